Background: an optimization exercise with open tools, aiming at small area. Do not read the settings as production practice. Only simulation tests tie the RTL to the original design; equivalence was not proved. Runs are listed by start time; runs that overlapped did not see each other's results, and the first one shown may already differ from the original design. The series may have gaps, and a smaller design here may also do less where the tests do not look.

==> flow/design.v <==
module stack_cpu (
    input  wire        clk,
    input  wire        rst,          
    input  wire [31:0] code_size,    
    output wire [31:0] code_addr,
    input  wire [31:0] code_rdata,
    output wire [1:0]  status,       
    output wire [2:0]  reason,       
    output wire [31:0] pc,
    output wire [4:0]  sp,
    input  wire [3:0]  stk_idx,
    output wire [31:0] stk_data
);
    localparam [3:0] S_CHK  = 4'd0,   
                     S_EX   = 4'd1,   
                     S_PCHK = 4'd2,   
                     S_PIMM = 4'd3,   
                     S_RST  = 4'd4,   
                     S_INC  = 4'd5,   
                     S_CJ   = 4'd6,   
                     S_MD1  = 4'd7,   
                     S_IT   = 4'd8,   
                     S_FIX  = 4'd9,   
                     S_DONE = 4'd10;
    reg  [3:0]   state;
    reg  [31:0]  pc_r;
    reg  [4:0]   sp_r;
    reg  [1:0]   status_r;
    reg  [2:0]   reason_r;
    reg  [3:0]   ph;
    reg  [511:0] ring;
    reg  [31:0]  A;
    reg  [31:0]  B;
    reg          lap;
    reg          take;
    assign code_addr = pc_r;
    assign pc        = pc_r;
    assign sp        = sp_r;
    assign status    = status_r;
    assign reason    = reason_r;
    wire st_chk  = (state == S_CHK);
    wire st_ex   = (state == S_EX);
    wire st_pchk = (state == S_PCHK);
    wire st_pimm = (state == S_PIMM);
    wire st_rst  = (state == S_RST);
    wire st_inc  = (state == S_INC);
    wire st_cj   = (state == S_CJ);
    wire st_md1  = (state == S_MD1);
    wire st_it   = (state == S_IT);
    wire st_fix  = (state == S_FIX);
    wire st_done = (state == S_DONE);
    wire [31:0] w = code_rdata;
    wire [4:0]  op = w[4:0];
    wire hi0    = (w[31:5] == 27'd0);
    wire valid  = hi0 && (op != 5'd0) && (op <= 5'd17);
    wire o_push = (op == 5'd1);
    wire o_pop  = (op == 5'd2);
    wire o_add  = (op == 5'd3);
    wire o_sub  = (op == 5'd4);
    wire o_mult = (op == 5'd5);
    wire o_div  = (op == 5'd6);
    wire o_mod  = (op == 5'd7);
    wire o_jmp  = (op == 5'd8) || (op == 5'd15);
    wire o_cmp  = (op >= 5'd9) && (op <= 5'd13);
    wire o_call = (op == 5'd14);
    wire o_nop  = (op == 5'd16);
    wire o_as   = o_add || o_sub;
    wire o_dm   = o_div || o_mod;
    wire o_md   = o_mult || o_dm;
    wire need1 = o_pop || o_jmp || o_call;
    wire need2 = o_as || o_md;
    wire need3 = o_cmp;
    wire underflow = (need1 && sp_r == 5'd0) ||
                     (need2 && sp_r <  5'd2) ||
                     (need3 && sp_r <  5'd3);
    wire [3:0] sp4 = sp_r[3:0];
    wire al0 = (ph          == sp4);         
    wire al1 = (ph + 4'd1   == sp4);         
    wire al2 = (ph + 4'd2   == sp4);         
    wire al3 = (ph + 4'd3   == sp4);         
    wire sel2 = (st_md1 && o_dm) || (st_it && o_mult) || (st_ex && o_cmp);
    wire [3:0] sel  = st_done ? stk_idx : (sp4 - (sel2 ? 4'd2 : 4'd1));
    wire [3:0] ridx = sel - ph;
    wire [31:0] R  = ring[{ridx, 5'd0} +: 32];
    wire [31:0] W0 = ring[31:0];
    wire [31:0] W1 = ring[63:32];
    assign stk_data = R;
    wire ex_as  = st_ex && o_as;
    wire ex_cmp = st_ex && o_cmp;
    wire ex_dm  = st_ex && o_dm;
    wire p_pc = st_chk || st_pchk || st_inc || st_cj || st_rst ||
                (st_ex && !(o_as || o_cmp || o_dm));
    wire p_x  = ex_as || ex_cmp;
    wire p_s  = st_it;
    wire s_in = o_dm && B[31];
    wire fix_neg = o_mult ? 1'b0 : (o_div ? (W0[31] ^ W1[31]) : W0[31]);
    wire q_r  = ex_as || ex_cmp || ex_dm || st_md1 || (st_it && (o_dm || B[31]));
    wire q_cs = st_chk || st_pchk;
    wire q_rd = st_pimm;
    wire q_a  = st_fix && !o_div;
    wire q_b  = st_fix && o_div;
    wire inv  = st_chk || st_pchk || st_rst || (ex_as && o_sub) || ex_cmp ||
                (st_md1 && o_dm && R[31]) || (st_it && o_dm && !R[31]) ||
                (st_fix && fix_neg);
    wire cin  = st_chk || st_pchk || st_inc || st_cj ||
                (st_ex && !(o_as || o_cmp || o_dm)) ||
                (ex_as && o_sub) || ex_cmp ||
                (st_md1 && o_dm && R[31]) || (st_it && o_dm && !R[31]) ||
                (st_fix && fix_neg);
    wire [31:0] P = ({32{p_pc}} & pc_r) | ({32{p_x}} & W0) |
                    ({32{p_s}} & {A[30:0], s_in});
    wire [31:0] Q = ({32{q_r}} & R) | ({32{q_cs}} & code_size) |
                    ({32{q_rd}} & code_rdata) | ({32{q_a}} & A) | ({32{q_b}} & B);
    wire [32:0] sum = {1'b0, P} + {1'b0, Q ^ {32{inv}}} + {32'd0, cin};
    wire [31:0] S    = sum[31:0];
    wire        cout = sum[32];
    wire        zero = (S == 32'd0);
    wire x31 = W0[31];
    wire y31 = R[31];
    wire ge  = (x31 ^ y31) ? ~x31 : cout;
    reg  cond;
    always @(*) begin
        case (op)
            5'd9:    cond = zero;
            5'd10:   cond = ge && !zero;
            5'd11:   cond = ge;
            5'd12:   cond = !ge;
            default: cond = !ge || zero;
        endcase
    end
    wire ins = (st_ex && ((o_call && al1) || (o_as && al2))) ||
               (st_pimm && al0) || st_fix;
    always @(posedge clk) begin
        ring <= {ins ? S : W0, ring[511:32]};
        A    <= (st_it && (o_mult || cout)) ? S : P;
        B    <= st_it ? {B[30:0], cout} : S;
    end
    always @(posedge clk) begin
        if (rst) begin
            state    <= S_CHK;
            pc_r     <= 32'd0;
            sp_r     <= 5'd0;
            status_r <= 2'd0;
            reason_r <= 3'd0;
            ph       <= 4'd0;
        end else begin
            ph <= ph + 4'd1;
            case (state)
                S_CHK: begin
                    if (cout) begin status_r <= 2'd2; reason_r <= 3'd4; state <= S_DONE; end
                    else      state <= S_EX;
                end
                S_EX: begin
                    if (!valid) begin
                        status_r <= 2'd2; reason_r <= 3'd1; state <= S_DONE;
                    end else if (o_push) begin
                        pc_r  <= S;
                        state <= S_PCHK;
                    end else if (underflow) begin
                        status_r <= 2'd2; reason_r <= 3'd2; state <= S_DONE;
                    end else if (o_pop) begin
                        sp_r  <= sp_r - 5'd1;
                        pc_r  <= S;
                        state <= S_CHK;
                    end else if (o_nop) begin
                        pc_r  <= S;
                        state <= S_CHK;
                    end else if (o_jmp) begin
                        sp_r  <= sp_r - 5'd1;
                        pc_r  <= R;
                        state <= S_CHK;
                    end else if (o_call) begin
                        if (al1) begin
                            pc_r  <= R;
                            state <= S_CHK;
                        end
                    end else if (o_as) begin
                        if (al2) begin
                            sp_r  <= sp_r - 5'd1;
                            state <= S_INC;
                        end
                    end else if (o_cmp) begin
                        if (al3) begin
                            take  <= cond;
                            state <= S_CJ;
                        end
                    end else if (o_mult) begin
                        state <= S_MD1;
                    end else if (o_dm) begin
                        if (zero) begin
                            sp_r  <= sp_r - 5'd2;
                            state <= S_INC;
                        end else
                            state <= S_MD1;
                    end else begin  
                        status_r <= 2'd1; state <= S_DONE;
                    end
                end
                S_PCHK: begin
                    if (cout)                begin reason_r <= 3'd4; state <= S_RST; end
                    else if (sp_r[4])        begin reason_r <= 3'd3; state <= S_RST; end
                    else                     state <= S_PIMM;
                end
                S_PIMM: begin
                    if (al0) begin
                        sp_r  <= sp_r + 5'd1;
                        state <= S_INC;
                    end
                end
                S_RST: begin
                    pc_r     <= S;
                    status_r <= 2'd2;
                    state    <= S_DONE;
                end
                S_INC: begin
                    pc_r  <= S;
                    state <= S_CHK;
                end
                S_CJ: begin
                    sp_r  <= sp_r - 5'd3;
                    pc_r  <= take ? R : S;
                    state <= S_CHK;
                end
                S_MD1: begin
                    lap <= 1'b0;
                    if (al3) state <= S_IT;
                end
                S_IT: begin
                    if (al3) begin
                        lap <= 1'b1;
                        if (lap) state <= S_FIX;
                    end
                end
                S_FIX: begin
                    sp_r  <= sp_r - 5'd1;
                    state <= S_INC;
                end
                default: ;  
            endcase
        end
    end
endmodule
==> flow/run.sh <==
#!/bin/bash
# synth_recipe.tcl (not shown) runs the flow's synth.tcl, then flattens the netlist and writes it again
# the make line also repeats each setting of config.mk as NAME=value (left out here)
make -C /OpenROAD-flow-scripts/flow DESIGN_CONFIG=/design/flow/config.mk WORK_HOME=/design/flow/orfs CLKGATE_MAP_FILE= SYNTH_SCRIPT=/design/flow/synth_recipe.tcl finish
==> flow/config.mk <==
export PLATFORM = sky130hd
export DESIGN_NAME = stack_cpu
export DESIGN_NICKNAME = stack_cpu
export VERILOG_FILES = /design/flow/design.v
export SDC_FILE = /design/flow/constraint.sdc
export NUM_CORES = 4
export LEC_CHECK = 0
export CAP_MARGIN = 20
export CORE_MARGIN = 2
export CORE_UTILIZATION = 40
export PLACE_DENSITY = 0.6
export SLEW_MARGIN = 20
==> flow/constraint.sdc <==
create_clock -name core_clock -period 12.0 [get_ports {clk}]
set_input_delay 2.4000 -clock core_clock [delete_from_list [all_inputs] [get_ports {clk}]]
set_output_delay 2.4000 -clock core_clock [all_outputs]
set_load 0.01 [all_outputs]
==> impl_metrics.tcl, run 1 <==
set metrics [dict create \
    synthTopCellsByArea "dfxtp_1 51%, mux4_2 12%, nand2_1 4.0%" \
    syn_inst 2303 \
    place_congestion 0.9502 \
    holdPathEnd "ring[91]" \
    syn_area_mm2 0.02448 \
    clock_skew_ps 18.44 \
    totalWireLength_um 71790 \
    yosys_warnings 1 \
    max_freq_mhz 89.99 \
    hold-path-cell-count 0 \
    drcViolationCount 0 \
    path_common_cell "inv_1" \
    synth.distinct_cells 85 \
    ff2ff_setup_slack_ps 2560 \
    synth_ff_type "dfxtp_1" \
    worstSetupPathType "in2reg" \
    clkLatencyLatePin_ps 600 \
    syn_nets 2422 \
    crit-reg2reg-launch "state[2]" \
    wl_per_cell_um 21.97 \
    synth_edf_count 2 \
    async_flop_share_pct 0 \
    antenna_cells 0 \
    period_minus_slack_ps 11110 \
    stdcell_count 3267 \
    coreArea_mm2 0.06047 \
    die_y_um 251.4 \
    antenna_found_initial 1 \
    critPathRequiredTime_ps 12450 \
    vias 18470 \
    cts.sinks 628 \
    worstMarginPinSlew_ps 1010 \
    startpoint_type "input pin" \
    r2r_cells 31 \
    row_count 90 \
    dp.cells 3147 \
    grt_pass1_vias 18630 \
    tritoncts "built" \
    utilization_pct 48.58 \
    track_usage_pct 22.76 \
    layout-drive-gt1-share_pct 14.25 \
    rsz0062_at_grt "no" \
    synth_area_per_cell_um2 10.63 \
    cp_slowest_cell "fa_4" \
    initial_core_util_pct 40.48 \
    pin_count 176 \
    max_slew_margin_pct 32.65 \
    post-synth-top-area-cell "dfxtp_1" \
    root_buffer "clkbuf_16" \
    syn_to_final_growth_pct 20.02 \
    worst_setup_path_end_kind "register" \
    arrival_ps 11570 \
    ys_ff_latch 628 \
    grt_pass1_wl_um 111700 \
    clkSlewWorstSetupHoldPaths_ps 60 \
    ys_seq_area_share_pct 51.44 \
    maxSlewViolCount 0 \
    nets 2552 \
    ant_nets 0 \
    clockBufferDepth 3 \
    min_path_type "reg2reg" \
    first_pass_iters 8 \
    vias_per_cell 5.653 \
    setup_viol 0 \
    cts_setup_buffers 0 \
    grt-ovfl-total 0 \
    ctsResizeCount 0 \
    cts-buffers-inserted 66 \
    maxCapViolations 0 \
    timing.final.crit_share_pct 92.60 \
    portBuffers 175 \
    hold_viol 0 \
    place_hpwl_um 51130 \
    postCtsHoldBufs 0 \
    grt_max_degree 84 \
    die_w_um 251.4 \
    status "complete, no violations" \
    cts_htree_levels 3 \
    synth_top_area_share_pct 51.20 \
    crit_fanout 11 \
    hp-start "ring[123]" \
    dr.first_iter.drc_count 1755 \
    worstReg2RegEnd "state[1]" \
    dieArea_mm2 0.06319 \
    fin_setup_tns_ps 0 \
    slowest_delay_ps 930 \
]
sequential cells by signal (all words and copies together), names as in the netlist:
name	count
A	32
B	32
lap	1
pc_r	32
ph	4
reason_r	3
ring	512
sp_r	5
state	4
status_r	2
take	1
Yosys cell counts, types with 25 or more instances:
master,instances
dfxtp_1,626
nand2_1,259
nor2_1,176
mux4_2,128
a21oi_1,123
clkbuf_1,121
o21ai_0,97
a211oi_1,68
nand3_1,68
a222oi_1,61
inv_1,61
xnor2_1,56
ha_1,46
a31oi_1,42
and2_1,33
buf_4,33
nor3_1,25
layout by cell type (no fill, tap or decap), types with 41 or more instances in the layout:
cell	count
a211oi_1	68
a21oi_1	121
a222oi_1	61
a31oi_1	41
buf_4	66
clkbuf_16	69
clkdlybuf4s50_1	174
dfxtp_1	626
ha_1	45
inv_1	60
mux4_2	128
nand2_1	259
nand3_1	68
nor2_1	175
o21ai_0	97
xnor2_1	54
critical path, delay by kind of cell:
kind	cells	cell delay (ps)
simple gates	8	2320
xor+xnor	2	780
compound gates	11	2700
buf+inv	5	890
mux	2	510
fa+ha+maj	4	1930
through the flow:
stage / instance area [um2] / hold slack [ps] / setup slack (ps)
2_1_floorplan: 24480 / 325.9 / 2150
3_3_place_gp: 27080 / 330.3 / 530.7
3_5_place_dp: 27080 / 330.9 / 478.1
4_1_cts: 29380 / 338.0 / 1048
5_1_grt: 29380 / 342.2 / 419.9
6_report: 29380 / 337.1 / 888.1
cell families (layout without fill, tap and decap cells):
kind of cell | after synthesis | after routing | share of synthesized area, %
DFF | 628 | 628 | 51.44
buffers and inverters | 245 | 427 | 4.417
muxes | 149 | 149 | 12.68
and+or+nand+nor | 653 | 653 | 12.05
xor gates and xnor gates | 80 | 80 | 2.863
AOI/OAI and AO/OA | 498 | 498 | 13.91
adders and majority gates | 50 | 50 | 2.638
per-layer routing:
| layer | GRT usage [%] | vias up | part of all wire (%) |
|---|---|---|---|
| met3 | 3.821 | 115 | 7.1 |
| met4 | 7.653 | 0 | 2.8 |
| met5 | 0 | - | 0 |
| li1 | - | 8628 | - |
| met1 | 31.35 | 9042 | 44 |
| met2 | 36.38 | 682 | 46 |
cell type report:
class / count / area, um2
multi-input combinational: 1430 / 10950
clock inverter: 25 / 312.8
timing repair buffer: 245 / 2322
inverter: 62 / 232.7
tap: 782 / 978.4
clock buffer: 95 / 1984
sequential: 628 / 12590
fill: 5432 / 31090
worst max-delay path by stage:
stage                     slack [ps]           from        to
after global placement           530  code_rdata[0]  state[1]
final                            890  code_rdata[0]  state[1]
after CTS                       1050  code_rdata[0]  state[1]
after detailed placement         480  code_rdata[0]  state[1]
after global routing             420  code_rdata[0]  state[1]
after floorplan                 2150  code_rdata[0]   sp_r[2]
Power of run 1 is left out: the tool's default activity adds up to more than one toggle a clock period on the data nets, which glitch-free logic cannot reach.
==> inputs of run 2 (changes only) <==
--- a/flow/design.v
+++ b/flow/design.v
@@ -21,7 +21,8 @@
                      S_MD1  = 4'd7,   
                      S_IT   = 4'd8,   
                      S_FIX  = 4'd9,   
-                     S_DONE = 4'd10;
+                     S_DONE = 4'd10,
+                     S_WAIT = 4'd11;  
     reg  [3:0]   state;
     reg  [31:0]  pc_r;
     reg  [4:0]   sp_r;
@@ -33,6 +34,7 @@
     reg  [31:0]  B;
     reg          lap;
     reg          take;
+    reg  [4:0]   op;      
     assign code_addr = pc_r;
     assign pc        = pc_r;
     assign sp        = sp_r;
@@ -49,10 +51,11 @@
     wire st_it   = (state == S_IT);
     wire st_fix  = (state == S_FIX);
     wire st_done = (state == S_DONE);
+    wire st_wait = (state == S_WAIT);
     wire [31:0] w = code_rdata;
-    wire [4:0]  op = w[4:0];
-    wire hi0    = (w[31:5] == 27'd0);
-    wire valid  = hi0 && (op != 5'd0) && (op <= 5'd17);
+    wire w_valid = (w[31:5] == 27'd0) && (w[4:0] != 5'd0) && (w[4:0] <= 5'd17);
+    always @(posedge clk) op <= w_valid ? w[4:0] : 5'd0;
+    wire valid  = (op != 5'd0);
     wire o_push = (op == 5'd1);
     wire o_pop  = (op == 5'd2);
     wire o_add  = (op == 5'd3);
@@ -74,14 +77,17 @@
                      (need2 && sp_r <  5'd2) ||
                      (need3 && sp_r <  5'd3);
     wire [3:0] sp4 = sp_r[3:0];
-    wire al0 = (ph          == sp4);         
-    wire al1 = (ph + 4'd1   == sp4);         
-    wire al2 = (ph + 4'd2   == sp4);         
-    wire al3 = (ph + 4'd3   == sp4);         
+    wire [3:0] gap = sp4 - ph;              
+    wire al0 = (gap == 4'd0);               
+    wire al1 = (gap == 4'd1);               
+    wire al2 = (gap == 4'd2);               
+    wire al3 = (gap == 4'd3);               
     wire sel2 = (st_md1 && o_dm) || (st_it && o_mult) || (st_ex && o_cmp);
     wire [3:0] sel  = st_done ? stk_idx : (sp4 - (sel2 ? 4'd2 : 4'd1));
     wire [3:0] ridx = sel - ph;
-    wire [31:0] R  = ring[{ridx, 5'd0} +: 32];
+    wire [15:0] roh = 16'd1 << ridx;
+    wire [31:0] R;
+    stack_rdmux u_rd (.words(ring), .sel(roh), .r(R));
     wire [31:0] W0 = ring[31:0];
     wire [31:0] W1 = ring[63:32];
     assign stk_data = R;
@@ -111,9 +117,9 @@
                     ({32{p_s}} & {A[30:0], s_in});
     wire [31:0] Q = ({32{q_r}} & R) | ({32{q_cs}} & code_size) |
                     ({32{q_rd}} & code_rdata) | ({32{q_a}} & A) | ({32{q_b}} & B);
-    wire [32:0] sum = {1'b0, P} + {1'b0, Q ^ {32{inv}}} + {32'd0, cin};
-    wire [31:0] S    = sum[31:0];
-    wire        cout = sum[32];
+    wire [33:0] sum = {1'b0, P, 1'b1} + {1'b0, Q ^ {32{inv}}, cin};
+    wire [31:0] S    = sum[32:1];
+    wire        cout = sum[33];
     wire        zero = (S == 32'd0);
     wire x31 = W0[31];
     wire y31 = R[31];
@@ -148,8 +154,9 @@
             case (state)
                 S_CHK: begin
                     if (cout) begin status_r <= 2'd2; reason_r <= 3'd4; state <= S_DONE; end
-                    else      state <= S_EX;
-                end
+                    else      state <= S_WAIT;
+                end
+                S_WAIT: state <= S_EX;
                 S_EX: begin
                     if (!valid) begin
                         status_r <= 2'd2; reason_r <= 3'd1; state <= S_DONE;
@@ -240,3 +247,15 @@
         end
     end
 endmodule
+module stack_rdmux (
+    input  wire [511:0] words,
+    input  wire [15:0]  sel,
+    output reg  [31:0]  r
+);
+    integer i;
+    always @(*) begin
+        r = 32'd0;
+        for (i = 0; i < 16; i = i + 1)
+            r = r | ({32{sel[i]}} & words[32*i +: 32]);
+    end
+endmodule
--- a/flow/config.mk
+++ b/flow/config.mk
@@ -10,3 +10,5 @@
 export CORE_UTILIZATION = 40
 export PLACE_DENSITY = 0.6
 export SLEW_MARGIN = 20
+export SYNTH_HIERARCHICAL = 1
+export SYNTH_MINIMUM_KEEP_SIZE = 0
==> run 2 against run 1 <==
Effect of this change: sequential share of layout area rose by 1.9 points; non-clock buffer count fell by 21; cell count rose by 1.6%; clock skew rose by 4.2 ps; global-route usage rose by 3.5 points; area after synthesis fell by 1.5%; first-iteration DRC count rose by 43%; design area fell by 3.6%; synthesized cell count rose by 3.9%.
==> impl_metrics.tcl, run 2 <==
set metrics [dict create \
    status "complete, no violations" \
    period_minus_slack_ps 11260 \
    coreArea_mm2 0.06002 \
    totalWireLength_um 84170 \
    drcViolationCount 0 \
    clkLatencyLatePin_ps 630 \
    ff2ff_setup_slack_ps 740 \
    syn_area_mm2 0.02411 \
    postCtsHoldBufs 0 \
    cts.sinks 633 \
    first_pass_iters 8 \
    holdPathEnd "ring[230]" \
    cts_setup_buffers 0 \
    layout_commonest_cell "dfxtp_1" \
    place_congestion 0.9655 \
    nets 2612 \
    hp-start "ring[262]" \
    max_freq_mhz 88.84 \
    clkSlewWorstSetupHoldPaths_ps 70 \
    synth_area_per_cell_um2 10.08 \
    worst_setup_path_end_kind "register" \
    pin_count 176 \
    grt_max_degree 59 \
    r2r_cells 34 \
    startpoint_type "register" \
    antenna_found_initial 2 \
    worstMarginPinSlew_ps 1198 \
    synthTopCellsByArea "dfxtp_1 52%, a221oi_1 4.7%, a22o_1 4.7%" \
    post-route-cell-area_mm2 0.02833 \
    post-synth-top-area-cell "dfxtp_1" \
    portBuffers 175 \
    arrival_ps 11780 \
    layout_common_cells "631 x dfxtp_1, 227 x nand2_1, 174 x clkdlybuf4s50_1" \
    cts_htree_levels 2 \
    ys_ff_latch 633 \
    synth_ff_type "dfxtp_1" \
    fin_setup_tns_ps 0 \
    path_common_cell "nand2_1" \
    max_slew_margin_pct 20.04 \
    place_hpwl_um 58830 \
    hold_viol 0 \
    min_path_type "reg2reg" \
    clockBufferDepth 3 \
    maxCapViolations 0 \
    placed_area_mm2 0.02628 \
    synth_edf_count 2 \
    die_y_um 249.5 \
    hold-path-cell-count 0 \
    ant_nets 0 \
    slowest_delay_ps 820 \
    dieArea_mm2 0.06227 \
    yosysMostFrequentCell "dfxtp_1" \
    layout-drive-gt1-share_pct 7.890 \
    dr.first_iter.drc_count 2501 \
    track_usage_pct 26.24 \
    timing.final.crit_share_pct 93.81 \
    async_flop_share_pct 0 \
    wl_per_cell_um 25.36 \
    die_w_um 249.5 \
    row_count 90 \
    worstSetupPathType "reg2reg" \
    grt_pass1_vias 19500 \
    critPathRequiredTime_ps 12520 \
    clock_skew_ps 22.60 \
    vias_per_cell 6.038 \
    syn_inst 2393 \
    synthTopCellsByCount "631 x dfxtp_1, 227 x nand2_1, 149 x nor2_1, 129 x a221oi_1, 129 x a22o_1" \
    syn_nets 2514 \
    ys_seq_area_share_pct 52.63 \
    grt_pass1_wl_um 125000 \
    crit_fanout 32 \
    cts-buffers-inserted 60 \
    maxSlewViolCount 0 \
    regMostFlops "ring" \
    tritoncts "built" \
    setup_viol 0 \
    initial_core_util_pct 40.18 \
    root_buffer "clkbuf_16" \
    syn_to_final_growth_pct 17.47 \
    crit-reg2reg-launch "state[1]" \
    yosys_warnings 8 \
    cp_slowest_cell "or4b_1" \
    worstReg2RegEnd "sp_r[4]" \
    rsz0062_at_grt "no" \
    vias 20040 \
    synth_top_area_share_pct 52.38 \
    synth.distinct_cells 92 \
    largest_reg_flops 512 \
    ctsResizeCount 0 \
    grt-ovfl-total 0 \
]
[run 2: worst max-delay path: cells and delay by family (launching register included)]
kind	cells	cell delay, ps
buffers and inverters	2	430
xor gates and xnor gates	3	510
DFF	1	540
AOI/OAI and AO/OA	11	3760
and+or+nand+nor	13	4250
adders and majority gates	4	1400
muxes	1	250
[run 2: Yosys stat by module, one instance, submodules excluded]
module,flops+latches,copies in the design,cells
stack_cpu,633,1,2057
stack_rdmux,0,1,336
[run 2: final cells by class]
cell class / instances / area [um2]
multi-input combinational: 1512 / 10270
timing repair buffer: 224 / 2115
fill: 5569 / 31690
antenna: 2 / 5.005
clock buffer: 84 / 1702
inverter: 60 / 225.2
clock inverter: 22 / 335.3
tap: 782 / 978.4
sequential: 633 / 12690
[run 2: metal layers]
layer  wire, um  vias to the layer above  GRT usage (%)
met5          0                        -              0
met4       2772                        0          8.468
met3       7179                      163          4.881
met2      37080                      931          40.96
met1      37140                     9825          36.66
li1           -                     9122              -
[run 2: per-stage QoR]
stage          util [%]  cells  hold WS [ps]  worst slack, ps
2_1_floorplan         -   2393         330.8             2562
3_3_place_gp      43.79   3211         332.5             1060
3_5_place_dp      43.79   3211         336.6            895.5
4_1_cts           47.19   3317         337.5             1023
5_1_grt           47.19   3317         344.8            162.6
6_report          47.20   3319         340.1            743.3
[run 2: worst max-delay path by stage]
stage,startpoint,to,slack [ps],cells after the start
floorplan,state[3],sp_r[4],2560,42
global placement,stk_idx[0],sp_r[4],1060,30
detailed placement,stk_idx[1],sp_r[4],900,28
CTS,state[1],sp_r[4],1020,33
global route,state[1],sp_r[4],160,34
finish,state[1],sp_r[4],740,34
[run 2: cells by family after synthesis]
| logic type | share of synthesized area, % |
|---|---|
| DFF | 52.63 |
| AOI/OAI and AO/OA | 23.10 |
| and+or+nand+nor | 12.15 |
| adders and majority gates | 2.812 |
| xor gates and xnor gates | 2.470 |
| buffers and inverters | 5.220 |
| muxes | 1.619 |
Power of run 2 is not shown: the default activity estimate is doubtful for this run.
==> inputs of run 3 (changes only) <==
==> flow/flow/run.sh (new file) <==
#!/bin/bash
set -euo pipefail
export BUFFER_PORTS_ARGS="-buffer_cell sky130_fd_sc_hd__buf_1"
export CTS_ARGS="-sink_clustering_enable -repair_clock_nets -dont_use_dummy_load -buf_list {sky130_fd_sc_hd__clkbuf_8} -sink_clustering_size 16 -sink_clustering_max_diameter 60"
bash standard.sh > flow_make.log 2>&1
==> flow/standard.sh (new file) <==
#!/bin/bash
# synth_recipe.tcl (not shown) runs the flow's synth.tcl, then flattens the netlist and writes it again
# the make line also repeats each setting of config.mk as NAME=value (left out here)
make -C /OpenROAD-flow-scripts/flow DESIGN_CONFIG=/design/flow/config.mk WORK_HOME=/design/flow/orfs CLKGATE_MAP_FILE= SYNTH_SCRIPT=/design/flow/synth_recipe.tcl "${@:-finish}"
removed: flow/run.sh
==> run 3 against run 2 <==
Effect of this change: still clean on timing, DRC and antenna; setup slack better by 190 ps; flip-flop and latch count unchanged; non-clock buffer count is 5 lower; hold slack worse by 47 ps; core utilization decreased by 4.1 points; via count down 0.89%; area after synthesis unchanged; first-iteration DRC count decreased by 5.6%; count of clock-buffer cells in the layout shrank 33; design area fell by 8.7%; clock skew rose by 77 ps; critical endpoint unchanged; largest cell class unchanged.
==> impl_metrics.tcl, run 3 <==
set metrics [dict create \
    min_path_type "reg2reg" \
    synth.distinct_cells 92 \
    utilization_pct 43.11 \
    cts-buffers-inserted 51 \
    setup_viol 0 \
    max_slew_margin_pct 35.78 \
    vias_per_cell 6.095 \
    place_congestion 1.008 \
    row_count 90 \
    synthTopCellsByArea "dfxtp_1 52%, a221oi_1 4.7%, a22o_1 4.7%" \
    syn_nets 2514 \
    ctsResizeCount 0 \
    status "complete, no violations" \
    synth_top_area_share_pct 52.38 \
    synth_ff_type "dfxtp_1" \
    syn_to_final_growth_pct 7.300 \
    initial_core_util_pct 40.18 \
    ys_seq_area_share_pct 52.63 \
    totalWireLength_um 83480 \
    period_minus_slack_ps 11070 \
    post-synth-top-area-cell "dfxtp_1" \
    async_flop_share_pct 0 \
    nets 2598 \
    ant_nets 0 \
    synth_area_per_cell_um2 10.08 \
    clkLatencyLatePin_ps 670 \
    postCtsHoldBufs 0 \
    die_w_um 249.5 \
    clock_skew_ps 99.21 \
    regMostFlops "ring" \
    clockBufferDepth 3 \
    cp_slowest_cell "dfxtp_1" \
    layout_commonest_cell "dfxtp_1" \
    dr.first_iter.drc_count 2362 \
    cts.sinks 633 \
    track_usage_pct 25.95 \
    antenna_found_initial 4 \
    root_buffer "clkbuf_8" \
    crit_fanout 20 \
    startpoint_type "register" \
    clkSlewWorstSetupHoldPaths_ps 90 \
    place_hpwl_um 58020 \
    layout-drive-gt1-share_pct 6.182 \
    path_common_cell "nand2_1" \
    worstMarginPinSlew_ps 948.3 \
    coreArea_mm2 0.06002 \
    pin_count 176 \
    drcViolationCount 0 \
    syn_area_mm2 0.02411 \
    worst-path-buf-inv 1 \
    timing.final.crit_share_pct 92.23 \
    worstSetupPathType "reg2reg" \
    slowest_delay_ps 780 \
    rsz0062_at_grt "no" \
    max_freq_mhz 90.36 \
    vias 19860 \
    layout_common_cells "631 x dfxtp_1, 227 x nand2_1, 174 x buf_1" \
    maxSlewViolCount 0 \
    wl_per_cell_um 25.62 \
    hold_viol 0 \
    cts_htree_levels 2 \
    synthTopCellsByCount "631 x dfxtp_1, 227 x nand2_1, 149 x nor2_1, 129 x a221oi_1, 129 x a22o_1" \
    fin_setup_tns_ps 0 \
    worst_setup_path_end_kind "register" \
    syn_inst 2393 \
    largest_reg_flops 512 \
    cts_setup_buffers 0 \
    grt-ovfl-total 0 \
    arrival_ps 11580 \
    ys_ff_latch 633 \
    die_y_um 249.5 \
    synth_edf_count 2 \
    grt_pass1_wl_um 122800 \
    tritoncts "built" \
    grt_max_degree 58 \
    crit_family "simple AND/OR/NAND/NOR gates" \
    maxCapViolations 0 \
    portBuffers 175 \
    dieArea_mm2 0.06227 \
    first_pass_iters 8 \
    yosys_warnings 8 \
    yosysMostFrequentCell "dfxtp_1" \
    critPathRequiredTime_ps 12520 \
    grt_pass1_vias 19070 \
]
run 3: cell counts after synthesis:
Identical to the previous run, type by type.
run 3: routing by layer:
| layer | vias up | share of wire (%) | wire length [um] | global-route usage [%] |
|---|---|---|---|---|
| met3 | 168 | 8.1 | 6792 | 5.632 |
| li1 | 9060 | - | - | - |
| met1 | 9765 | 45 | 37310 | 35.78 |
| met4 | 2 | 3.8 | 3187 | 9.931 |
| met2 | 867 | 43 | 36170 | 39.69 |
| met5 | - | 0.023 | 19 | 0 |
run 3: area by class of cell:
class                      instances  area [um2]
inverter                          60       225.2
fill                            5764       34150
sequential                       633       12690
tap                              782       978.4
multi-input combinational       1512       10280
clock buffer                      51       701.9
timing repair buffer             219       988.4
antenna                            2       5.005
run 3: logic make-up (layout without fill, tap and decap cells):
family,after synthesis,count (layout),synth area share (%)
compound gates,731,731,23.10
buf+inv,248,330,5.220
fa+ha+maj,52,52,2.812
mux,39,39,1.619
flops,633,633,52.63
other cells,0,2,0
simple gates,622,622,12.15
xor+xnor,68,68,2.470
run 3: per-module statistics from Yosys (local to each module, per instance):
| module | cell area [um2] | times used | flops+latches | cells inside |
|---|---|---|---|---|
| stack_cpu | 21310 | 1 | 633 | 2057 |
| stack_rdmux | 2809 | 1 | 0 | 336 |
run 3: final timing paths:
check / end / slack [ps] / cells past startpoint / start
min reg2reg: ring[448] / 290 / 0 / ring[480]
max: sp_r[4] / 930 / 36 / op[0]
max reg2reg: sp_r[4] / 930 / 36 / op[0]
min: ring[448] / 290 / 0 / ring[480]
run 3: per-stage QoR:
step	setup WS, ps	instances	cell area (um2)	hold WS [ps]
6_report	932.6	3259	25870	293.4
5_1_grt	226.2	3258	25870	291.3
4_1_cts	1123	3257	25870	288.3
3_5_place_dp	1223	3206	25170	336.8
3_3_place_gp	1383	3206	25170	333.3
2_1_floorplan	2562	2393	24110	330.8
Power of run 3 is not shown: the default activity estimate is doubtful for this run.
==> inputs of run 4 (changes only) <==
--- a/flow/design.v
+++ b/flow/design.v
@@ -18,6 +18,7 @@
                      S_RST  = 4'd4,   
                      S_INC  = 4'd5,   
                      S_CJ   = 4'd6,   
+                     S_CMP2 = 4'd12,  
                      S_MD1  = 4'd7,   
                      S_IT   = 4'd8,   
                      S_FIX  = 4'd9,   
@@ -47,6 +48,7 @@
     wire st_rst  = (state == S_RST);
     wire st_inc  = (state == S_INC);
     wire st_cj   = (state == S_CJ);
+    wire st_cmp2 = (state == S_CMP2);
     wire st_md1  = (state == S_MD1);
     wire st_it   = (state == S_IT);
     wire st_fix  = (state == S_FIX);
@@ -83,7 +85,8 @@
     wire al2 = (gap == 4'd2);               
     wire al3 = (gap == 4'd3);               
     wire sel2 = (st_md1 && o_dm) || (st_it && o_mult) || (st_ex && o_cmp);
-    wire [3:0] sel  = st_done ? stk_idx : (sp4 - (sel2 ? 4'd2 : 4'd1));
+    wire [3:0] sel  = st_done ? stk_idx :
+                      (sp4 - (st_cmp2 ? 4'd3 : sel2 ? 4'd2 : 4'd1));
     wire [3:0] ridx = sel - ph;
     wire [15:0] roh = 16'd1 << ridx;
     wire [31:0] R;
@@ -94,23 +97,23 @@
     wire ex_as  = st_ex && o_as;
     wire ex_cmp = st_ex && o_cmp;
     wire ex_dm  = st_ex && o_dm;
-    wire p_pc = st_chk || st_pchk || st_inc || st_cj || st_rst ||
-                (st_ex && !(o_as || o_cmp || o_dm));
-    wire p_x  = ex_as || ex_cmp;
+    wire p_pc = st_chk || st_pchk || st_inc || (st_cj && !take) || st_rst ||
+                (st_ex && !(o_as || o_cmp || o_dm || o_jmp));
+    wire p_x  = ex_as || ex_cmp || st_cmp2;
     wire p_s  = st_it;
     wire s_in = o_dm && B[31];
     wire fix_neg = o_mult ? 1'b0 : (o_div ? (W0[31] ^ W1[31]) : W0[31]);
-    wire q_r  = ex_as || ex_cmp || ex_dm || st_md1 || (st_it && (o_dm || B[31]));
+    wire q_r  = ex_as || (st_ex && o_jmp) || (st_cj && take) || ex_cmp || st_cmp2 || ex_dm || st_md1 || (st_it && (o_dm || B[31]));
     wire q_cs = st_chk || st_pchk;
     wire q_rd = st_pimm;
     wire q_a  = st_fix && !o_div;
     wire q_b  = st_fix && o_div;
-    wire inv  = st_chk || st_pchk || st_rst || (ex_as && o_sub) || ex_cmp ||
+    wire inv  = st_chk || st_pchk || st_rst || (ex_as && o_sub) || ex_cmp || st_cmp2 || ex_dm ||
                 (st_md1 && o_dm && R[31]) || (st_it && o_dm && !R[31]) ||
                 (st_fix && fix_neg);
-    wire cin  = st_chk || st_pchk || st_inc || st_cj ||
-                (st_ex && !(o_as || o_cmp || o_dm)) ||
-                (ex_as && o_sub) || ex_cmp ||
+    wire cin  = st_chk || st_pchk || st_inc || (st_cj && !take) ||
+                (st_ex && !(o_as || o_cmp || o_dm || o_jmp)) ||
+                (ex_as && o_sub) || ex_cmp || st_cmp2 || ex_dm ||
                 (st_md1 && o_dm && R[31]) || (st_it && o_dm && !R[31]) ||
                 (st_fix && fix_neg);
     wire [31:0] P = ({32{p_pc}} & pc_r) | ({32{p_x}} & W0) |
@@ -120,18 +123,18 @@
     wire [33:0] sum = {1'b0, P, 1'b1} + {1'b0, Q ^ {32{inv}}, cin};
     wire [31:0] S    = sum[32:1];
     wire        cout = sum[33];
-    wire        zero = (S == 32'd0);
+    wire        yzero = cout;
     wire x31 = W0[31];
     wire y31 = R[31];
     wire ge  = (x31 ^ y31) ? ~x31 : cout;
     reg  cond;
     always @(*) begin
         case (op)
-            5'd9:    cond = zero;
-            5'd10:   cond = ge && !zero;
-            5'd11:   cond = ge;
-            5'd12:   cond = !ge;
-            default: cond = !ge || zero;
+            5'd9:    cond = take && ge;       
+            5'd10:   cond = !ge;              
+            5'd11:   cond = take;             
+            5'd12:   cond = !take;            
+            default: cond = ge;               
         endcase
     end
     wire ins = (st_ex && ((o_call && al1) || (o_as && al2))) ||
@@ -174,7 +177,7 @@
                         state <= S_CHK;
                     end else if (o_jmp) begin
                         sp_r  <= sp_r - 5'd1;
-                        pc_r  <= R;
+                        pc_r  <= S;
                         state <= S_CHK;
                     end else if (o_call) begin
                         if (al1) begin
@@ -188,13 +191,13 @@
                         end
                     end else if (o_cmp) begin
                         if (al3) begin
-                            take  <= cond;
-                            state <= S_CJ;
+                            take  <= ge;
+                            state <= S_CMP2;
                         end
                     end else if (o_mult) begin
                         state <= S_MD1;
                     end else if (o_dm) begin
-                        if (zero) begin
+                        if (yzero) begin
                             sp_r  <= sp_r - 5'd2;
                             state <= S_INC;
                         end else
@@ -223,9 +226,13 @@
                     pc_r  <= S;
                     state <= S_CHK;
                 end
+                S_CMP2: begin
+                    take  <= cond;
+                    state <= S_CJ;
+                end
                 S_CJ: begin
                     sp_r  <= sp_r - 5'd3;
-                    pc_r  <= take ? R : S;
+                    pc_r  <= S;
                     state <= S_CHK;
                 end
                 S_MD1: begin
==> run 4 against run 3 <==
Effect of this change: still clean; die area decreased by 1.3%; count of clock-buffer cells in the layout increased by 2; flip-flop and latch count unchanged; maximum frequency increased by 3.2%; register-to-register slack improved by 340 ps; largest cell class unchanged.
==> impl_metrics.tcl, run 4 <==
set metrics [dict create \
    ctsResizeCount 0 \
    first_pass_iters 10 \
    clock_skew_ps 79.24 \
    totalWireLength_um 83810 \
    die_y_um 247.9 \
    synth_comb_area_leader "compound AO/OA/AOI/OAI gates" \
    min_path_type "reg2reg" \
    synth_ff_type "dfxtp_1" \
    initial_core_util_pct 40.41 \
    worst_setup_path_end_kind "register" \
    critPathRequiredTime_ps 12520 \
    worstSetupPathType "reg2reg" \
    startpoint "op[3]" \
    max_slew_margin_pct 29.23 \
    layout-drive-gt1-share_pct 7.522 \
    worstReg2RegEnd "A[18]" \
    r2r_cells 37 \
    clkLatencyLatePin_ps 680 \
    hold_viol 0 \
    crit_end "A[18]" \
    grt_pass1_wl_um 122100 \
    synthSimpleGateAreaFrac_pct 9.525 \
    rsz0062_at_grt "no" \
    place_hpwl_um 57200 \
    worstMarginPinSlew_ps 1058 \
    antenna_found_initial 3 \
    ys_ff_latch 633 \
    synth_compound_area_share_pct 22.46 \
    max_freq_mhz 93.25 \
    cts_setup_buffers 0 \
    syn_nets 2416 \
    clkSlewWorstSetupHoldPaths_ps 90 \
    maxSlewViolCount 0 \
    arrival_ps 11240 \
    multi_input_area_mm2 0.01010 \
    cp_slowest_cell "o21ai_4" \
    fin_ws_ps 1276 \
    num-fill-cells 5594 \
    grt-ovfl-total 0 \
    root_buffer "clkbuf_8" \
    synthXorXnorAreaFrac_pct 2.723 \
    status "complete, no violations" \
    clockBufferDepth 3 \
    cts_htree_levels 2 \
    grt_max_degree 67 \
    yosys_warnings 8 \
    track_usage_pct 26.59 \
    nets 2516 \
    postCtsHoldBufs 0 \
    synth_edf_count 2 \
    layout_commonest_cell "dfxtp_1" \
    synth_area_per_cell_um2 10.37 \
    regMostFlops "ring" \
    cts-buffers-inserted 53 \
    pre_cts_slack_ps 1193 \
    dr.first_iter.drc_count 2165 \
    setup_viol 0 \
    ant_nets 0 \
    post-synth-top-area-cell "dfxtp_1" \
    yosysMostFrequentCell "dfxtp_1" \
    synthTopCellsByArea "dfxtp_1 53%, a22o_1 4.7%, a221oi_1 4.6%" \
    vias_per_cell 6.070 \
    pin_count 176 \
    crit-reg2reg-launch "op[3]" \
    place_congestion 0.9521 \
    synth_top_area_share_pct 53.07 \
    whs_ps 282.4 \
    drcViolationCount 0 \
    slowest_delay_ps 850 \
    antenna_cells 0 \
    synthTopCellsByCount "631 x dfxtp_1, 197 x nand2_1, 128 x a22o_1, 126 x a221oi_1, 117 x a21oi_1" \
    async_flop_share_pct 0 \
    row_count 89 \
    ff2ff_setup_slack_ps 1280 \
    timing.final.crit_share_pct 89.37 \
    syn_inst 2295 \
    layout_common_cells "631 x dfxtp_1, 197 x nand2_1, 174 x buf_1" \
    maxCapViolations 0 \
    ys_seq_area_share_pct 53.32 \
    startpoint_type "register" \
    grt_pass1_vias 18760 \
    path_common_cell "buf_4" \
    fin_setup_tns_ps 0 \
    syn_area_mm2 0.02380 \
    synth.distinct_cells 81 \
    tritoncts "built" \
    portBuffers 175 \
    dieArea_mm2 0.06147 \
    die_w_um 247.9 \
    synth.area.mux_share_pct 3.942 \
    period_minus_slack_ps 10720 \
    syn_to_final_growth_pct 8.337 \
    vias 19220 \
    wl_per_cell_um 26.47 \
    seqCellArea_mm2 0.01269 \
    cts.sinks 633 \
    largest_reg_flops 512 \
    crit_fanout 32 \
    coreArea_mm2 0.05891 \
    synthAdderAreaFrac_pct 2.849 \
]
-- run 4: logic make-up (layout without fill, tap and decap cells) --
logic type / after synthesis / after routing
simple gates: 495 / 495
buf+inv: 249 / 347
compound gates: 705 / 705
flops: 633 / 633
fa+ha+maj: 52 / 52
xor+xnor: 74 / 74
mux: 87 / 87
-- run 4: how the worst min path moves through the flow --
stage,depth (start not counted),endpoint,slack [ps],startpoint
global route,0,ring[227],280,ring[259]
global placement,0,ring[282],330,ring[314]
finish,0,ring[227],280,ring[259]
CTS,0,ring[227],280,ring[259]
detailed placement,0,ring[293],340,ring[325]
floorplan,0,ring[126],330,ring[158]
-- run 4: stage by stage --
step / utilization [%] / cell area [um2] / cells
after detailed placement: 42.49 / 25030 / 3112
after global placement: 42.47 / 25020 / 3111
final: 43.78 / 25790 / 3166
after CTS: 43.73 / 25760 / 3165
after global routing: 43.78 / 25790 / 3166
after floorplan: - / 23800 / 2295
-- run 4: per-module statistics from Yosys (local to each module, per instance) --
module	copies in the design	cells	flops+latches	area, um2
stack_rdmux	1	336	0	2809
stack_cpu	1	1959	633	20990
-- run 4: cell type report --
class                   count  share of cell area (%)
flip-flops and latches    633                   49.22
multi-input cells        1413                   39.16
repair buffers            220                   3.969
well taps                 773                   3.751
clock buffers              53                   2.829
inverters                  74                   1.077
-- run 4: critical path, delay by kind of cell, from the launching register on --
| kind | cells | cell delay, ps |
|---|---|---|
| mux | 1 | 320 |
| compound gates | 16 | 4520 |
| flops | 1 | 300 |
| buf+inv | 5 | 1440 |
| fa+ha+maj | 4 | 1440 |
| simple gates | 8 | 1990 |
| xor+xnor | 3 | 530 |
-- run 4: layer usage --
| metal | up-vias | share of wire (%) | track usage [%] |
|---|---|---|---|
| li1 | 8680 | - | - |
| met5 | - | 0 | 0 |
| met2 | 886 | 45 | 42.09 |
| met3 | 157 | 8.0 | 3.958 |
| met4 | 0 | 3.9 | 10.30 |
| met1 | 9494 | 43 | 36.49 |
Power of run 4 is not shown: the default activity estimate is doubtful for this run.
==> inputs of run 5 (changes only) <==
--- a/flow/design.v
+++ b/flow/design.v
@@ -19,6 +19,7 @@
                      S_INC  = 4'd5,   
                      S_CJ   = 4'd6,   
                      S_CMP2 = 4'd12,  
+                     S_SV   = 4'd13,  
                      S_MD1  = 4'd7,   
                      S_IT   = 4'd8,   
                      S_FIX  = 4'd9,   
@@ -32,7 +33,7 @@
     reg  [3:0]   ph;
     reg  [511:0] ring;
     reg  [31:0]  A;
-    reg  [31:0]  B;
+    reg          neg;     
     reg          lap;
     reg          take;
     reg  [4:0]   op;      
@@ -49,6 +50,7 @@
     wire st_inc  = (state == S_INC);
     wire st_cj   = (state == S_CJ);
     wire st_cmp2 = (state == S_CMP2);
+    wire st_sv   = (state == S_SV);
     wire st_md1  = (state == S_MD1);
     wire st_it   = (state == S_IT);
     wire st_fix  = (state == S_FIX);
@@ -56,7 +58,7 @@
     wire st_wait = (state == S_WAIT);
     wire [31:0] w = code_rdata;
     wire w_valid = (w[31:5] == 27'd0) && (w[4:0] != 5'd0) && (w[4:0] <= 5'd17);
-    always @(posedge clk) op <= w_valid ? w[4:0] : 5'd0;
+    always @(posedge clk) if (st_wait) op <= w_valid ? w[4:0] : 5'd0;
     wire valid  = (op != 5'd0);
     wire o_push = (op == 5'd1);
     wire o_pop  = (op == 5'd2);
@@ -84,7 +86,8 @@
     wire al1 = (gap == 4'd1);               
     wire al2 = (gap == 4'd2);               
     wire al3 = (gap == 4'd3);               
-    wire sel2 = (st_md1 && o_dm) || (st_it && o_mult) || (st_ex && o_cmp);
+    wire sel2 = (st_sv && o_dm) || (st_it && o_mult) || (st_fix && o_dm) ||
+                (st_ex && o_cmp);
     wire [3:0] sel  = st_done ? stk_idx :
                       (sp4 - (st_cmp2 ? 4'd3 : sel2 ? 4'd2 : 4'd1));
     wire [3:0] ridx = sel - ph;
@@ -97,29 +100,32 @@
     wire ex_as  = st_ex && o_as;
     wire ex_cmp = st_ex && o_cmp;
     wire ex_dm  = st_ex && o_dm;
-    wire p_pc = st_chk || st_pchk || st_inc || (st_cj && !take) || st_rst ||
+    wire p_pc = st_chk || st_pchk || st_inc || (st_cj && !take) || st_rst || st_sv ||
                 (st_ex && !(o_as || o_cmp || o_dm || o_jmp));
     wire p_x  = ex_as || ex_cmp || st_cmp2;
     wire p_s  = st_it;
-    wire s_in = o_dm && B[31];
-    wire fix_neg = o_mult ? 1'b0 : (o_div ? (W0[31] ^ W1[31]) : W0[31]);
-    wire q_r  = ex_as || (st_ex && o_jmp) || (st_cj && take) || ex_cmp || st_cmp2 || ex_dm || st_md1 || (st_it && (o_dm || B[31]));
+    wire s_in = o_dm && pc_r[31];
+    wire fix_neg = !o_mult && neg;
+    wire md1_neg = st_md1 && o_dm && pc_r[31];
+    wire q_r  = ex_as || (st_ex && o_jmp) || (st_cj && take) || ex_cmp || st_cmp2 || ex_dm ||
+                (st_it && (o_dm || pc_r[31]));
     wire q_cs = st_chk || st_pchk;
-    wire q_rd = st_pimm;
+    wire q_rd = 1'b0;
+    wire p_rd = st_pimm;
     wire q_a  = st_fix && !o_div;
-    wire q_b  = st_fix && o_div;
+    wire q_pc = (st_fix && o_div) || (st_md1 && o_dm);
     wire inv  = st_chk || st_pchk || st_rst || (ex_as && o_sub) || ex_cmp || st_cmp2 || ex_dm ||
-                (st_md1 && o_dm && R[31]) || (st_it && o_dm && !R[31]) ||
+                md1_neg || (st_it && o_dm && !R[31]) ||
                 (st_fix && fix_neg);
     wire cin  = st_chk || st_pchk || st_inc || (st_cj && !take) ||
                 (st_ex && !(o_as || o_cmp || o_dm || o_jmp)) ||
                 (ex_as && o_sub) || ex_cmp || st_cmp2 || ex_dm ||
-                (st_md1 && o_dm && R[31]) || (st_it && o_dm && !R[31]) ||
+                md1_neg || (st_it && o_dm && !R[31]) ||
                 (st_fix && fix_neg);
     wire [31:0] P = ({32{p_pc}} & pc_r) | ({32{p_x}} & W0) |
-                    ({32{p_s}} & {A[30:0], s_in});
+                    ({32{p_s}} & {A[30:0], s_in}) | ({32{p_rd}} & code_rdata);
     wire [31:0] Q = ({32{q_r}} & R) | ({32{q_cs}} & code_size) |
-                    ({32{q_rd}} & code_rdata) | ({32{q_a}} & A) | ({32{q_b}} & B);
+                    ({32{q_rd}} & code_rdata) | ({32{q_a}} & A) | ({32{q_pc}} & pc_r);
     wire [33:0] sum = {1'b0, P, 1'b1} + {1'b0, Q ^ {32{inv}}, cin};
     wire [31:0] S    = sum[32:1];
     wire        cout = sum[33];
@@ -137,12 +143,12 @@
             default: cond = ge;               
         endcase
     end
+    wire sv_go = o_mult ? al1 : al2;
     wire ins = (st_ex && ((o_call && al1) || (o_as && al2))) ||
-               (st_pimm && al0) || st_fix;
+               (st_pimm && al0) || (st_sv && sv_go) || st_fix;
     always @(posedge clk) begin
         ring <= {ins ? S : W0, ring[511:32]};
         A    <= (st_it && (o_mult || cout)) ? S : P;
-        B    <= st_it ? {B[30:0], cout} : S;
     end
     always @(posedge clk) begin
         if (rst) begin
@@ -195,13 +201,13 @@
                             state <= S_CMP2;
                         end
                     end else if (o_mult) begin
-                        state <= S_MD1;
+                        state <= S_SV;
                     end else if (o_dm) begin
                         if (yzero) begin
                             sp_r  <= sp_r - 5'd2;
                             state <= S_INC;
                         end else
-                            state <= S_MD1;
+                            state <= S_SV;
                     end else begin  
                         status_r <= 2'd1; state <= S_DONE;
                     end
@@ -235,17 +241,27 @@
                     pc_r  <= S;
                     state <= S_CHK;
                 end
+                S_SV: begin
+                    if (sv_go) begin
+                        pc_r  <= R;
+                        neg   <= o_div ? (W0[31] ^ W1[31]) : W0[31];
+                        state <= S_MD1;
+                    end
+                end
                 S_MD1: begin
+                    if (o_dm) pc_r <= S;     
                     lap <= 1'b0;
                     if (al3) state <= S_IT;
                 end
                 S_IT: begin
+                    pc_r <= {pc_r[30:0], cout};
                     if (al3) begin
                         lap <= 1'b1;
                         if (lap) state <= S_FIX;
                     end
                 end
                 S_FIX: begin
+                    pc_r  <= R;              
                     sp_r  <= sp_r - 5'd1;
                     state <= S_INC;
                 end
==> run 5 against run 4 <==
Effect of this change: die area decreased by 3.5%; synthesized cell count is 5.8% lower; sequential share of layout area fell by 0.20 points; cell count down 5.1%; global-route usage decreased by 1.8 points; maximum frequency up 6.6%; hold slack improved by 25 ps; core utilization is 0.055 points lower; critical path depth decreased by 5; flip-flop and latch count shrank 31; first-iteration DRC count increased by 4.1%; largest cell class unchanged; area after synthesis fell by 3.6%.
==> impl_metrics.tcl, run 5 <==
set metrics [dict create \
    status "complete, no violations" \
    worstMarginPinSlew_ps 1126 \
    synth_edf_count 8 \
    crit_fanout 31 \
    place_hpwl_um 50870 \
    num-fill-cells 5466 \
    syn_to_final_growth_pct 7.835 \
    antenna_found_initial 1 \
    timing.final.crit_share_pct 83.80 \
    arrival_ps 10550 \
    post-synth-top-area-cell "dfxtp_1" \
    hold-path-cell-count 0 \
    cts.sinks 602 \
    ys_seq_area_share_pct 52.86 \
    fin_ws_ps 1944 \
    synthSimpleGateAreaFrac_pct 10.25 \
    hp-start "ring[193]" \
    dieArea_mm2 0.05931 \
    ant_nets 0 \
    synthAdderAreaFrac_pct 2.955 \
    min_path_type "reg2reg" \
    grt-ovfl-total 0 \
    period_minus_slack_ps 10060 \
    drcViolationCount 0 \
    coreArea_mm2 0.05660 \
    track_usage_pct 24.80 \
    cts-buffers-inserted 48 \
    totalWireLength_um 75600 \
    syn_nets 2283 \
    synthTopCellsByArea "dfxtp_1 52%, a221oi_1 5.4%, a22o_1 4.9%" \
    vias 18260 \
    synthTopCellsByCount "594 x dfxtp_1, 201 x nand2_1, 141 x a221oi_1, 129 x a22o_1, 119 x nor2_1" \
    tritoncts "built" \
    die_y_um 243.5 \
    pre_cts_slack_ps 1903 \
    slowest_delay_ps 760 \
    r2r_cells 32 \
    yosys_warnings 8 \
    cp_slowest_cell "a221oi_1" \
    max_slew_margin_pct 24.63 \
    crit-reg2reg-launch "op[0]" \
    ys_ff_latch 602 \
    synth.area.mux_share_pct 3.598 \
    largestRegisters "ring x512, A x32, pc_r x32" \
    ff2ff_setup_slack_ps 1940 \
    worstReg2RegEnd "A[18]" \
    cts_htree_levels 2 \
    seqCellArea_mm2 0.01213 \
    initial_core_util_pct 40.54 \
    startpoint "op[0]" \
    ctsResizeCount 0 \
    rsz0062_at_grt "no" \
    pin_count 176 \
    layout_common_cells "594 x dfxtp_1, 201 x nand2_1, 174 x buf_1" \
    synthXorXnorAreaFrac_pct 2.786 \
    synth_comb_area_leader "compound AO/OA/AOI/OAI gates" \
    syn_inst 2162 \
    postCtsHoldBufs 0 \
    maxSlewViolCount 0 \
    clockBufferDepth 3 \
    maxCapViolations 0 \
    max_freq_mhz 99.45 \
    hold_viol 0 \
    synth_ff_type "dfxtp_1" \
    clock_skew_ps 60.86 \
    synth_area_per_cell_um2 10.61 \
    grt_pass1_wl_um 113500 \
    holdPathEnd "ring[161]" \
    clkSlewWorstSetupHoldPaths_ps 100 \
    row_count 87 \
    layout-drive-gt1-share_pct 8.630 \
    syn_area_mm2 0.02295 \
    grt_max_degree 67 \
    wl_per_cell_um 25.16 \
    path_common_cell "nand2_1" \
    die_w_um 243.5 \
    setup_viol 0 \
    dr.first_iter.drc_count 2254 \
    synth_compound_area_share_pct 22.47 \
    root_buffer "clkbuf_8" \
    cts_setup_buffers 0 \
    layout_commonest_cell "dfxtp_1" \
    synth.distinct_cells 79 \
    worstSetupPathType "reg2reg" \
    regMostFlops "ring" \
    place_congestion 0.9006 \
    async_flop_share_pct 0 \
    vias_per_cell 6.078 \
    largest_reg_flops 512 \
    multi_input_area_mm2 0.009828 \
    critPathRequiredTime_ps 12500 \
    synth_top_area_share_pct 51.82 \
    portBuffers 175 \
    first_pass_iters 12 \
    worst_setup_path_end_kind "register" \
    startpoint_type "register" \
    yosysMostFrequentCell "dfxtp_1" \
    nets 2371 \
    grt_pass1_vias 17960 \
    fin_setup_tns_ps 0 \
    clkLatencyLatePin_ps 670 \
]
==> run 5: changes by cell type after synthesis, moves of 19 or more <==
| cell | previous run | this run |
|---|---|---|
| mux2_2 | 26 | 58 |
| inv_1 | 73 | 46 |
| a211oi_1 | 21 | 40 |
| a222oi_1 | 54 | 90 |
| o21ai_0 | 102 | 46 |
| a21oi_1 | 117 | 58 |
| dfxtp_1 | 631 | 594 |
| mux2i_1 | 54 | 6 |
==> run 5: per-module statistics from Yosys, one instance, submodules excluded <==
module       copies in the design  cell area [um2]
stack_rdmux                     1             2809
stack_cpu                       1            20140
==> run 5: worst max path at each step <==
stage | to | slack, ps | depth (start not counted)
2_1_floorplan | take | 2910 | 30
3_3_place_gp | A[19] | 1820 | 33
3_5_place_dp | A[19] | 1900 | 31
4_1_cts | A[18] | 1870 | 34
5_1_grt | A[18] | 1420 | 35
6_report | A[18] | 1940 | 32
==> run 5: kinds of logic (layout without fill, tap and decap cells) <==
kind of cell    count (synthesis)  count (layout)
xor+xnor                       73              73
simple gates                  509             509
other cells                     0               1
buf+inv                       224             310
mux                            73              73
compound gates                629             629
fa+ha+maj                      52              52
flops                         602             602
==> run 5: through the flow <==
step | area [um2] | cells | hold slack (ps) | utilization (%)
6_report | 24750 | 3005 | 307.0 | 43.72
4_1_cts | 24720 | 3003 | 310.8 | 43.67
2_1_floorplan | 22950 | 2162 | 330.8 | -
3_3_place_gp | 24030 | 2954 | 332.2 | 42.45
5_1_grt | 24750 | 3005 | 296.7 | 43.72
3_5_place_dp | 24060 | 2955 | 336.7 | 42.50
==> run 5: worst max-delay path, delay by kind of cell, from the launching register on <==
family                   cells  cell delay, ps
multiplexers                 1             330
buffers and inverters        3             760
AND/OR/NAND/NOR             12            2810
XOR/XNOR                     3             460
adder cells (fa/ha/maj)      3            1290
flip-flops                   1             680
AO/OA/AOI/OAI               10            3550
==> run 5: layout make-up <==
| type | instances | share of cell area (%) |
|---|---|---|
| sequential | 602 | 49.02 |
| multi-input combinational | 1336 | 39.71 |
| timing repair buffer | 216 | 4.065 |
| tap | 756 | 3.822 |
| clock buffer | 48 | 2.669 |
| inverter | 46 | 0.6977 |
| antenna | 1 | 0.01011 |
==> run 5: layer usage <==
layer / track usage [%] / part of all wire (%) / vias up / wire length, um
met4: 8.232 / 3.0 / 0 / 2296
met1: 34.60 / 45 / 8977 / 33880
li1: - / - / 8314 / -
met5: 0 / 0 / - / 0
met2: 38.10 / 44 / 843 / 33060
met3: 5.310 / 8.4 / 129 / 6360
Power of run 5 is not shown: the default activity estimate is doubtful for this run.
==> inputs of run 6 (changes only) <==
--- a/flow/design.v
+++ b/flow/design.v
@@ -23,12 +23,12 @@
                      S_MD1  = 4'd7,   
                      S_IT   = 4'd8,   
                      S_FIX  = 4'd9,   
-                     S_DONE = 4'd10,
+                     S_HALT = 4'd10,  
+                     S_FLT  = 4'd14,  
                      S_WAIT = 4'd11;  
     reg  [3:0]   state;
     reg  [31:0]  pc_r;
     reg  [4:0]   sp_r;
-    reg  [1:0]   status_r;
     reg  [2:0]   reason_r;
     reg  [3:0]   ph;
     reg  [511:0] ring;
@@ -40,7 +40,7 @@
     assign code_addr = pc_r;
     assign pc        = pc_r;
     assign sp        = sp_r;
-    assign status    = status_r;
+    assign status    = {st_flt, st_halt};
     assign reason    = reason_r;
     wire st_chk  = (state == S_CHK);
     wire st_ex   = (state == S_EX);
@@ -54,7 +54,9 @@
     wire st_md1  = (state == S_MD1);
     wire st_it   = (state == S_IT);
     wire st_fix  = (state == S_FIX);
-    wire st_done = (state == S_DONE);
+    wire st_halt = (state == S_HALT);
+    wire st_flt  = (state == S_FLT);
+    wire st_done = st_halt || st_flt;
     wire st_wait = (state == S_WAIT);
     wire [31:0] w = code_rdata;
     wire w_valid = (w[31:5] == 27'd0) && (w[4:0] != 5'd0) && (w[4:0] <= 5'd17);
@@ -155,25 +157,24 @@
             state    <= S_CHK;
             pc_r     <= 32'd0;
             sp_r     <= 5'd0;
-            status_r <= 2'd0;
             reason_r <= 3'd0;
             ph       <= 4'd0;
         end else begin
             ph <= ph + 4'd1;
             case (state)
                 S_CHK: begin
-                    if (cout) begin status_r <= 2'd2; reason_r <= 3'd4; state <= S_DONE; end
+                    if (cout) begin reason_r <= 3'd4; state <= S_FLT; end
                     else      state <= S_WAIT;
                 end
                 S_WAIT: state <= S_EX;
                 S_EX: begin
                     if (!valid) begin
-                        status_r <= 2'd2; reason_r <= 3'd1; state <= S_DONE;
+                        reason_r <= 3'd1; state <= S_FLT;
                     end else if (o_push) begin
                         pc_r  <= S;
                         state <= S_PCHK;
                     end else if (underflow) begin
-                        status_r <= 2'd2; reason_r <= 3'd2; state <= S_DONE;
+                        reason_r <= 3'd2; state <= S_FLT;
                     end else if (o_pop) begin
                         sp_r  <= sp_r - 5'd1;
                         pc_r  <= S;
@@ -209,7 +210,7 @@
                         end else
                             state <= S_SV;
                     end else begin  
-                        status_r <= 2'd1; state <= S_DONE;
+                        state <= S_HALT;
                     end
                 end
                 S_PCHK: begin
@@ -225,8 +226,7 @@
                 end
                 S_RST: begin
                     pc_r     <= S;
-                    status_r <= 2'd2;
-                    state    <= S_DONE;
+                    state    <= S_FLT;
                 end
                 S_INC: begin
                     pc_r  <= S;
==> run 6 against run 5 <==
Effect of this change: still clean on timing, DRC and antenna; clock skew up 37 ps; first-iteration DRC count up 12%; via count up 3.4%; die area up 0.55%; register-to-register slack better by 150 ps; flip-flop and latch count down 2; routed wire length up 6.0%; highest routed layer unchanged.
==> impl_metrics.tcl, run 6 <==
set metrics [dict create \
    status "complete, no violations" \
    syn_nets 2338 \
    ys_seq_area_share_pct 52.40 \
    yosysMostFrequentCell "dfxtp_1" \
    hold-path-cell-count 0 \
    pin_count 176 \
    crit_fanout 32 \
    synthTopCellsByCount "592 x dfxtp_1, 223 x nand2_1, 135 x a221oi_1, 128 x a22o_1, 119 x nor2_1" \
    wl_per_cell_um 26.17 \
    slowest_delay_ps 660 \
    dr.first_iter.drc_count 2521 \
    startpoint_type "register" \
    grt_max_degree 66 \
    layout_common_cells "592 x dfxtp_1, 223 x nand2_1, 174 x buf_1" \
    synth_compound_area_share_pct 23.07 \
    maxCapViolations 0 \
    min_path_type "reg2reg" \
    grt-ovfl-total 0 \
    tritoncts "built" \
    nets 2419 \
    num-fill-cells 5520 \
    initial_core_util_pct 40.23 \
    setup_viol 0 \
    grt_pass1_wl_um 118000 \
    synthSimpleGateAreaFrac_pct 11.61 \
    worstSetupPathType "reg2reg" \
    synth_comb_area_leader "compound AO/OA/AOI/OAI gates" \
    synth_ff_type "dfxtp_1" \
    root_buffer "clkbuf_8" \
    track_usage_pct 26.02 \
    syn_area_mm2 0.02308 \
    fin_setup_tns_ps 0 \
    cp_slowest_cell "dfxtp_1" \
    largest_reg_flops 512 \
    worstMarginPinSlew_ps 1088 \
    vias_per_cell 6.168 \
    clock_skew_ps 97.79 \
    synth_area_per_cell_um2 10.41 \
    cts_htree_levels 2 \
    die_y_um 244.2 \
    synthTopCellsByArea "dfxtp_1 51%, a221oi_1 5.1%, a22o_1 4.9%" \
    critPathRequiredTime_ps 12500 \
    worst_setup_path_end_kind "register" \
    first_pass_iters 10 \
    yosys_warnings 8 \
    maxSlewViolCount 0 \
    arrival_ps 10400 \
    synthAdderAreaFrac_pct 2.895 \
    syn_inst 2217 \
    coreArea_mm2 0.05737 \
    drcViolationCount 0 \
    max_slew_margin_pct 26.77 \
    layout-drive-gt1-share_pct 7.230 \
    period_minus_slack_ps 9908 \
    utilization_pct 43.26 \
    max_freq_mhz 100.9 \
    synth_top_area_share_pct 51.36 \
    dieArea_mm2 0.05963 \
    place_congestion 0.9538 \
    synth.distinct_cells 92 \
    vias 18890 \
    timing.final.crit_share_pct 82.57 \
    rsz0062_at_grt "no" \
    clkLatencyLatePin_ps 690 \
    antenna_found_initial 1 \
    place_hpwl_um 54430 \
    grt_pass1_vias 18290 \
    r2r_cells 34 \
    ant_nets 0 \
    postCtsHoldBufs 0 \
    synth.area.mux_share_pct 2.348 \
    cts_setup_buffers 0 \
    regMostFlops "ring" \
    syn_to_final_growth_pct 7.536 \
    placed_area_mm2 0.02415 \
    whs_ps 302.2 \
    portBuffers 175 \
    ctsResizeCount 0 \
    totalWireLength_um 80140 \
    synthXorXnorAreaFrac_pct 2.695 \
    row_count 88 \
    largestRegisters "ring x512, A x32, pc_r x32" \
    cts.sinks 600 \
    post-synth-top-area-cell "dfxtp_1" \
    async_flop_share_pct 0 \
    post-route-cell-area_mm2 0.02482 \
    die_w_um 244.2 \
    clkSlewWorstSetupHoldPaths_ps 100 \
    layout_commonest_cell "dfxtp_1" \
    synth_edf_count 8 \
    hold_viol 0 \
    cts-buffers-inserted 48 \
    clockBufferDepth 3 \
    ys_ff_latch 600 \
]
==> run 6: cell count changes after synthesis, moves of 11 or more <==
cell      delta
xnor2_1     -36
xor2_1      +34
mux2_2      -32
a21oi_1     +22
nand2_1     +22
o21ai_0     +20
a211oi_1    -11
buf_2       +11
==> run 6: worst max-delay path: cells and delay by family, from the launching register on <==
family / cells / cell delay, ps
compound gates: 15 / 3590
simple gates: 7 / 1500
flops: 1 / 660
mux: 1 / 350
fa+ha+maj: 4 / 1420
buf+inv: 4 / 1580
xor+xnor: 3 / 570
==> run 6: kinds of logic (layout without fill, tap and decap cells) <==
kind of cell               after synthesis  in the layout
AOI/OAI and AO/OA                      660            660
xor gates and xnor gates                71             71
adders and majority gates               51             51
buffers and inverters                  220            299
DFF                                    600            600
muxes                                   49             49
other                                    0              1
and+or+nand+nor                        566            566
==> run 6: worst paths after layout <==
path / slack, ps / end / startpoint
setup / recovery: 2090 / A[4] / state[0]
hold / removal: 300 / ring[178] / ring[210]
setup reg to reg: 2090 / A[4] / state[0]
hold reg to reg: 300 / ring[178] / ring[210]
==> run 6: through the flow <==
| stage | cells | setup WS (ps) |
|---|---|---|
| after floorplan | 2217 | 3739 |
| after global placement | 3013 | 2517 |
| after detailed placement | 3013 | 2231 |
| after CTS | 3061 | 2207 |
| after global routing | 3062 | 1551 |
| final | 3062 | 2092 |
==> run 6: final cells by class <==
type,count,area [um2],area share (%)
flip-flops and latches,600,12090,48.72
diodes,1,2.502,0.01008
repair buffers,211,928.4,3.741
well taps,765,957.2,3.857
multi-input cells,1397,10030,40.40
inverters,40,150.1,0.6050
clock buffers,48,660.6,2.662
==> run 6: Yosys stat by module (local to each module, per instance) <==
module       cells inside  flip-flops and latches  area, um2
stack_cpu            1881                     600      20270
stack_rdmux           336                       0       2809
==> run 6: routing by layer <==
metal,vias up,wire length (um),GRT usage [%]
li1,8488,-,-
met2,988,34510,39.59
met5,-,0,0
met3,186,7367,5.542
met4,0,3336,10.44
met1,9223,34920,35.88
Power of run 6 is not shown: the default activity estimate is doubtful for this run.
==> inputs of run 7 (changes only) <==
--- a/flow/config.mk
+++ b/flow/config.mk
@@ -7,8 +7,8 @@
 export LEC_CHECK = 0
 export CAP_MARGIN = 20
 export CORE_MARGIN = 2
-export CORE_UTILIZATION = 40
-export PLACE_DENSITY = 0.6
+export CORE_UTILIZATION = 70
+export PLACE_DENSITY = 0.85
 export SLEW_MARGIN = 20
 export SYNTH_HIERARCHICAL = 1
 export SYNTH_MINIMUM_KEEP_SIZE = 0
==> run 7 against run 6 <==
Effect of this change: synthesized cell count unchanged; area after synthesis unchanged; design area decreased by 1.5%; core utilization rose by 32 points; routed wire length decreased by 7.0%; global-route usage increased by 16 points; die area decreased by 42%.
==> impl_metrics.tcl, run 7 <==
set metrics [dict create \
    status "complete, no violations" \
    yosysMostFrequentCell "dfxtp_1" \
    placed_area_mm2 0.02376 \
    r2r_cells 35 \
    worst_setup_path_end_kind "register" \
    fin_setup_tns_ps 0 \
    hold_viol 0 \
    arrival_ps 10020 \
    syn_nets 2338 \
    min_path_type "reg2reg" \
    die_w_um 185.6 \
    syn_inst 2217 \
    syn_to_final_growth_pct 5.872 \
    tritoncts "built" \
    postCtsHoldBufs 0 \
    seqCellArea_mm2 0.01209 \
    hold-path-cell-count 0 \
    timing.final.crit_share_pct 79.38 \
    cts_htree_levels 2 \
    maxCapViolations 0 \
    antenna_cells 0 \
    wl_per_cell_um 27.19 \
    nets 2421 \
    synth_area_per_cell_um2 10.41 \
    first_pass_iters 11 \
    synth_edf_count 8 \
    setup_viol 0 \
    ys_seq_area_share_pct 52.40 \
    track_usage_pct 42.43 \
    root_buffer "clkbuf_8" \
    regMostFlops "ring" \
    syn_area_mm2 0.02308 \
    place_hpwl_um 48780 \
    ys_ff_latch 600 \
    critPathRequiredTime_ps 12490 \
    layout_common_cells "592 x dfxtp_1, 223 x nand2_1, 174 x buf_1" \
    grt-ovfl-total 0 \
    coreArea_mm2 0.03254 \
    slowest_delay_ps 490 \
    use_met2_pct 66.30 \
    die_y_um 185.6 \
    startpoint_type "register" \
    synth_top_area_share_pct 51.36 \
    worstReg2RegEnd "state[1]" \
    multi_input_area_mm2 0.01002 \
    vias 19820 \
    totalWireLength_um 74500 \
    clkSlewWorstSetupHoldPaths_ps 80 \
    stdcell_count 2740 \
    utilization_pct 75.09 \
    period_minus_slack_ps 9526 \
    dieArea_mm2 0.03444 \
    worstSetupPathType "reg2reg" \
    clock_skew_ps 105.3 \
    max_slew_margin_pct 17.99 \
    ant_nets 0 \
    crit-reg2reg-launch "state[0]" \
    cts.sinks 600 \
    holdPathEnd "ring[159]" \
    grt_max_degree 65 \
    top_usage_layer "met2" \
    met3_usage_pct 9.881 \
    grt_pass1_wl_um 111200 \
    place_congestion 0.9472 \
    cp_slowest_cell "fa_1" \
    post-route-cell-area_mm2 0.02443 \
    cts_setup_buffers 0 \
    post-synth-top-area-cell "dfxtp_1" \
    dp.cells 2692 \
    clockBufferDepth 3 \
    maxSlewViolCount 0 \
    portBuffers 175 \
    synthTopCellsByArea "dfxtp_1 51%, a221oi_1 5.1%, a22o_1 4.9%" \
    row_count 66 \
    rsz0062_at_grt "no" \
    grt_pass1_vias 19250 \
    hp-start "ring[191]" \
    synthTopCellsByCount "592 x dfxtp_1, 223 x nand2_1, 135 x a221oi_1, 128 x a22o_1, 119 x nor2_1" \
    pin_count 176 \
    max_freq_mhz 105.0 \
    vias_per_cell 7.234 \
    worstMarginPinSlew_ps 1227 \
    drcViolationCount 0 \
    clkLatencyLatePin_ps 650 \
    largest_reg_flops 512 \
    met1_usage_pct 54.63 \
    async_flop_share_pct 0 \
    cts-buffers-inserted 47 \
    crit_fanout 32 \
    layout-drive-gt1-share_pct 7.311 \
    ctsResizeCount 0 \
    synth.distinct_cells 92 \
    layout_commonest_cell "dfxtp_1" \
    num-fill-cells 2271 \
    antenna_found_initial 1 \
    dr.first_iter.drc_count 3137 \
    synth_ff_type "dfxtp_1" \
    largestRegisters "ring x512, A x32, pc_r x32" \
    ff2ff_setup_slack_ps 2470 \
    yosys_warnings 8 \
    initial_core_util_pct 70.93 \
]
==> run 7: cell types whose count changed in the layout (fill, tap and decap cells not counted) <==
| cell | previous run | this run |
|---|---|---|
| nor2_4 | 14 | 13 |
| diode_2 | 1 | 0 |
| nor2_2 | 0 | 1 |
| clkbuf_8 | 48 | 47 |
| o21ai_0 | 65 | 66 |
| a2111oi_0 | 2 | 3 |
| buf_4 | 36 | 38 |
| buf_16 | 0 | 1 |
| a2111oi_1 | 1 | 0 |
| o21ai_1 | 7 | 6 |
==> run 7: worst max-delay path, delay by kind of cell, from the launching register on <==
kind	cells	cell delay [ps]
buffers and inverters	4	1390
adders and majority gates	4	1360
xor gates and xnor gates	3	630
DFF	1	300
and+or+nand+nor	9	2140
AOI/OAI and AO/OA	15	3570
==> run 7: layout make-up <==
type                            instances  area share, %
Sequential cell                       600          49.49
Multi-Input combinational cell       1397          41.01
Timing Repair Buffer                  214          3.974
Clock buffer                           47          2.648
Tap cell                              442          2.264
Inverter                               40         0.6145
==> run 7: modules after synthesis (local to each module, per instance) <==
module | cells inside | cell area, um2 | copies in the design
stack_cpu | 1881 | 20270 | 1
stack_rdmux | 336 | 2809 | 1
==> run 7: metrics by stage <==
step	setup WS, ps	hold slack (ps)
after floorplan	3739	330.8
after global placement	3019	332.4
after detailed placement	2839	336.6
after CTS	2798	293.2
after global routing	1992	285.0
final	2474	287.0
==> run 7: cells by family (layout without fill, tap and decap cells) <==
family,Yosys count,after routing,synth area share [%]
compound gates,660,660,23.07
xor+xnor,71,71,2.695
buf+inv,220,301,4.983
simple gates,566,566,11.61
fa+ha+maj,51,51,2.895
mux,49,49,2.348
flops,600,600,52.40
==> run 7: worst max path at each step <==
stage | slack, ps | end | startpoint
after CTS | 2800 | state[1] | state[0]
after global routing | 1990 | state[1] | state[0]
after floorplan | 3740 | state[1] | stk_idx[1]
final | 2470 | state[1] | state[0]
after detailed placement | 2840 | state[1] | state[0]
after global placement | 3020 | state[1] | state[0]
==> run 7: layer usage <==
metal | up-vias | part of all wire, %
li1 | 8482 | -
met3 | 348 | 12
met2 | 1514 | 44
met4 | 4 | 5.6
met5 | - | 0.060
met1 | 9472 | 38
Power of run 7 is not shown: the default activity estimate is doubtful for this run.
==> inputs of run 8 (changes only) <==
==> flow/design.v: back to that of run 5 <==
==> run 8 against run 7 <==
Effect of this change: still clean on timing, DRC and antenna; setup slack got worse by 340 ps; register-to-register slack worse by 340 ps; critical path depth decreased by 1; area after synthesis decreased by 0.55%; design area decreased by 0.60%; cell count is 1.9% lower; via count is 2.2% lower; routed wire length decreased by 3.0%; critical path type unchanged; largest cell class unchanged.
==> impl_metrics.tcl, run 8 <==
set metrics [dict create \
    status "complete, no violations" \
    cts_htree_levels 2 \
    clkSlewWorstSetupHoldPaths_ps 100 \
    nets 2368 \
    vias_per_cell 7.212 \
    max_slew_margin_pct 17.86 \
    grt-ovfl-total 0 \
    cts.sinks 602 \
    first_pass_iters 12 \
    antenna_cells 0 \
    maxCapViolations 0 \
    crit_family "simple AND/OR/NAND/NOR gates" \
    period_minus_slack_ps 9862 \
    utilization_pct 75.02 \
    async_flop_share_pct 0 \
    slowest_delay_ps 680 \
    place_hpwl_um 47220 \
    cts-buffers-inserted 46 \
    synth.distinct_cells 79 \
    yosysMostFrequentCell "dfxtp_1" \
    row_count 66 \
    layout_commonest_cell "dfxtp_1" \
    track_usage_pct 41.85 \
    whs_ps 298.1 \
    ant_nets 0 \
    r2r_cells 34 \
    portBuffers 175 \
    coreArea_mm2 0.03237 \
    timing.final.crit_share_pct 82.19 \
    dieArea_mm2 0.03425 \
    holdPathEnd "ring[179]" \
    post-synth-top-area-cell "dfxtp_1" \
    root_buffer "clkbuf_8" \
    totalWireLength_um 72270 \
    regMostFlops "ring" \
    yosys_warnings 8 \
    die_y_um 185.1 \
    tritoncts "built" \
    fin_setup_tns_ps 0 \
    clkLatencyLatePin_ps 670 \
    min_path_type "reg2reg" \
    worstReg2RegEnd "A[14]" \
    postCtsHoldBufs 0 \
    crit-reg2reg-launch "state[3]" \
    ff2ff_setup_slack_ps 2140 \
    grt_pass1_vias 18860 \
    dr.first_iter.drc_count 3199 \
    worst_setup_path_end_kind "register" \
    arrival_ps 10350 \
    syn_nets 2283 \
    ys_ff_latch 602 \
    synthTopCellsByArea "dfxtp_1 52%, a221oi_1 5.4%, a22o_1 4.9%" \
    worst-path-buf-inv 3 \
    ctsResizeCount 0 \
    clockBufferDepth 3 \
    syn_inst 2162 \
    synthTopCellsByCount "594 x dfxtp_1, 201 x nand2_1, 141 x a221oi_1, 129 x a22o_1, 119 x nor2_1" \
    startpoint_type "register" \
    pin_count 176 \
    hp-start "ring[211]" \
    cts_setup_buffers 0 \
    vias 19380 \
    worstMarginPinSlew_ps 1221 \
    grt_max_degree 68 \
    wl_per_cell_um 26.90 \
    layout-drive-gt1-share_pct 8.508 \
    syn_to_final_growth_pct 5.817 \
    clock_skew_ps 77.03 \
    crit_fanout 24 \
    layout_common_cells "594 x dfxtp_1, 201 x nand2_1, 174 x buf_1" \
    largestRegisters "ring x512, A x32, pc_r x32" \
    drcViolationCount 0 \
    max_freq_mhz 101.4 \
    antenna_found_initial 0 \
    synth_area_per_cell_um2 10.61 \
    largest_reg_flops 512 \
    worstSetupPathType "reg2reg" \
    critPathRequiredTime_ps 12480 \
    ys_seq_area_share_pct 52.86 \
    initial_core_util_pct 70.90 \
    synth_top_area_share_pct 51.82 \
    place_congestion 1.008 \
    die_w_um 185.1 \
    grt_pass1_wl_um 109100 \
    maxSlewViolCount 0 \
    cp_slowest_cell "or4b_1" \
    post-route-cell-area_mm2 0.02428 \
    hold-path-cell-count 0 \
    setup_viol 0 \
    placed_area_mm2 0.02362 \
    synth_ff_type "dfxtp_1" \
    hold_viol 0 \
    syn_area_mm2 0.02295 \
    synth_edf_count 8 \
    rsz0062_at_grt "no" \
]
[run 8: cell count changes in the layout (fill, tap and decap cells not counted), sizes merged, moves of 6 or more]
| cell | change |
|---|---|
| a222oi | +9 |
| inv | +7 |
| a211oi | +10 |
| mux2 | +25 |
| xnor2 | +36 |
| a21oi | -22 |
| xor2 | -34 |
| o31ai | -6 |
| o21ai | -23 |
| nand3 | -12 |
| or3 | -6 |
| nand2 | -22 |
[run 8: worst max-delay path by stage]
stage                     from    end  slack, ps  cells past startpoint
finish                state[3]  A[14]       2140                     34
global route          state[3]  A[14]       1530                     34
CTS                   state[3]  A[18]       1960                     34
detailed placement    state[3]   A[4]       2060                     34
global placement      state[3]   A[5]       2400                     34
floorplan           stk_idx[1]   take       2910                     30
[run 8: cells by family (layout without fill, tap and decap cells)]
group	after synthesis	count (layout)	share of synthesized area [%]
compound gates	629	629	22.47
mux	73	73	3.598
fa+ha+maj	52	52	2.955
flops	602	602	52.86
simple gates	509	509	10.25
xor+xnor	73	73	2.786
buf+inv	224	307	5.081
[run 8: metrics by stage]
step | setup WS [ps] | std cells
floorplan | 2906 | 2162
global placement | 2400 | 2639
detailed placement | 2061 | 2639
CTS | 1956 | 2685
global route | 1535 | 2687
finish | 2138 | 2687
[run 8: worst reg2reg max path, delay by kind of cell (launching register included)]
kind,cells,cell delay (ps)
AOI/OAI and AO/OA,12,2810
xor gates and xnor gates,3,520
adders and majority gates,4,1550
buffers and inverters,3,990
DFF,1,630
muxes,1,390
and+or+nand+nor,11,2850
[run 8: Yosys stat by module (local to each module, per instance)]
module	flip-flops and latches	cell area [um2]	copies in the design	cells inside
stack_rdmux	0	2809	1	336
stack_cpu	602	20140	1	1826
[run 8: area by class of cell]
type	count	area (um2)
fillers	2258	8087
repair buffers	215	975.9
inverters	46	172.7
multi-input cells	1336	9818
well taps	442	553.0
flip-flops and latches	602	12130
clock buffers	46	633.1
[run 8: layer usage]
metal  part of all wire (%)  up-vias  track usage, %
met5                      0        -               0
met4                    4.9        0           21.65
met3                     12      294           9.910
met2                     44     1429           63.75
met1                     39     9330           55.66
li1                       -     8326               -
Power of run 8 is not shown: the default activity estimate is doubtful for this run.

## afterwards: timing with drivers on the ports
No port has a modelled driver above. Below, the same layouts with a new extraction and two added sets of constraints. Step 1: set_driving_cell puts a clkbuf_16 on clk and a buf_2 on each other input, an assumption about the parent block. Step 2 adds t to the input delays and takes it off the output delays; t is the mean of the earliest and latest rising clock arrival at the registers after step 1. Input paths then give back, and output paths get back, about the clock's delay inside the block. Three values: ideal, step 1, step 2; two values: the first two.
run | shift t [ns] | slack for setup (ns) | clock arrival spread, ns
run 1 | 0.647 | 0.888 / 0.924 / 0.276 | 0.018 / 0.019
run 2 | 0.678 | 0.743 / 0.743 / 0.626 | 0.022 / 0.022
run 3 | 0.682 | 0.933 / 0.933 / 0.933 | 0.100 / 0.100
run 4 | 0.694 | 1.276 / 1.276 / 1.247 | 0.079 / 0.079
run 5 | 0.700 | 1.944 / 1.944 / 1.944 | 0.062 / 0.062
run 6 | 0.696 | 2.092 / 2.092 / 2.092 | 0.098 / 0.098
run 7 | 0.648 | 2.474 / 2.474 / 2.474 | 0.106 / 0.106
run 8 | 0.683 | 2.138 / 2.138 / 2.138 | 0.078 / 0.077
After both steps setup and hold are still met in every run listed. For run 1, which loses most, drivers alone change the setup slack by +0.036 ns; drivers and shift together by -0.612 ns.
